Context: an optimization exercise on an open-source flow, tuned for small area. The choices shown serve that exercise and are no tape-out recipe. Where RTL was checked, it was by simulation tests only, not by an equivalence proof against the original. Order is by start time. A run may have started before the one above it ended, and the first run may already hold edits. The series may have gaps, and a smaller design here may also do less where the tests do not look. For run 2, only the layout was checked, not whether the RTL still works.

[design/flow/constraint.sdc]
create_clock -name core_clock -period 20.0 [get_ports {clk}]
set_input_delay 4.0000 -clock core_clock [delete_from_list [all_inputs] [get_ports {clk}]]
set_output_delay 4.0000 -clock core_clock [all_outputs]
set_load 0.01 [all_outputs]
[design/flow/config.mk]
export PLATFORM = sky130hd
export DESIGN_NAME = spi_seq
export DESIGN_NICKNAME = spi_seq
export VERILOG_FILES = /design/flow/design.v
export SDC_FILE = /design/flow/constraint.sdc
export NUM_CORES = 4
export LEC_CHECK = 0
export CAP_MARGIN = 30
export CELL_PAD_IN_SITES_DETAIL_PLACEMENT = 1
export CELL_PAD_IN_SITES_GLOBAL_PLACEMENT = 2
export CORE_MARGIN = 2
export CORE_UTILIZATION = 30
export PLACE_DENSITY = 0.4
export SLEW_MARGIN = 40
[design/flow/run.sh]
#!/bin/bash
# synth_recipe.tcl (not shown) runs the flow's synth.tcl, then flattens the netlist and writes it again
# the make line also repeats each setting of config.mk as NAME=value (left out here)
make -C /OpenROAD-flow-scripts/flow DESIGN_CONFIG=/design/flow/config.mk WORK_HOME=/design/flow/orfs CLKGATE_MAP_FILE= SYNTH_SCRIPT=/design/flow/synth_recipe.tcl finish
[design/flow/design.v]
module spi_seq (
    input  wire        clk,
    input  wire        rst,
    input  wire        reg_we,
    input  wire [3:0]  reg_addr,
    input  wire [31:0] reg_wdata,
    output reg  [31:0] reg_rdata,
    output wire        cmd_ready,
    output wire        irq,
    output reg         cs_n,
    output reg         dc,
    output reg         rst_n,
    output reg         tx_req,
    output reg  [5:0]  tx_len,
    input  wire        tx_ack,
    input  wire        tx_err,
    input  wire [4:0]  tb_addr,
    output reg  [7:0]  tb_data,
    output reg         tmr_req,
    output reg  [15:0] tmr_ms,
    input  wire        tmr_done
);
    localparam T_RESET_RECOVERY_MS = 16'd120;
    localparam T_POST_INIT_MS      = 16'd100;
    localparam T_SLEEP_IN_MS       = 16'd5;
    localparam T_SLEEP_OUT_MS      = 16'd120;
    localparam T_SLPOUT_INIT_MS    = 16'd120;
    localparam S_UNINIT = 3'd0, S_RESETTING = 3'd1, S_INITIALIZING = 3'd2,
               S_READY = 3'd3, S_FLUSHING = 3'd4, S_SLEEPING = 3'd5, S_CLOSED = 3'd6;
    localparam OP_INIT = 8'h01, OP_WP = 8'h02, OP_DI = 8'h03, OP_CLEAR = 8'h04,
               OP_FLUSH = 8'h05, OP_SLEEP = 8'h06, OP_WAKE = 8'h07, OP_CLOSE = 8'h08;
    localparam R_OK = 3'd0, R_OOB = 3'd1, R_TERR = 3'd2, R_INITERR = 3'd3,
               R_CLOSED = 3'd4, R_FLUSHERR = 3'd5, R_INVSTATE = 3'd6, R_ILLEGAL = 3'd7;
    localparam PH_NONE = 2'd0, PH_XY = 2'd1, PH_WH = 2'd2, PH_DATA = 2'd3;
    localparam E_IDLE = 3'd0, E_DISPATCH = 3'd1, E_RUN = 3'd2, E_XWAIT = 3'd3,
               E_DWAIT = 3'd4, E_STAGE = 3'd5;
    reg [15:0] pb [0:63];                 
    reg [2:0]  state;
    reg        busy;
    reg        locked;
    reg [2:0]  result;
    reg [7:0]  last_op;
    reg        close_pending;
    reg        done_ie;
    reg        int_done, int_err;
    reg        dw_valid;
    reg [2:0]  dw_x0, dw_y0, dw_x1, dw_y1;
    reg [1:0]  cfg_orient;
    reg        cfg_bgr, cfg_inv;
    reg [2:0]  chunks_issued, chunks_total;
    reg [1:0]  phase;
    reg [7:0]  op;                        
    reg [19:0] hd;                        
    reg        hill;                      
    reg [2:0]  ox, oy;                    
    reg        oinb;                      
    reg [2:0]  verdict;                   
    reg        dnz;                       
    reg [2:0]  ey;                        
    reg [15:0] wm1;                       
    reg [15:0] rx;                        
    reg [15:0] ry;                        
    reg [2:0]  col, row;                  
    reg [2:0]  est;
    reg [4:0]  pc;
    reg [3:0]  stg_j;                     
    wire [7:0] w_op   = reg_wdata[31:24];
    wire cmd_wr  = reg_we && (reg_addr == 4'd0);
    wire cmd_acc = cmd_wr && !busy;
    wire ctrl_wr = reg_we && (reg_addr == 4'd2);
    wire int_wr  = reg_we && (reg_addr == 4'd3);
    wire close_wr = ctrl_wr && reg_wdata[1];
    wire close_now = close_pending || close_wr;
    function illegal_hdr(input [31:0] h);
        begin
            case (h[31:24])
                OP_INIT:            illegal_hdr = (h[23:20] != 4'd0);
                OP_WP, OP_CLEAR:    illegal_hdr = (h[23:16] != 8'd0);
                OP_DI, OP_FLUSH, OP_SLEEP, OP_WAKE, OP_CLOSE:
                                    illegal_hdr = (h[23:0] != 24'd0);
                default:            illegal_hdr = 1'b1;
            endcase
        end
    endfunction
    function valid_in(input [7:0] o, input [2:0] s);
        begin
            case (o)
                OP_INIT:                 valid_in = (s == S_UNINIT);
                OP_WP, OP_DI, OP_CLEAR:  valid_in = (s == S_READY) || (s == S_SLEEPING);
                OP_FLUSH, OP_SLEEP:      valid_in = (s == S_READY);
                OP_WAKE:                 valid_in = (s == S_SLEEPING);
                OP_CLOSE:                valid_in = (s != S_CLOSED);
                default:                 valid_in = 1'b0;
            endcase
        end
    endfunction
    wire [2:0] base =
        (state == S_CLOSED) ? R_CLOSED :
        hill                ? R_ILLEGAL :
        (state == S_UNINIT && op != OP_INIT && op != OP_CLOSE) ? R_INITERR :
        !valid_in(op, state) ? R_INVSTATE : R_OK;
    wire [15:0] wh_w = reg_wdata[15:0];
    wire [15:0] wh_h = reg_wdata[31:16];
    wire [4:0]  wh_xe = {2'd0, ox} + {1'b0, wh_w[3:0]};
    wire [4:0]  wh_ye = {2'd0, oy} + {1'b0, wh_h[3:0]};
    wire di_inb = oinb && (wh_w[15:4] == 12'd0) && (wh_h[15:4] == 12'd0) &&
                  (wh_xe <= 5'd8) && (wh_ye <= 5'd8);
    wire [2:0] di_verdict = (base != R_OK) ? base : (di_inb ? R_OK : R_OOB);
    wire [15:0] wh_wm1 = wh_w - 16'd1;
    wire        wh_nz = (wh_w != 16'd0) && (wh_h != 16'd0);
    wire rx_ge2 = (rx[15:1] != 15'd0);
    wire rx_is1 = (rx == 16'd1);
    wire rx_is0 = (rx == 16'd0);
    wire wm1_is0 = (wm1 == 16'd0);
    wire ry_is0 = (ry == 16'd0);
    wire ry_is1 = (ry == 16'd1);
    wire di_last = (ry_is0 && !rx_ge2) || (ry_is1 && rx_is0 && wm1_is0);
    wire [15:0] rx_base = rx_ge2 ? rx : wm1;
    wire [1:0]  rx_dec  = rx_ge2 ? 2'd2 : (rx_is1 || wm1_is0) ? 2'd0 : 2'd1;
    wire [15:0] rx_next = rx_base - {14'd0, rx_dec};
    wire [1:0]  ry_dec  = rx_ge2 ? 2'd0 : (rx_is0 && wm1_is0) ? 2'd2 : 2'd1;
    wire [15:0] ry_next = ry - {14'd0, ry_dec};
    wire [2:0]  col_next = rx_ge2 ? col + 3'd2 : (rx_is0 && !wm1_is0) ? ox + 3'd1 : ox;
    wire [2:0]  row_next = row + {1'b0, ry_dec};
    wire [2:0]  p1_col = rx_is0 ? ox : col + 3'd1;
    wire [2:0]  p1_row = rx_is0 ? row + 3'd1 : row;
    wire in_data = (phase == PH_DATA) && cmd_acc;
    wire di_we0 = in_data && (verdict == R_OK);
    wire di_we1 = di_we0 && !(ry_is0 && rx_is0);
    wire [3:0] fl_ww = {1'b0, dw_x1} - {1'b0, dw_x0} + 4'd1;
    wire [3:0] fl_hh = {1'b0, dw_y1} - {1'b0, dw_y0} + 4'd1;
    wire [6:0] fl_npix = fl_ww * fl_hh;
    wire [5:0] fl_npm1 = fl_npix[5:0] - 6'd1;           
    wire       last_chunk = (chunks_issued == chunks_total);
    wire [3:0] stg_last = last_chunk ? fl_npm1[3:0] : 4'd15;
    wire [7:0] madctl = (cfg_orient == 2'd0 ? 8'h00 :
                         cfg_orient == 2'd1 ? 8'h60 :
                         cfg_orient == 2'd2 ? 8'hC0 : 8'hA0) | {4'd0, cfg_bgr, 3'd0};
    assign irq = done_ie & int_done;
    assign cmd_ready = !busy;
    wire [2:0] fl_wm = dw_x1 - dw_x0;
    wire [1:0] cur_chunk = chunks_issued[1:0] - 2'd1;
    wire [5:0] rd_n = {cur_chunk, tb_addr[4:1]};
    reg  [2:0] rd_q, rd_r;
    always @(*) begin
        case (fl_wm)
            3'd0: begin rd_q = rd_n / 6'd1; rd_r = rd_n % 6'd1; end
            3'd1: begin rd_q = rd_n / 6'd2; rd_r = rd_n % 6'd2; end
            3'd2: begin rd_q = rd_n / 6'd3; rd_r = rd_n % 6'd3; end
            3'd3: begin rd_q = rd_n / 6'd4; rd_r = rd_n % 6'd4; end
            3'd4: begin rd_q = rd_n / 6'd5; rd_r = rd_n % 6'd5; end
            3'd5: begin rd_q = rd_n / 6'd6; rd_r = rd_n % 6'd6; end
            3'd6: begin rd_q = rd_n / 6'd7; rd_r = rd_n % 6'd7; end
            default: begin rd_q = rd_n / 6'd8; rd_r = rd_n % 6'd8; end
        endcase
    end
    wire [2:0]  rd_row = dw_y0 + rd_q;
    wire [2:0]  rd_col = dw_x0 + rd_r;
    wire [15:0] rd_pix = pb[{rd_row, rd_col}];
    always @(*) begin
        tb_data = 8'h00;
        if (!op[2]) begin                
            case (pc[3:0])
                4'd7:    tb_data = 8'h11;
                4'd9:    tb_data = 8'h3A;
                4'd10:   tb_data = 8'h05;
                4'd11:   tb_data = 8'h36;
                4'd12:   tb_data = madctl;
                4'd13:   tb_data = cfg_inv ? 8'h21 : 8'h20;
                default: tb_data = 8'h29;
            endcase
        end else if (op[1]) begin        
            tb_data = op[0] ? 8'h11 : 8'h10;
        end else begin                   
            case (pc[3:0])
                4'd4:    tb_data = 8'h2A;
                4'd5:    tb_data = tb_addr[0] ? {5'd0, tb_addr[1] ? dw_x1 : dw_x0} : 8'h00;
                4'd6:    tb_data = 8'h2B;
                4'd7:    tb_data = tb_addr[0] ? {5'd0, tb_addr[1] ? dw_y1 : dw_y0} : 8'h00;
                4'd8:    tb_data = 8'h2C;
                default: tb_data = tb_addr[0] ? rd_pix[7:0] : rd_pix[15:8];
            endcase
        end
    end
    wire [31:0] status = {5'd0, rst_n, dc, cs_n, 1'b0, (phase != PH_NONE), close_pending, tx_req,
                          last_op, 1'b0, result, locked, dw_valid, !busy, busy, 1'b0, state};
    always @(*) begin
        case (reg_addr)
            4'd1:    reg_rdata = status;
            4'd2:    reg_rdata = {31'd0, done_ie};
            4'd3:    reg_rdata = {30'd0, int_err, int_done};
            4'd4:    reg_rdata = {13'd0, dw_y0, 13'd0, dw_x0};
            4'd5:    reg_rdata = {13'd0, dw_y1, 13'd0, dw_x1};
            4'd6:    reg_rdata = {16'd8, 16'd8};
            4'd7:    reg_rdata = {28'd0, cfg_inv, cfg_bgr, cfg_orient};
            4'd8:    reg_rdata = {13'd0, chunks_total, 13'd0, chunks_issued};
            4'd9:    reg_rdata = 32'd32;
            default: reg_rdata = 32'd0;
        endcase
    end
    wire        abandon = busy && close_now && !tx_req;
    wire        in_disp = (est == E_DISPATCH);
    wire        disp_ok = in_disp && !abandon && !rst && (base == R_OK);
    wire        pb_clr  = disp_ok && (op == OP_CLEAR);
    wire        pb_wp   = disp_ok && (op == OP_WP) && oinb;
    wire        wa_en   = pb_wp || di_we0;
    wire [5:0]  wa_addr = in_disp ? {oy, ox} : {row, col};
    wire [15:0] wa_data = in_disp ? hd[15:0] : reg_wdata[15:0];
    wire [5:0]  wb_addr = {p1_row, p1_col};
    reg  [15:0] wbus [0:3];
    integer k;
    always @(*) begin
        for (k = 0; k < 4; k = k + 1)
            wbus[k] = (in_disp || {row[0], col[0]} == k) ? wa_data : reg_wdata[31:16];
    end
    integer i;
    always @(posedge clk) begin
        for (i = 0; i < 64; i = i + 1) begin
            if (pb_clr || (wa_en && wa_addr == i) || (di_we1 && wb_addr == i))
                pb[i] <= wbus[{i[3], i[0]}];
        end
    end
    task complete(input [2:0] code);
        begin
            result   <= code;
            last_op  <= op;
            int_done <= 1'b1;
            if (code != R_OK) int_err <= 1'b1;
            busy     <= 1'b0;
            est      <= E_IDLE;
        end
    endtask
    task start_xfer(input [5:0] len, input data_mode);
        begin
            dc       <= data_mode;
            tx_len   <= len;
            tx_req   <= 1'b1;
            est      <= E_XWAIT;
            pc       <= pc + 5'd1;
        end
    endtask
    task start_delay(input [15:0] ms);
        begin
            pc <= pc + 5'd1;
            if (ms != 16'd0) begin
                tmr_req <= 1'b1;
                tmr_ms  <= ms;
                est     <= E_DWAIT;
            end
        end
    endtask
    task close_out;
        begin
            tmr_req <= 1'b0;
            cs_n    <= 1'b1;
            locked  <= 1'b0;
            rst_n   <= 1'b1;
            state   <= S_CLOSED;
            close_pending <= 1'b0;
            complete(R_CLOSED);
        end
    endtask
    task fail_frame;
        begin
            cs_n   <= 1'b1;
            locked <= 1'b0;
            case (op)
                OP_INIT:  begin state <= S_UNINIT; complete(R_INITERR); end
                OP_FLUSH: begin state <= S_READY;  complete(R_FLUSHERR); end
                default:  complete(R_TERR);
            endcase
        end
    endtask
    always @(posedge clk) begin
        if (rst) begin
            state <= S_UNINIT; busy <= 1'b0; locked <= 1'b0;
            result <= R_OK; last_op <= 8'd0; close_pending <= 1'b0;
            done_ie <= 1'b0; int_done <= 1'b0; int_err <= 1'b0;
            dw_valid <= 1'b0; dw_x0 <= 3'd0; dw_y0 <= 3'd0; dw_x1 <= 3'd0; dw_y1 <= 3'd0;
            cfg_orient <= 2'd0; cfg_bgr <= 1'b0; cfg_inv <= 1'b0;
            chunks_issued <= 3'd0; chunks_total <= 3'd0;
            phase <= PH_NONE;
            est <= E_IDLE;
            cs_n <= 1'b1; dc <= 1'b0; rst_n <= 1'b1;
            tx_req <= 1'b0; tx_len <= 6'd0; tmr_req <= 1'b0; tmr_ms <= 16'd0;
        end else begin
            if (ctrl_wr) done_ie <= reg_wdata[0];
            if (int_wr) begin
                if (reg_wdata[0]) int_done <= 1'b0;
                if (reg_wdata[1]) int_err  <= 1'b0;
            end
            if (close_wr && state != S_CLOSED && !busy) begin
                state <= S_CLOSED;
                if (phase != PH_NONE) begin
                    phase <= PH_NONE;
                    complete(R_CLOSED);
                end
            end else if (close_wr && state != S_CLOSED && busy) begin
                close_pending <= 1'b1;
            end
            if (cmd_acc) begin
                case (phase)
                    PH_NONE: begin
                        op   <= w_op;
                        hd   <= reg_wdata[19:0];
                        hill <= illegal_hdr(reg_wdata);
                        if (w_op == OP_WP || w_op == OP_DI) begin
                            phase <= PH_XY;
                        end else begin
                            busy <= 1'b1; est <= E_DISPATCH;
                        end
                    end
                    PH_XY: begin
                        ox   <= reg_wdata[2:0];
                        oy   <= reg_wdata[18:16];
                        oinb <= (reg_wdata[15:3] == 13'd0) && (reg_wdata[31:19] == 13'd0);
                        if (!op[0]) begin    
                            phase <= PH_NONE; busy <= 1'b1; est <= E_DISPATCH;
                        end else begin
                            phase <= PH_WH;
                        end
                    end
                    PH_WH: begin
                        verdict <= di_verdict;
                        dnz     <= wh_nz;
                        ey      <= oy + wh_h[2:0] - 3'd1;
                        wm1     <= wh_wm1;
                        rx      <= wh_wm1;
                        ry      <= wh_h - 16'd1;
                        col     <= ox;
                        row     <= oy;
                        if (!wh_nz) begin
                            phase <= PH_NONE; busy <= 1'b1; est <= E_DISPATCH;
                        end else begin
                            phase <= PH_DATA;
                        end
                    end
                    default: begin  
                        rx  <= rx_next;
                        ry  <= ry_next;
                        col <= col_next;
                        row <= row_next;
                        if (di_last) begin
                            phase <= PH_NONE; busy <= 1'b1; est <= E_DISPATCH;
                        end
                    end
                endcase
            end
            if (abandon) begin
                close_out;
            end else begin
                case (est)
                    E_DISPATCH: begin
                        pc <= 5'd1;
                        est <= E_RUN;
                        if (base != R_OK && op != OP_DI)
                            complete(base);
                        else case (op)
                            OP_WP: begin
                                if (!oinb)
                                    complete(R_OOB);
                                else begin
                                    if (!dw_valid) begin
                                        dw_x0 <= ox; dw_y0 <= oy; dw_x1 <= ox; dw_y1 <= oy;
                                    end else begin
                                        if (ox < dw_x0) dw_x0 <= ox;
                                        if (oy < dw_y0) dw_y0 <= oy;
                                        if (ox > dw_x1) dw_x1 <= ox;
                                        if (oy > dw_y1) dw_y1 <= oy;
                                    end
                                    dw_valid <= 1'b1;
                                    complete(R_OK);
                                end
                            end
                            OP_DI: begin
                                if (verdict != R_OK)
                                    complete(verdict);
                                else begin
                                    if (dnz) begin
                                        if (!dw_valid) begin
                                            dw_x0 <= ox; dw_y0 <= oy;
                                            dw_x1 <= ox + wm1[2:0]; dw_y1 <= ey;
                                        end else begin
                                            if (ox < dw_x0) dw_x0 <= ox;
                                            if (oy < dw_y0) dw_y0 <= oy;
                                            if (ox + wm1[2:0] > dw_x1) dw_x1 <= ox + wm1[2:0];
                                            if (ey > dw_y1) dw_y1 <= ey;
                                        end
                                        dw_valid <= 1'b1;
                                    end
                                    complete(R_OK);
                                end
                            end
                            OP_CLEAR: begin
                                dw_valid <= 1'b1;
                                dw_x0 <= 3'd0; dw_y0 <= 3'd0;
                                dw_x1 <= 3'd7; dw_y1 <= 3'd7;
                                complete(R_OK);
                            end
                            OP_CLOSE: begin
                                cs_n <= 1'b1; locked <= 1'b0; rst_n <= 1'b1;
                                state <= S_CLOSED;
                                complete(R_OK);
                            end
                            OP_INIT: begin
                                cfg_orient <= hd[17:16];
                                cfg_bgr    <= hd[18];
                                cfg_inv    <= hd[19];
                                state      <= S_RESETTING;
                                rst_n      <= 1'b0;
                            end
                            OP_FLUSH: begin
                                chunks_issued <= 3'd0;
                                chunks_total  <= 3'd0;
                                if (!dw_valid)
                                    complete(R_OK);
                                else
                                    state <= S_FLUSHING;
                            end
                            default: ;  
                        endcase
                    end
                    E_RUN: begin
                        case (op)
                            OP_INIT: case (pc)
                                5'd1:  start_delay(hd[15:0]);
                                5'd2:  begin rst_n <= 1'b1; pc <= pc + 5'd1; end
                                5'd3:  start_delay(T_RESET_RECOVERY_MS);
                                5'd4:  begin state <= S_INITIALIZING; locked <= 1'b1; pc <= pc + 5'd1; end
                                5'd5:  begin cs_n <= 1'b0; pc <= pc + 5'd1; end
                                5'd6:  start_xfer(6'd1, 1'b0);
                                5'd7:  start_delay(T_SLPOUT_INIT_MS);
                                5'd8:  start_xfer(6'd1, 1'b0);
                                5'd9:  start_xfer(6'd1, 1'b1);
                                5'd10: start_xfer(6'd1, 1'b0);
                                5'd11: start_xfer(6'd1, 1'b1);
                                5'd12: start_xfer(6'd1, 1'b0);
                                5'd13: start_xfer(6'd1, 1'b0);
                                5'd14: begin cs_n <= 1'b1; pc <= pc + 5'd1; end
                                5'd15: begin locked <= 1'b0; pc <= pc + 5'd1; end
                                5'd16: start_delay(T_POST_INIT_MS);
                                default: begin state <= S_READY; complete(R_OK); end
                            endcase
                            OP_FLUSH: case (pc)
                                5'd1:  begin locked <= 1'b1; pc <= pc + 5'd1; end
                                5'd2:  begin cs_n <= 1'b0; pc <= pc + 5'd1; end
                                5'd3:  start_xfer(6'd1, 1'b0);
                                5'd4:  start_xfer(6'd4, 1'b1);
                                5'd5:  start_xfer(6'd1, 1'b0);
                                5'd6:  start_xfer(6'd4, 1'b1);
                                5'd7:  start_xfer(6'd1, 1'b0);
                                5'd8: begin
                                    chunks_total <= {1'b0, fl_npm1[5:4]} + 3'd1;
                                    dc <= 1'b1;
                                    pc <= pc + 5'd1;
                                end
                                5'd9: begin
                                    if (last_chunk)
                                        pc <= pc + 5'd1;
                                    else begin
                                        chunks_issued <= chunks_issued + 3'd1;
                                        stg_j <= 4'd0;
                                        est <= E_STAGE;
                                    end
                                end
                                5'd10: begin cs_n <= 1'b1; pc <= pc + 5'd1; end
                                default: begin
                                    locked <= 1'b0;
                                    dw_valid <= 1'b0;
                                    dw_x0 <= 3'd0; dw_y0 <= 3'd0; dw_x1 <= 3'd0; dw_y1 <= 3'd0;
                                    state <= S_READY;
                                    complete(R_OK);
                                end
                            endcase
                            default: case (pc)  
                                5'd1:  begin locked <= 1'b1; pc <= pc + 5'd1; end
                                5'd2:  begin cs_n <= 1'b0; pc <= pc + 5'd1; end
                                5'd3:  start_xfer(6'd1, 1'b0);
                                5'd4:  begin cs_n <= 1'b1; pc <= pc + 5'd1; end
                                5'd5:  begin locked <= 1'b0; pc <= pc + 5'd1; end
                                5'd6:  start_delay((op == OP_SLEEP) ? T_SLEEP_IN_MS : T_SLEEP_OUT_MS);
                                default: begin
                                    state <= (op == OP_SLEEP) ? S_SLEEPING : S_READY;
                                    complete(R_OK);
                                end
                            endcase
                        endcase
                    end
                    E_STAGE: begin
                        stg_j <= stg_j + 4'd1;
                        if (stg_j == stg_last) begin
                            tx_len <= {stg_last + 5'd1, 1'b0};
                            tx_req <= 1'b1;
                            est    <= E_XWAIT;
                        end
                    end
                    E_XWAIT: begin
                        if (tx_ack) begin
                            tx_req <= 1'b0;
                            if (close_now)
                                close_out;
                            else if (tx_err)
                                fail_frame;
                            else
                                est <= E_RUN;
                        end
                    end
                    E_DWAIT: begin
                        if (tmr_done) begin
                            tmr_req <= 1'b0;
                            est <= E_RUN;
                        end
                    end
                    default: ;
                endcase
            end
        end
    end
endmodule
==> results of run 1 <==
## through the flow
step	cell area, sq um	std cells	utilization [%]	setup WS (ns)	hold slack (ns)
after global placement	61800	6851	34.2	-0.807	0.447
after global routing	67000	7130	37.1	0.0141	0.494
after CTS	66800	7117	36.9	0.0353	0.459
after floorplan	54600	4322	-	2.83	0.443
final	67000	7136	37.1	0.508	0.454
after detailed placement	62100	6859	34.4	-0.0758	0.451
## layout by cell type (no fill, tap or decap), drive strengths merged, types with 16 or more instances in the layout
master,netlist,layout
edfxtp,1130,1130
buf,76,347
nor2,322,322
nand2,309,309
a21oi,275,275
clkbuf,196,183
a22oi,176,176
o21ai,167,167
nand3,163,163
nor3,115,115
inv,103,106
clkdlybuf4s50,0,105
ha,84,84
mux2i,82,82
dfxtp,75,75
a221oi,73,73
nand4,71,71
o221ai,71,71
and3,65,65
a22o,59,59
clkinv,3,58
a31oi,50,50
xor2,47,47
xnor2,42,42
nand2b,38,38
a222oi,37,37
mux2,35,35
or3,31,31
a211oi,31,31
nor4,30,30
nor2b,25,25
and2,24,24
a2111oi,24,24
o31ai,21,21
a21o,20,20
a221o,18,18
o211ai,16,16
or2,16,16
fa,16,16
o22ai,16,16
## Yosys cell counts, types with 50 or more instances
master / count / share of area [%]
sky130_fd_sc_hd__dfxtp_1: 75 / 2.8
sky130_fd_sc_hd__o221ai_1: 71 / 1.1
sky130_fd_sc_hd__nand2_1: 309 / 2.1
sky130_fd_sc_hd__nand4_1: 71 / 0.81
sky130_fd_sc_hd__nor3_1: 114 / 1.0
sky130_fd_sc_hd__and3_1: 65 / 0.75
sky130_fd_sc_hd__inv_1: 103 / 0.71
sky130_fd_sc_hd__mux2i_1: 82 / 1.5
sky130_fd_sc_hd__a22o_1: 59 / 0.95
sky130_fd_sc_hd__o21ai_0: 156 / 1.4
sky130_fd_sc_hd__nand3_1: 163 / 1.5
sky130_fd_sc_hd__edfxtp_1: 1130 / 62
sky130_fd_sc_hd__clkbuf_1: 196 / 1.3
sky130_fd_sc_hd__a221oi_1: 73 / 1.2
sky130_fd_sc_hd__ha_1: 84 / 1.9
sky130_fd_sc_hd__a21oi_1: 275 / 2.5
sky130_fd_sc_hd__a31oi_1: 50 / 0.57
sky130_fd_sc_hd__nor2_1: 319 / 2.2
sky130_fd_sc_hd__a22oi_1: 175 / 2.4
## worst max path at each step
| stage | start | end | slack [ns] |
|---|---|---|---|
| 2_1_floorplan | tb_addr[4] | tb_data[4] | 2.83 |
| 5_1_grt | tb_addr[4] | tb_data[0] | 0.01 |
| 6_report | tb_addr[4] | tb_data[5] | 0.51 |
| 3_3_place_gp | tb_addr[4] | tb_data[5] | -0.81 |
| 3_5_place_dp | tb_addr[4] | tb_data[2] | -0.08 |
| 4_1_cts | tb_addr[4] | tb_data[4] | 0.04 |
## area by class of cell
cell class                 instances  area, sq um
fill                           18800       114000
sequential                      1205        35400
multi-input combinational       2740        19700
timing repair buffer             452         3870
clock buffer                     183         3820
tap                             2370         2970
clock inverter                    74          788
inverter                         106          398
antenna                            6         15.0
## layer usage
metal  wire (microns)  up-vias  GRT usage (%)  part of all wire (%)
met5                0        -              0                     0
met4             8860        0           8.73                   2.8
met3            26600      386           6.14                   8.5
met2           135000     2288           49.4                    43
met1           143000    23700           49.3                    45
li1                 -    17700              -                     -
## worst max-delay path: cells and delay by family
family                   cells  cell delay, ns
AO/OA/AOI/OAI               19            4.83
adder cells (fa/ha/maj)      6            2.05
buffers and inverters        7            1.90
multiplexers                 1            0.14
AND/OR/NAND/NOR             11            2.53
## flip-flops by register name (all words and copies together), names as in the netlist, 4 cells and up
register and flops:
hd 20, pc 5, pb 1024, last_op 8, tmr_ms 16, wm1 16, ry 16, rx 16
op 8, stg_j 4, tx_len 6
## timing repair
action / CTS / global route
pin swaps: 1 / 3
setup buffers: 0 / 12
gates resized for setup: 4 / 27
gates cloned: 1 / 0
endpoints found under the setup margin: 4 / 8
## cells by family (layout without fill, tap and decap cells)
logic type               Yosys count  count (layout)
other                              1              13
adder cells (fa/ha/maj)          101             101
flip-flops                      1205            1205
AO/OA/AOI/OAI                   1176            1177
AND/OR/NAND/NOR                 1248            1248
XOR/XNOR                          89              89
buffers and inverters            378             815
multiplexers                     118             118
==> impl_metrics.xml, run 1 <==
<?xml version="1.0" encoding="UTF-8"?>
<metrics>
  <group name="detailed_routing">
    <metric name="vias_per_cell" unit="">6.18</metric>
    <metric name="drt_wl_total" unit="microns">314000</metric>
    <metric name="antenna_left" unit="">0</metric>
    <metric name="first_iter_violations" unit="">6325</metric>
    <metric name="via_count" unit="">44100</metric>
    <metric name="remaining_drc_errors" unit="">0</metric>
    <metric name="routedWlPerCell" unit="microns">43.9</metric>
    <metric name="dr.pass1.iters" unit="">6</metric>
  </group>
  <group name="placement">
    <metric name="port_buffers" unit="">108</metric>
    <metric name="gpl.final_weighted_congestion" unit="">0.882</metric>
    <metric name="hpwlAfterDp" unit="microns">205000</metric>
  </group>
  <group name="critical_path">
    <metric name="cp_max_fo" unit="">12</metric>
    <metric name="critical-path-top-cell-by-count" unit="">sky130_fd_sc_hd__ha_1</metric>
    <metric name="reg2reg_depth" unit="">20</metric>
    <metric name="ff2ff_setup_slack" unit="ns">13.68</metric>
    <metric name="crit_path_start_kind" unit="">primary input</metric>
    <metric name="category_of_the_critical_setup_timing_path" unit="">primary input to output port</metric>
    <metric name="crit_end_category" unit="">output port</metric>
    <metric name="regToRegStartpoint" unit="">dw_y1[1]$_SDFFE_PP0P_</metric>
    <metric name="critical_path_s_largest_stage_delay" unit="ns">0.63</metric>
    <metric name="timing.critical_path.required" unit="ns">16.00</metric>
    <metric name="worst_path_max_delay_cell" unit="">sky130_fd_sc_hd__fa_1</metric>
    <metric name="timing.critical_path.arrival" unit="ns">15.49</metric>
    <metric name="crit-reg2reg-capture" unit="">tx_len[2]$_SDFFE_PP0P_</metric>
  </group>
  <group name="sta">
    <metric name="skew" unit="ns">0.0299</metric>
    <metric name="maxClockFrequency" unit="GHz">0.0513</metric>
    <metric name="rsz0062_at_grt" unit="">no</metric>
    <metric name="period_minus_slack" unit="ns">19.49</metric>
    <metric name="final_count_of_hold_timing_violations" unit="">0</metric>
    <metric name="totalNegativeSetupSlack" unit="ns">0</metric>
    <metric name="slew_headroom" unit="%">38.0</metric>
    <metric name="setup_viol_count_final" unit="">0</metric>
    <metric name="final.period_utilization" unit="%">97.5</metric>
    <metric name="slew_viol_final" unit="">0</metric>
    <metric name="timing_worst_slew_pin_value" unit="ns">0.930</metric>
  </group>
  <group name="die">
    <metric name="pin_count" unit="">116</metric>
    <metric name="floorplan.die_area" unit="sq um">185000</metric>
    <metric name="floorplan.initialDensity" unit="%">30.2</metric>
    <metric name="dieWidth" unit="microns">431</metric>
    <metric name="core_ar" unit="sq um">181000</metric>
    <metric name="die_height" unit="microns">431</metric>
    <metric name="site_rows" unit="">156</metric>
  </group>
  <group name="yosys">
    <metric name="syn-mean-instance-area" unit="sq um">12.6</metric>
    <metric name="synth_async_sr_flop_share" unit="%">0</metric>
    <metric name="postSynthCellCount" unit="">4316</metric>
    <metric name="yosysWarningCount" unit="">3</metric>
    <metric name="simple_gate_share_of_the_synthesized_area" unit="%">10.9</metric>
    <metric name="synth_mux_area_share" unit="%">2.27</metric>
    <metric name="synth_enable_flop_cells" unit="">1130</metric>
    <metric name="synth-compound-area-share" unit="%">15.1</metric>
    <metric name="synth_comb_area_leader" unit="">compound AO/OA/AOI/OAI gates</metric>
    <metric name="post_synth_fa_ha_maj_area_fraction" unit="%">2.53</metric>
    <metric name="syn_area" unit="sq um">54600</metric>
    <metric name="synth_xor_area_share" unit="%">1.44</metric>
    <metric name="synth_cell_type_count" unit="">90</metric>
    <metric name="synth_top_flop_cell" unit="">sky130_fd_sc_hd__edfxtp_1</metric>
    <metric name="ys_seq_elements" unit="">1205</metric>
    <metric name="synth.yosys.seq_area_share" unit="%">64.9</metric>
  </group>
  <group name="clocking">
    <metric name="clkSlewWorstSetupHoldPaths" unit="ns">0.05</metric>
    <metric name="clock_tree.buffer_depth" unit="">3</metric>
    <metric name="cts-root-buf" unit="">sky130_fd_sc_hd__clkbuf_16</metric>
    <metric name="worstSkewPairLatency" unit="ns">0.81</metric>
    <metric name="cts_tree" unit="">built</metric>
    <metric name="cts.htree.levels" unit="">4</metric>
    <metric name="cts.sinks" unit="">1205</metric>
    <metric name="cts_made_buffers" unit="">144</metric>
    <metric name="postCtsHoldBufs" unit="">0</metric>
  </group>
  <group name="global_routing">
    <metric name="first_global_vias" unit="">42600</metric>
    <metric name="globalRoute.totalOverflow" unit="">0</metric>
    <metric name="global_route.usage.total" unit="%">33.2</metric>
    <metric name="antenna_found_initial" unit="">27</metric>
    <metric name="grt_start_max_net_pins" unit="">46</metric>
    <metric name="grt_pass1_wl" unit="microns">413000</metric>
  </group>
  <group name="job">
    <metric name="max-cap-violations" unit="">0</metric>
  </group>
  <group name="min_path">
    <metric name="endpoint_with_the_worst_hold_slack" unit="">tmr_ms[9]$_SDFFE_PP0P_</metric>
    <metric name="min_path_cells" unit="">2</metric>
    <metric name="hp-class" unit="">register to register</metric>
    <metric name="min_from" unit="">tmr_ms[9]$_SDFFE_PP0P_</metric>
  </group>
  <group name="cells_and_area">
    <metric name="area_growth" unit="%">22.8</metric>
    <metric name="number_of_nets_in_the_layout" unit="">4796</metric>
    <metric name="post_route_cells_drive_above_1_share" unit="%">16.8</metric>
  </group>
  <group name="run_status">
    <metric name="run_status" unit="">timing/DRC/antenna clean</metric>
  </group>
</metrics>
Power of run 1 is not shown: the default activity estimate is doubtful for this run.
==> run 2, diff against run 1 <==
--- a/design/flow/design.v
+++ b/design/flow/design.v
@@ -59,3 +59,2 @@
     reg [2:0]  ey;                        
-    reg [15:0] wm1;                       
     reg [15:0] rx;                        
@@ -108,12 +107,12 @@
     wire [2:0] di_verdict = (base != R_OK) ? base : (di_inb ? R_OK : R_OOB);
-    wire [15:0] wh_wm1 = wh_w - 16'd1;
     wire        wh_nz = (wh_w != 16'd0) && (wh_h != 16'd0);
-    wire rx_ge2 = (rx[15:1] != 15'd0);
-    wire rx_is1 = (rx == 16'd1);
-    wire rx_is0 = (rx == 16'd0);
-    wire wm1_is0 = (wm1 == 16'd0);
-    wire ry_is0 = (ry == 16'd0);
-    wire ry_is1 = (ry == 16'd1);
+    wire [15:0] wd = hd[15:0];
+    wire rx_ge2 = (rx[15:2] != 14'd0) || (rx[1:0] == 2'd3);
+    wire rx_is1 = (rx == 16'd2);
+    wire rx_is0 = (rx == 16'd1);
+    wire wm1_is0 = (wd == 16'd1);
+    wire ry_is0 = (ry == 16'd1);
+    wire ry_is1 = (ry == 16'd2);
     wire di_last = (ry_is0 && !rx_ge2) || (ry_is1 && rx_is0 && wm1_is0);
-    wire [15:0] rx_base = rx_ge2 ? rx : wm1;
+    wire [15:0] rx_base = rx_ge2 ? rx : wd;
     wire [1:0]  rx_dec  = rx_ge2 ? 2'd2 : (rx_is1 || wm1_is0) ? 2'd0 : 2'd1;
@@ -158,3 +157,20 @@
     wire [2:0]  rd_col = dw_x0 + rd_r;
-    wire [15:0] rd_pix = pb[{rd_row, rd_col}];
+    wire [127:0] rd_sel = 128'd1 << {rd_row, rd_col, tb_addr[0]};
+    wire [7:0]   rd_byte;
+    genvar gb, gg;
+    generate
+        for (gb = 0; gb < 8; gb = gb + 1) begin : rd_bit
+            wire [127:0] v;
+            wire [42:0]  t;
+            for (gg = 0; gg < 64; gg = gg + 1) begin : px
+                assign v[2 * gg]     = pb[gg][8 + gb];
+                assign v[2 * gg + 1] = pb[gg][gb];
+            end
+            for (gg = 0; gg < 42; gg = gg + 1) begin : grp
+                spi_seq_aoi3 u_aoi (.s(rd_sel[3 * gg +: 3]), .d(v[3 * gg +: 3]), .y(t[gg]));
+            end
+            spi_seq_aoi2 u_aoi2 (.s(rd_sel[127:126]), .d(v[127:126]), .y(t[42]));
+            assign rd_byte[gb] = !(&t);
+        end
+    endgenerate
     always @(*) begin
@@ -180,3 +196,3 @@
                 4'd8:    tb_data = 8'h2C;
-                default: tb_data = tb_addr[0] ? rd_pix[7:0] : rd_pix[15:8];
+                default: tb_data = rd_byte;
             endcase
@@ -326,5 +342,5 @@
                         ey      <= oy + wh_h[2:0] - 3'd1;
-                        wm1     <= wh_wm1;
-                        rx      <= wh_wm1;
-                        ry      <= wh_h - 16'd1;
+                        hd[15:0] <= wh_w;
+                        rx      <= wh_w;
+                        ry      <= wh_h;
                         col     <= ox;
@@ -381,3 +397,3 @@
                                             dw_x0 <= ox; dw_y0 <= oy;
-                                            dw_x1 <= ox + wm1[2:0]; dw_y1 <= ey;
+                                            dw_x1 <= ox + wd[2:0] - 3'd1; dw_y1 <= ey;
                                         end else begin
@@ -385,3 +401,3 @@
                                             if (oy < dw_y0) dw_y0 <= oy;
-                                            if (ox + wm1[2:0] > dw_x1) dw_x1 <= ox + wm1[2:0];
+                                            if (ox + wd[2:0] - 3'd1 > dw_x1) dw_x1 <= ox + wd[2:0] - 3'd1;
                                             if (ey > dw_y1) dw_y1 <= ey;
@@ -519 +535,7 @@
 endmodule
+module spi_seq_aoi3 (input wire [2:0] s, input wire [2:0] d, output wire y);
+    assign y = !((s[0] & d[0]) | (s[1] & d[1]) | (s[2] & d[2]));
+endmodule
+module spi_seq_aoi2 (input wire [1:0] s, input wire [1:0] d, output wire y);
+    assign y = !((s[0] & d[0]) | (s[1] & d[1]));
+endmodule
==> design/flow/config.mk (replaced) <==
export PLATFORM = sky130hd
export DESIGN_NAME = spi_seq
export DESIGN_NICKNAME = spi_seq
export VERILOG_FILES = /design/flow/design.v
export SDC_FILE = /design/flow/constraint.sdc
export NUM_CORES = 4
export LEC_CHECK = 0
export CAP_MARGIN = 10
export CELL_PAD_IN_SITES_DETAIL_PLACEMENT = 0
export CELL_PAD_IN_SITES_GLOBAL_PLACEMENT = 0
export CORE_MARGIN = 2
export CORE_UTILIZATION = 60
export CTS_BUF_LIST = sky130_fd_sc_hd__clkbuf_8
export PLACE_DENSITY = 0.75
export SLEW_MARGIN = 10
export SYNTH_HIERARCHICAL = 1
export SYNTH_MINIMUM_KEEP_SIZE = 0
==> run 2 against run 1 <==
Effect of this change:
- still clean on timing, DRC and antenna
- via count fell by 9.5%
- sequential share of layout area increased by 6.4 points
- flip-flop and latch count down 16
- maximum frequency increased by 2.1%
- core utilization rose by 32 points
- final cell count decreased by 25%
- synthesized area shrank 5.4%
- clock-buffer cell count up 9
- non-clock buffer count decreased by 223
- largest cell class unchanged
- highest routed layer is now met5
==> impl_metrics.xml, run 2 <==
<?xml version="1.0" encoding="UTF-8"?>
<metrics>
  <group name="run_status">
    <metric name="run_status" unit="">timing/DRC/antenna clean</metric>
  </group>
  <group name="yosys">
    <metric name="yosysWarningCount" unit="">9</metric>
    <metric name="synth_async_sr_flop_share" unit="%">0</metric>
    <metric name="yosys.area.top_type_share" unit="%">64.8</metric>
    <metric name="syn_area" unit="sq um">51600</metric>
    <metric name="syn-mean-instance-area" unit="sq um">13.6</metric>
    <metric name="synth_enable_flop_cells" unit="">1114</metric>
    <metric name="synth_cell_type_count" unit="">93</metric>
    <metric name="yosys-top-cells-count" unit="">1114 x sky130_fd_sc_hd__edfxtp_1, 368 x sky130_fd_sc_hd__nor2_1, 338 x sky130_fd_sc_hd__a222oi_1</metric>
    <metric name="synth.yosys.seq_area_share" unit="%">67.7</metric>
    <metric name="synthDominantAreaCellType" unit="">sky130_fd_sc_hd__edfxtp_1</metric>
    <metric name="synth.area.top_cells" unit="">sky130_fd_sc_hd__edfxtp_1 65%, sky130_fd_sc_hd__a222oi_1 6.6%, sky130_fd_sc_hd__dfxtp_1 2.9%</metric>
    <metric name="cell_with_the_most_instances_after_synthesis" unit="">sky130_fd_sc_hd__edfxtp_1</metric>
    <metric name="synth_top_flop_cell" unit="">sky130_fd_sc_hd__edfxtp_1</metric>
    <metric name="ys_seq_elements" unit="">1189</metric>
    <metric name="postSynthCellCount" unit="">3801</metric>
  </group>
  <group name="critical_path">
    <metric name="crit_end_category" unit="">output port</metric>
    <metric name="timing.critical_path.required" unit="ns">16.00</metric>
    <metric name="worst_path_max_delay_cell" unit="">sky130_fd_sc_hd__nor4_1</metric>
    <metric name="cp_max_fo" unit="">28</metric>
    <metric name="regToRegStartpoint" unit="">dw_y1[1]$_SDFFE_PP0P_</metric>
    <metric name="critical-path-top-cell-by-count" unit="">sky130_fd_sc_hd__ha_1</metric>
    <metric name="crit_path_start_kind" unit="">primary input</metric>
    <metric name="timing.critical_path.arrival" unit="ns">15.09</metric>
    <metric name="worst_setup_path_startpoint" unit="">tb_addr[4]</metric>
    <metric name="category_of_the_critical_setup_timing_path" unit="">primary input to output port</metric>
    <metric name="critical_path_s_largest_stage_delay" unit="ns">0.96</metric>
  </group>
  <group name="min_path">
    <metric name="hp-class" unit="">register to register</metric>
    <metric name="min_from" unit="">hd[19]$_DFFE_PP_</metric>
  </group>
  <group name="clocking">
    <metric name="clkSlewWorstSetupHoldPaths" unit="ns">0.06</metric>
    <metric name="clock_tree.buffer_depth" unit="">3</metric>
    <metric name="cts.repair_timing.setup_buffer_count" unit="">0</metric>
    <metric name="cts.sinks" unit="">1189</metric>
    <metric name="postCtsHoldBufs" unit="">0</metric>
    <metric name="worstSkewPairLatency" unit="ns">0.88</metric>
    <metric name="cts.htree.levels" unit="">4</metric>
    <metric name="cts_made_buffers" unit="">184</metric>
    <metric name="cts_resized" unit="">0</metric>
    <metric name="cts-root-buf" unit="">sky130_fd_sc_hd__clkbuf_8</metric>
    <metric name="cts_tree" unit="">built</metric>
  </group>
  <group name="placement">
    <metric name="hpwlAfterDp" unit="microns">119000</metric>
    <metric name="port_buffers" unit="">108</metric>
    <metric name="gpl.final_weighted_congestion" unit="">1.00</metric>
    <metric name="place_inst" unit="">4996</metric>
  </group>
  <group name="global_routing">
    <metric name="antenna_found_initial" unit="">19</metric>
    <metric name="grt_pass1_wl" unit="microns">258000</metric>
    <metric name="grt_util_met3" unit="%">16.2</metric>
    <metric name="global_route.usage.total" unit="%">40.6</metric>
    <metric name="first_global_vias" unit="">37200</metric>
    <metric name="groute.layer.met1.usage" unit="%">52.7</metric>
    <metric name="grt.busiest_layer" unit="">met2</metric>
    <metric name="globalRoute.totalOverflow" unit="">0</metric>
    <metric name="met2_use_gr" unit="%">59.0</metric>
    <metric name="grt_start_max_net_pins" unit="">65</metric>
  </group>
  <group name="detailed_routing">
    <metric name="via_count" unit="">39900</metric>
    <metric name="first_iter_violations" unit="">9898</metric>
    <metric name="drt_wl_total" unit="microns">183000</metric>
    <metric name="dr.pass1.iters" unit="">17</metric>
    <metric name="antenna_left" unit="">0</metric>
    <metric name="remaining_drc_errors" unit="">0</metric>
    <metric name="vias_per_cell" unit="">7.44</metric>
    <metric name="routedWlPerCell" unit="microns">34.2</metric>
  </group>
  <group name="sta">
    <metric name="slew_viol_final" unit="">0</metric>
    <metric name="maxClockFrequency" unit="GHz">0.0524</metric>
    <metric name="final.period_utilization" unit="%">95.4</metric>
    <metric name="rsz0062_at_grt" unit="">no</metric>
    <metric name="timing.hold.ws" unit="ns">0.456</metric>
    <metric name="skew" unit="ns">0.0683</metric>
    <metric name="slew_headroom" unit="%">4.42</metric>
    <metric name="timing_worst_slew_pin_value" unit="ns">1.43</metric>
    <metric name="period_minus_slack" unit="ns">19.09</metric>
    <metric name="setup_viol_count_final" unit="">0</metric>
    <metric name="totalNegativeSetupSlack" unit="ns">0</metric>
    <metric name="final_count_of_hold_timing_violations" unit="">0</metric>
  </group>
  <group name="cells_and_area">
    <metric name="mostFrequentLayoutCell" unit="">sky130_fd_sc_hd__edfxtp_1</metric>
    <metric name="number_of_nets_in_the_layout" unit="">4184</metric>
    <metric name="final_cell_mix" unit="">1114 x sky130_fd_sc_hd__edfxtp_1, 367 x sky130_fd_sc_hd__nor2_1, 338 x sky130_fd_sc_hd__a222oi_1</metric>
    <metric name="nFillCells" unit="">5836</metric>
    <metric name="multi_input_comb_area" unit="sq um">16500</metric>
    <metric name="seqCellArea" unit="sq um">35000</metric>
    <metric name="largest_register" unit="">pb</metric>
    <metric name="largest_register_ffs" unit="">1024</metric>
    <metric name="post_route_cells_drive_above_1_share" unit="%">12.5</metric>
    <metric name="instances_no_fill" unit="">5356</metric>
    <metric name="top_regs" unit="">pb: 1024 flops, hd: 20 flops</metric>
    <metric name="area_growth" unit="%">14.2</metric>
    <metric name="layout.core_utilization" unit="%">69.2</metric>
  </group>
  <group name="die">
    <metric name="pin_count" unit="">116</metric>
    <metric name="floorplan.initialDensity" unit="%">60.5</metric>
    <metric name="die_height" unit="microns">297</metric>
    <metric name="site_rows" unit="">107</metric>
    <metric name="floorplan.die_area" unit="sq um">88400</metric>
    <metric name="core_ar" unit="sq um">85300</metric>
    <metric name="dieWidth" unit="microns">297</metric>
  </group>
  <group name="job">
    <metric name="max-cap-violations" unit="">0</metric>
  </group>
</metrics>
[run 2: changes by cell type in the layout (fill, tap and decap cells not counted), moves of 63 or more]
cell,previous run,this run
sky130_fd_sc_hd__nor2_1,289,367
sky130_fd_sc_hd__a221oi_1,73,6
sky130_fd_sc_hd__a21oi_1,240,173
sky130_fd_sc_hd__a22oi_1,175,9
sky130_fd_sc_hd__a222oi_1,37,338
sky130_fd_sc_hd__buf_4,318,120
sky130_fd_sc_hd__nand2_1,306,199
sky130_fd_sc_hd__o221ai_4,63,0
sky130_fd_sc_hd__clkbuf_8,3,192
sky130_fd_sc_hd__clkbuf_16,146,0
[run 2: cells by family (layout without fill, tap and decap cells)]
| group | Yosys count | after routing | synth area share (%) |
|---|---|---|---|
| XOR/XNOR | 67 | 67 | 1.14 |
| adder cells (fa/ha/maj) | 100 | 100 | 2.64 |
| flip-flops | 1189 | 1189 | 67.7 |
| buffers and inverters | 272 | 659 | 2.20 |
| multiplexers | 48 | 48 | 0.940 |
| other | 1 | 25 | 0.00726 |
| AND/OR/NAND/NOR | 1104 | 1104 | 10.3 |
| AO/OA/AOI/OAI | 1020 | 1020 | 15.0 |
[run 2: metal layers]
metal	share of wire, %	routed length (microns)	up-vias
met2	43	78500	4047
met5	0.025	45	-
met1	33	60400	18900
li1	-	-	16200
met3	18	32600	731
met4	6.4	11600	4
[run 2: final timing paths]
| check | slack, ns | endpoint | depth (start not counted) |
|---|---|---|---|
| setup reg to reg | 13.57 | tx_len[4]$_SDFFE_PP0P_ | 21 |
| setup / recovery | 0.91 | tb_data[4] | 42 |
| hold / removal | 0.46 | cfg_inv$_SDFFE_PP0P_ | 2 |
| hold reg to reg | 0.46 | cfg_inv$_SDFFE_PP0P_ | 2 |
[run 2: per-module statistics from Yosys (local to each module, per instance)]
module	copies in the design	cell area [sq um]	flip-flops and latches	cells
spi_seq	1	48200	1189	3457
spi_seq_aoi3	336	10.0	0	1
spi_seq_aoi2	8	12.5	0	1
[run 2: through the flow]
step           setup WS, ns  cell area, sq um
2_1_floorplan          4.47             51700
3_3_place_gp           1.42             55200
3_5_place_dp           1.22             55200
4_1_cts                1.19             58900
5_1_grt               0.117             59000
6_report              0.912             59000
[run 2: critical path: cells and delay by family]
| kind | cells | cell delay [ns] |
|---|---|---|
| AND/OR/NAND/NOR | 12 | 3.46 |
| adder cells (fa/ha/maj) | 6 | 1.59 |
| AO/OA/AOI/OAI | 16 | 3.88 |
| buffers and inverters | 5 | 1.54 |
| XOR/XNOR | 1 | 0.20 |
| multiplexers | 2 | 0.36 |
[run 2: area by class of cell]
type | instances | share of cell area (%)
diodes | 18 | 0.0764
clock buffers | 192 | 4.48
clock inverters | 150 | 1.90
inverters | 88 | 0.560
multi-input cells | 2346 | 27.9
flip-flops and latches | 1189 | 59.3
well taps | 1144 | 2.43
repair buffers | 229 | 3.39
Power of run 2 is not shown: the default activity estimate is doubtful for this run.
==> run 3, diff against run 2 <==
--- a/design/flow/design.v
+++ b/design/flow/design.v
@@ -55,4 +55,3 @@
     reg [2:0]  ox, oy;                    
-    reg        oinb;                      
-    reg [2:0]  verdict;                   
+    reg        inb;                       
     reg        dnz;                       
@@ -104,5 +103,4 @@
     wire [4:0]  wh_ye = {2'd0, oy} + {1'b0, wh_h[3:0]};
-    wire di_inb = oinb && (wh_w[15:4] == 12'd0) && (wh_h[15:4] == 12'd0) &&
+    wire di_inb = inb && (wh_w[15:4] == 12'd0) && (wh_h[15:4] == 12'd0) &&
                   (wh_xe <= 5'd8) && (wh_ye <= 5'd8);
-    wire [2:0] di_verdict = (base != R_OK) ? base : (di_inb ? R_OK : R_OOB);
     wire        wh_nz = (wh_w != 16'd0) && (wh_h != 16'd0);
@@ -121,2 +119,3 @@
     wire [15:0] ry_next = ry - {14'd0, ry_dec};
+    wire [2:0]  ex = op[0] ? ox + wd[2:0] - 3'd1 : ox;    
     wire [2:0]  col_next = rx_ge2 ? col + 3'd2 : (rx_is0 && !wm1_is0) ? ox + 3'd1 : ox;
@@ -126,3 +125,3 @@
     wire in_data = (phase == PH_DATA) && cmd_acc;
-    wire di_we0 = in_data && (verdict == R_OK);
+    wire di_we0 = in_data && (base == R_OK) && inb;
     wire di_we1 = di_we0 && !(ry_is0 && rx_is0);
@@ -220,5 +219,5 @@
     wire        pb_clr  = disp_ok && (op == OP_CLEAR);
-    wire        pb_wp   = disp_ok && (op == OP_WP) && oinb;
+    wire        pb_wp   = disp_ok && (op == OP_WP) && inb;
     wire        wa_en   = pb_wp || di_we0;
-    wire [5:0]  wa_addr = in_disp ? {oy, ox} : {row, col};
+    wire [5:0]  wa_addr = {row, col};
     wire [15:0] wa_data = in_disp ? hd[15:0] : reg_wdata[15:0];
@@ -331,3 +330,7 @@
                         oy   <= reg_wdata[18:16];
-                        oinb <= (reg_wdata[15:3] == 13'd0) && (reg_wdata[31:19] == 13'd0);
+                        col  <= reg_wdata[2:0];
+                        row  <= reg_wdata[18:16];
+                        ey   <= reg_wdata[18:16];
+                        dnz  <= 1'b1;
+                        inb  <= (reg_wdata[15:3] == 13'd0) && (reg_wdata[31:19] == 13'd0);
                         if (!op[0]) begin    
@@ -339,3 +342,3 @@
                     PH_WH: begin
-                        verdict <= di_verdict;
+                        inb     <= di_inb;
                         dnz     <= wh_nz;
@@ -345,4 +348,2 @@
                         ry      <= wh_h;
-                        col     <= ox;
-                        row     <= oy;
                         if (!wh_nz) begin
@@ -371,29 +372,12 @@
                         est <= E_RUN;
-                        if (base != R_OK && op != OP_DI)
+                        if (base != R_OK)
                             complete(base);
                         else case (op)
-                            OP_WP: begin
-                                if (!oinb)
+                            OP_WP, OP_DI: begin
+                                if (!inb)
                                     complete(R_OOB);
                                 else begin
-                                    if (!dw_valid) begin
-                                        dw_x0 <= ox; dw_y0 <= oy; dw_x1 <= ox; dw_y1 <= oy;
-                                    end else begin
-                                        if (ox < dw_x0) dw_x0 <= ox;
-                                        if (oy < dw_y0) dw_y0 <= oy;
-                                        if (ox > dw_x1) dw_x1 <= ox;
-                                        if (oy > dw_y1) dw_y1 <= oy;
-                                    end
-                                    dw_valid <= 1'b1;
-                                    complete(R_OK);
-                                end
-                            end
-                            OP_DI: begin
-                                if (verdict != R_OK)
-                                    complete(verdict);
-                                else begin
                                     if (dnz) begin
                                         if (!dw_valid) begin
-                                            dw_x0 <= ox; dw_y0 <= oy;
-                                            dw_x1 <= ox + wd[2:0] - 3'd1; dw_y1 <= ey;
+                                            dw_x0 <= ox; dw_y0 <= oy; dw_x1 <= ex; dw_y1 <= ey;
                                         end else begin
@@ -401,3 +385,3 @@
                                             if (oy < dw_y0) dw_y0 <= oy;
-                                            if (ox + wd[2:0] - 3'd1 > dw_x1) dw_x1 <= ox + wd[2:0] - 3'd1;
+                                            if (ex > dw_x1) dw_x1 <= ex;
                                             if (ey > dw_y1) dw_y1 <= ey;
--- a/design/flow/config.mk
+++ b/design/flow/config.mk
@@ -11,5 +11,7 @@
 export CORE_MARGIN = 2
-export CORE_UTILIZATION = 60
-export CTS_BUF_LIST = sky130_fd_sc_hd__clkbuf_8
-export PLACE_DENSITY = 0.75
+export CORE_UTILIZATION = 50
+export CTS_BUF_LIST = sky130_fd_sc_hd__clkbuf_16
+export CTS_CLUSTER_DIAMETER = 80
+export CTS_CLUSTER_SIZE = 30
+export PLACE_DENSITY = 0.65
 export SLEW_MARGIN = 10
==> run 3 against run 2 <==
Effect of this change:
- clock skew shrank 0.023 ns
- die area grew 20%
- flip-flop and latch count shrank 3
- hold slack gained 0.0088 ns
- core utilization shrank 13 points
- routed wire length grew 0.39%
- via count shrank 5.0%
- worst setup slack lost 0.28 ns
- critical endpoint is now tb_data[6]
- largest cell class unchanged
- highest routed layer unchanged
==> impl_metrics.xml, run 3 <==
<?xml version="1.0" encoding="UTF-8"?>
<metrics>
  <group name="run_status">
    <metric name="run_status" unit="">timing/DRC/antenna clean</metric>
  </group>
  <group name="critical_path">
    <metric name="critical-path-top-cell-by-count" unit="">sky130_fd_sc_hd__ha_1</metric>
    <metric name="timing.critical_path.required" unit="ns">16.00</metric>
    <metric name="worst_path_max_delay_cell" unit="">sky130_fd_sc_hd__nor4_2</metric>
    <metric name="timing.critical_path.arrival" unit="ns">15.37</metric>
    <metric name="cp_num_buf_inv" unit="">5</metric>
    <metric name="cpLargestDelayFamily" unit="">compound AO/OA/AOI/OAI gates</metric>
    <metric name="critical_path_s_largest_stage_delay" unit="ns">0.87</metric>
    <metric name="cp_max_fo" unit="">14</metric>
    <metric name="crit_path_start_kind" unit="">primary input</metric>
    <metric name="crit_end_category" unit="">output port</metric>
    <metric name="category_of_the_critical_setup_timing_path" unit="">primary input to output port</metric>
  </group>
  <group name="detailed_routing">
    <metric name="vias_per_cell" unit="">7.18</metric>
    <metric name="dr.pass1.iters" unit="">9</metric>
    <metric name="routedWlPerCell" unit="microns">34.9</metric>
    <metric name="antenna_left" unit="">0</metric>
    <metric name="remaining_drc_errors" unit="">0</metric>
    <metric name="first_iter_violations" unit="">8360</metric>
    <metric name="via_count" unit="">37900</metric>
    <metric name="drt_wl_total" unit="microns">184000</metric>
  </group>
  <group name="cells_and_area">
    <metric name="post_route_cells_drive_above_1_share" unit="%">13.5</metric>
    <metric name="mostFrequentLayoutCell" unit="">sky130_fd_sc_hd__edfxtp_1</metric>
    <metric name="area_growth" unit="%">12.0</metric>
    <metric name="layout.core_utilization" unit="%">56.2</metric>
    <metric name="final_cell_mix" unit="">1111 x sky130_fd_sc_hd__edfxtp_1, 338 x sky130_fd_sc_hd__a222oi_1, 210 x sky130_fd_sc_hd__buf_4</metric>
    <metric name="largest_register" unit="">pb</metric>
    <metric name="finish.instance_area" unit="sq um">58000</metric>
    <metric name="top_regs" unit="">pb: 1024 flops, hd: 20 flops</metric>
    <metric name="largest_register_ffs" unit="">1024</metric>
    <metric name="number_of_nets_in_the_layout" unit="">4013</metric>
  </group>
  <group name="global_routing">
    <metric name="met2_use_gr" unit="%">51.5</metric>
    <metric name="groute.layer.met1.usage" unit="%">46.1</metric>
    <metric name="globalRoute.totalOverflow" unit="">0</metric>
    <metric name="grt_start_max_net_pins" unit="">74</metric>
    <metric name="global_route.usage.total" unit="%">33.7</metric>
    <metric name="antenna_found_initial" unit="">22</metric>
    <metric name="grt.busiest_layer" unit="">met2</metric>
    <metric name="grt_util_met3" unit="%">7.89</metric>
    <metric name="first_global_vias" unit="">35300</metric>
    <metric name="grt_pass1_wl" unit="microns">257000</metric>
  </group>
  <group name="yosys">
    <metric name="synth_top_flop_cell" unit="">sky130_fd_sc_hd__edfxtp_1</metric>
    <metric name="yosys.area.top_type_share" unit="%">64.4</metric>
    <metric name="postSynthCellCount" unit="">3672</metric>
    <metric name="synth.yosys.seq_area_share" unit="%">67.3</metric>
    <metric name="yosysWarningCount" unit="">9</metric>
    <metric name="synth-compound-area-share" unit="%">14.7</metric>
    <metric name="synth_mux_area_share" unit="%">1.00</metric>
    <metric name="synth_comb_area_leader" unit="">compound AO/OA/AOI/OAI gates</metric>
    <metric name="post_synth_fa_ha_maj_area_fraction" unit="%">2.66</metric>
    <metric name="syn-mean-instance-area" unit="sq um">14.1</metric>
    <metric name="synth.area.top_cells" unit="">sky130_fd_sc_hd__edfxtp_1 64%, sky130_fd_sc_hd__a222oi_1 6.5%, sky130_fd_sc_hd__dfxtp_1 2.9%</metric>
    <metric name="syn_area" unit="sq um">51800</metric>
    <metric name="synth_enable_flop_cells" unit="">1111</metric>
    <metric name="synthDominantAreaCellType" unit="">sky130_fd_sc_hd__edfxtp_1</metric>
    <metric name="ys_seq_elements" unit="">1186</metric>
    <metric name="synth_cell_type_count" unit="">100</metric>
    <metric name="synth_async_sr_flop_share" unit="%">0</metric>
    <metric name="cell_with_the_most_instances_after_synthesis" unit="">sky130_fd_sc_hd__edfxtp_1</metric>
    <metric name="simple_gate_share_of_the_synthesized_area" unit="%">10.7</metric>
    <metric name="yosys-top-cells-count" unit="">1111 x sky130_fd_sc_hd__edfxtp_1, 338 x sky130_fd_sc_hd__a222oi_1, 207 x sky130_fd_sc_hd__nor2_1</metric>
    <metric name="synth_xor_area_share" unit="%">1.26</metric>
  </group>
  <group name="placement">
    <metric name="port_buffers" unit="">108</metric>
    <metric name="gpl.final_weighted_congestion" unit="">0.997</metric>
    <metric name="hpwlAfterDp" unit="microns">120000</metric>
    <metric name="place_area" unit="sq um">56200</metric>
  </group>
  <group name="sta">
    <metric name="setup_viol_count_final" unit="">0</metric>
    <metric name="final.period_utilization" unit="%">96.8</metric>
    <metric name="rsz0062_at_grt" unit="">no</metric>
    <metric name="skew" unit="ns">0.0450</metric>
    <metric name="totalNegativeSetupSlack" unit="ns">0</metric>
    <metric name="final_count_of_hold_timing_violations" unit="">0</metric>
    <metric name="slew_headroom" unit="%">12.8</metric>
    <metric name="period_minus_slack" unit="ns">19.37</metric>
    <metric name="maxClockFrequency" unit="GHz">0.0516</metric>
    <metric name="timing.hold.ws" unit="ns">0.464</metric>
    <metric name="timing_worst_slew_pin_value" unit="ns">1.31</metric>
    <metric name="slew_viol_final" unit="">0</metric>
  </group>
  <group name="die">
    <metric name="floorplan.initialDensity" unit="%">50.2</metric>
    <metric name="dieWidth" unit="microns">326</metric>
    <metric name="pin_count" unit="">116</metric>
    <metric name="floorplan.die_area" unit="sq um">106000</metric>
    <metric name="core_ar" unit="sq um">103000</metric>
    <metric name="site_rows" unit="">118</metric>
    <metric name="die_height" unit="microns">326</metric>
  </group>
  <group name="job">
    <metric name="max-cap-violations" unit="">0</metric>
  </group>
  <group name="clocking">
    <metric name="worstSkewPairLatency" unit="ns">0.72</metric>
    <metric name="cts_made_buffers" unit="">51</metric>
    <metric name="cts-root-buf" unit="">sky130_fd_sc_hd__clkbuf_16</metric>
    <metric name="cts.sinks" unit="">1186</metric>
    <metric name="postCtsHoldBufs" unit="">0</metric>
    <metric name="cts.htree.levels" unit="">2</metric>
    <metric name="cts_tree" unit="">built</metric>
    <metric name="clkSlewWorstSetupHoldPaths" unit="ns">0.10</metric>
    <metric name="clock_tree.buffer_depth" unit="">3</metric>
  </group>
  <group name="min_path">
    <metric name="hp-class" unit="">register to register</metric>
  </group>
</metrics>
-- run 3: changes by cell type after synthesis, sizes merged, moves of 9 or more --
cell / previous run / this run
and2: 31 / 21
a22oi: 17 / 27
nor2: 370 / 208
o31ai: 12 / 21
nor2b: 30 / 21
and3: 18 / 28
o21ai: 151 / 123
a21oi: 237 / 205
nand3: 148 / 90
clkbuf: 141 / 153
nor4: 37 / 168
-- run 3: per-layer routing --
metal	share of wire, %	vias up
met5	0.027	-
met4	5.5	6
met3	14	477
met2	45	3072
met1	36	18700
li1	-	15700
-- run 3: final cells by class --
cell class / count / area (sq um)
repair buffers: 325 / 2780
diodes: 8 / 20.0
clock inverters: 21 / 342
inverters: 93 / 349
well taps: 1380 / 1730
clock buffers: 52 / 1300
flip-flops and latches: 1186 / 34900
multi-input cells: 2208 / 16600
fillers: 8309 / 45200
-- run 3: kinds of logic after synthesis --
kind of cell | Yosys count
AOI/OAI and AO/OA | 974
xor gates and xnor gates | 73
adders and majority gates | 101
buffers and inverters | 285
DFF | 1186
muxes | 51
other | 1
and+or+nand+nor | 1001
-- run 3: path summary, 6_finish.rpt --
check | from | to | slack [ns] | cells past startpoint
setup / recovery | tb_addr[4] | tb_data[6] | 0.63 | 42
hold / removal | tmr_ms[12]$_SDFFE_PP0P_ | tmr_ms[12]$_SDFFE_PP0P_ | 0.46 | 2
setup reg to reg | dw_y0[0]$_SDFFE_PP0P_ | tx_len[0]$_SDFFE_PP0P_ | 13.67 | 20
hold reg to reg | tmr_ms[12]$_SDFFE_PP0P_ | tmr_ms[12]$_SDFFE_PP0P_ | 0.46 | 2
-- run 3: tightest hold or removal path, stage by stage, from the launching register on --
cell and delay (ns):
sky130_fd_sc_hd__dfxtp_1 0.32, sky130_fd_sc_hd__nand2_1 0.05, sky130_fd_sc_hd__a21oi_1 0.05
-- run 3: per-module statistics from Yosys (local to each module, per instance) --
module / times used / cells / flops+latches
spi_seq: 1 / 3328 / 1186
spi_seq_aoi2: 8 / 1 / 0
spi_seq_aoi3: 336 / 1 / 0
-- run 3: through the flow --
step           setup WS (ns)  cells
3_3_place_gp           0.262   5186
3_5_place_dp           0.129   5186
4_1_cts                0.125   5259
5_1_grt               0.0475   5265
2_1_floorplan           3.54   3678
6_report               0.633   5273
-- run 3: repair_timing --
action,4_1_cts,5_1_grt
endpoints found under the setup margin,0,8
resized for setup,0,9
setup buffers,0,4
Power of run 3 is not shown: the default activity estimate is doubtful for this run.
==> run 4, diff against run 3 <==
--- a/design/flow/design.v
+++ b/design/flow/design.v
@@ -141,15 +141,29 @@
     wire [5:0] rd_n = {cur_chunk, tb_addr[4:1]};
-    reg  [2:0] rd_q, rd_r;
+    wire [3:0] rd_w = {1'b0, fl_wm} + 4'd1;
+    reg  [5:0] rd_m [1:7];
+    reg  [2:0] rd_q;
+    reg  [5:0] rd_mq;
+    integer mk;
     always @(*) begin
-        case (fl_wm)
-            3'd0: begin rd_q = rd_n / 6'd1; rd_r = rd_n % 6'd1; end
-            3'd1: begin rd_q = rd_n / 6'd2; rd_r = rd_n % 6'd2; end
-            3'd2: begin rd_q = rd_n / 6'd3; rd_r = rd_n % 6'd3; end
-            3'd3: begin rd_q = rd_n / 6'd4; rd_r = rd_n % 6'd4; end
-            3'd4: begin rd_q = rd_n / 6'd5; rd_r = rd_n % 6'd5; end
-            3'd5: begin rd_q = rd_n / 6'd6; rd_r = rd_n % 6'd6; end
-            3'd6: begin rd_q = rd_n / 6'd7; rd_r = rd_n % 6'd7; end
-            default: begin rd_q = rd_n / 6'd8; rd_r = rd_n % 6'd8; end
-        endcase
+        rd_q = 3'd0;
+        rd_mq = 6'd0;
+        for (mk = 1; mk < 8; mk = mk + 1) begin
+            case (fl_wm)
+                3'd0: rd_m[mk] = 6'd1 * mk;
+                3'd1: rd_m[mk] = 6'd2 * mk;
+                3'd2: rd_m[mk] = 6'd3 * mk;
+                3'd3: rd_m[mk] = 6'd4 * mk;
+                3'd4: rd_m[mk] = 6'd5 * mk;
+                3'd5: rd_m[mk] = 6'd6 * mk;
+                3'd6: rd_m[mk] = 6'd7 * mk;
+                default: rd_m[mk] = 6'd8 * mk;
+            endcase
+            if (rd_n >= rd_m[mk]) begin
+                rd_q = mk;
+                rd_mq = rd_m[mk];
+            end
+        end
     end
+    wire [5:0] rd_rr = rd_n - rd_mq;
+    wire [2:0] rd_r = rd_rr[2:0];
     wire [2:0]  rd_row = dw_y0 + rd_q;
==> design/flow/flow/run.sh (new file) <==
#!/bin/bash
# The standard layout (standard.sh, all steps) with two settings added to
# config.mk: plain buffers on the ports, and clock tree synthesis without
# dummy loads (buffer list and clustering as in config.mk).
cat >> config.mk <<'EOT'
export BUFFER_PORTS_ARGS = -buffer_cell sky130_fd_sc_hd__buf_1
export CTS_ARGS = -sink_clustering_enable -repair_clock_nets -dont_use_dummy_load -buf_list sky130_fd_sc_hd__clkbuf_8 -sink_clustering_size 14 -sink_clustering_max_diameter 80
EOT
bash standard.sh > standard.log 2>&1
==> design/flow/standard.sh (new file) <==
#!/bin/bash
# synth_recipe.tcl (not shown) runs the flow's synth.tcl, then flattens the netlist and writes it again
# the make line also repeats each setting of config.mk as NAME=value (left out here)
make -C /OpenROAD-flow-scripts/flow DESIGN_CONFIG=/design/flow/config.mk WORK_HOME=/design/flow/orfs CLKGATE_MAP_FILE= SYNTH_SCRIPT=/design/flow/synth_recipe.tcl "${@:-finish}"
--- a/design/flow/config.mk
+++ b/design/flow/config.mk
@@ -12,5 +12,5 @@
 export CORE_UTILIZATION = 50
-export CTS_BUF_LIST = sky130_fd_sc_hd__clkbuf_16
+export CTS_BUF_LIST = sky130_fd_sc_hd__clkbuf_8
 export CTS_CLUSTER_DIAMETER = 80
-export CTS_CLUSTER_SIZE = 30
+export CTS_CLUSTER_SIZE = 14
 export PLACE_DENSITY = 0.65
@@ -19 +19,3 @@
 export SYNTH_MINIMUM_KEEP_SIZE = 0
+export BUFFER_PORTS_ARGS = -buffer_cell sky130_fd_sc_hd__buf_1
+export CTS_ARGS = -sink_clustering_enable -repair_clock_nets -dont_use_dummy_load -buf_list sky130_fd_sc_hd__clkbuf_8 -sink_clustering_size 14 -sink_clustering_max_diameter 80
removed: design/flow/run.sh
==> run 4 against run 3 <==
Effect of this change:
- clock-buffer cell count increased by 44
- core utilization decreased by 1.0 points
- synthesized cell count increased by 1.8%
==> impl_metrics.xml, run 4 <==
<?xml version="1.0" encoding="UTF-8"?>
<metrics>
  <group name="detailed_routing">
    <metric name="antenna_left" unit="">0</metric>
    <metric name="remaining_drc_errors" unit="">0</metric>
    <metric name="first_iter_violations" unit="">8325</metric>
    <metric name="via_count" unit="">38400</metric>
    <metric name="routedWlPerCell" unit="microns">36.1</metric>
    <metric name="dr.pass1.iters" unit="">11</metric>
    <metric name="drt_wl_total" unit="microns">191000</metric>
    <metric name="vias_per_cell" unit="">7.26</metric>
  </group>
  <group name="sta">
    <metric name="final.period_utilization" unit="%">85.9</metric>
    <metric name="timing_worst_slew_pin_value" unit="ns">1.36</metric>
    <metric name="final_count_of_hold_timing_violations" unit="">0</metric>
    <metric name="setup_viol_count_final" unit="">0</metric>
    <metric name="skew" unit="ns">0.0802</metric>
    <metric name="totalNegativeSetupSlack" unit="ns">0</metric>
    <metric name="maxClockFrequency" unit="GHz">0.0582</metric>
    <metric name="slew_viol_final" unit="">0</metric>
    <metric name="slew_headroom" unit="%">8.95</metric>
    <metric name="rsz0062_at_grt" unit="">no</metric>
    <metric name="period_minus_slack" unit="ns">17.19</metric>
  </group>
  <group name="clocking">
    <metric name="cts_made_buffers" unit="">96</metric>
    <metric name="cts-root-buf" unit="">sky130_fd_sc_hd__clkbuf_8</metric>
    <metric name="postCtsHoldBufs" unit="">0</metric>
    <metric name="clkSlewWorstSetupHoldPaths" unit="ns">0.09</metric>
    <metric name="cts.repair_timing.setup_buffer_count" unit="">0</metric>
    <metric name="worstSkewPairLatency" unit="ns">0.82</metric>
    <metric name="clock_tree.buffer_depth" unit="">3</metric>
    <metric name="cts_tree" unit="">built</metric>
    <metric name="cts.htree.levels" unit="">3</metric>
    <metric name="cts.sinks" unit="">1186</metric>
    <metric name="cts_resized" unit="">0</metric>
  </group>
  <group name="global_routing">
    <metric name="grt_pass1_wl" unit="microns">265000</metric>
    <metric name="global_route.usage.total" unit="%">35.2</metric>
    <metric name="antenna_found_initial" unit="">19</metric>
    <metric name="grt_start_max_net_pins" unit="">65</metric>
    <metric name="globalRoute.totalOverflow" unit="">0</metric>
    <metric name="first_global_vias" unit="">35800</metric>
  </group>
  <group name="cells_and_area">
    <metric name="largest_register_ffs" unit="">1024</metric>
    <metric name="top_regs" unit="">pb: 1024 flops, hd: 20 flops</metric>
    <metric name="nFillCells" unit="">8372</metric>
    <metric name="largest_register" unit="">pb</metric>
    <metric name="mostFrequentLayoutCell" unit="">sky130_fd_sc_hd__edfxtp_1</metric>
    <metric name="final_cell_mix" unit="">1111 x sky130_fd_sc_hd__edfxtp_1, 336 x sky130_fd_sc_hd__a222oi_1, 258 x sky130_fd_sc_hd__nand2_1</metric>
    <metric name="number_of_nets_in_the_layout" unit="">4089</metric>
    <metric name="area_growth" unit="%">9.21</metric>
    <metric name="post_route_cells_drive_above_1_share" unit="%">10.4</metric>
  </group>
  <group name="yosys">
    <metric name="yosys.area.top_type_share" unit="%">64.8</metric>
    <metric name="synth_cell_type_count" unit="">88</metric>
    <metric name="syn-mean-instance-area" unit="sq um">13.8</metric>
    <metric name="postSynthCellCount" unit="">3738</metric>
    <metric name="synth.area.top_cells" unit="">sky130_fd_sc_hd__edfxtp_1 65%, sky130_fd_sc_hd__a222oi_1 6.5%, sky130_fd_sc_hd__dfxtp_1 2.9%</metric>
    <metric name="synth.yosys.seq_area_share" unit="%">67.7</metric>
    <metric name="synth_enable_flop_cells" unit="">1111</metric>
    <metric name="yosys-top-cells-count" unit="">1111 x sky130_fd_sc_hd__edfxtp_1, 336 x sky130_fd_sc_hd__a222oi_1, 258 x sky130_fd_sc_hd__nand2_1</metric>
    <metric name="syn_area" unit="sq um">51500</metric>
    <metric name="yosysWarningCount" unit="">10</metric>
    <metric name="synthDominantAreaCellType" unit="">sky130_fd_sc_hd__edfxtp_1</metric>
    <metric name="ys_seq_elements" unit="">1186</metric>
    <metric name="synth_async_sr_flop_share" unit="%">0</metric>
    <metric name="cell_with_the_most_instances_after_synthesis" unit="">sky130_fd_sc_hd__edfxtp_1</metric>
    <metric name="synth_top_flop_cell" unit="">sky130_fd_sc_hd__edfxtp_1</metric>
  </group>
  <group name="critical_path">
    <metric name="cp_max_fo" unit="">47</metric>
    <metric name="crit_path_start_kind" unit="">primary input</metric>
    <metric name="crit_end_category" unit="">output port</metric>
    <metric name="timing.critical_path.required" unit="ns">16.00</metric>
    <metric name="regToRegStartpoint" unit="">dw_y1[1]$_SDFFE_PP0P_</metric>
    <metric name="category_of_the_critical_setup_timing_path" unit="">primary input to output port</metric>
    <metric name="worst_setup_path_startpoint" unit="">tb_addr[1]</metric>
    <metric name="timing.critical_path.arrival" unit="ns">13.19</metric>
  </group>
  <group name="placement">
    <metric name="port_buffers" unit="">108</metric>
    <metric name="hpwlAfterDp" unit="microns">126000</metric>
    <metric name="gpl.final_weighted_congestion" unit="">1.00</metric>
  </group>
  <group name="die">
    <metric name="die_height" unit="microns">325</metric>
    <metric name="floorplan.initialDensity" unit="%">50.5</metric>
    <metric name="dieWidth" unit="microns">325</metric>
    <metric name="core_ar" unit="sq um">102000</metric>
    <metric name="floorplan.die_area" unit="sq um">106000</metric>
    <metric name="pin_count" unit="">116</metric>
    <metric name="site_rows" unit="">117</metric>
  </group>
  <group name="min_path">
    <metric name="min_from" unit="">tmr_ms[9]$_SDFFE_PP0P_</metric>
    <metric name="hp-class" unit="">register to register</metric>
  </group>
  <group name="run_status">
    <metric name="run_status" unit="">timing/DRC/antenna clean</metric>
  </group>
  <group name="job">
    <metric name="max-cap-violations" unit="">0</metric>
  </group>
</metrics>
[run 4: cell type report]
type / instances / area, sq um / share of cell area [%]
antenna: 5 / 12.5 / 0.0223
inverter: 101 / 379 / 0.674
sequential: 1186 / 34900 / 62.0
multi-input combinational: 2288 / 16500 / 29.3
timing repair buffer: 248 / 1460 / 2.60
tap: 1368 / 1710 / 3.04
clock buffer: 96 / 1320 / 2.35
[run 4: metrics by stage]
stage	util (%)	worst slack, ns	cells	hold slack (ns)	instance area, sq um
2_1_floorplan	-	6.22	3744	0.442	51500
3_3_place_gp	53.8	3.17	5189	0.441	54900
3_5_place_dp	53.8	3.29	5189	0.443	54900
4_1_cts	55.1	3.29	5285	0.461	56200
5_1_grt	55.2	2.28	5288	0.491	56200
6_report	55.2	2.81	5292	0.456	56200
[run 4: kinds of logic after synthesis]
kind of cell,synth area share [%]
DFF,67.7
AOI/OAI and AO/OA,14.6
buffers and inverters,2.09
xor gates and xnor gates,1.12
muxes,0.890
other,0.00729
adders and majority gates,3.18
and+or+nand+nor,10.3
[run 4: critical path: stages]
cell and delay, ns:
sky130_fd_sc_hd__buf_1 0.45, sky130_fd_sc_hd__inv_1 0.11, sky130_fd_sc_hd__ha_1 0.32, sky130_fd_sc_hd__nor2b_1 0.23, sky130_fd_sc_hd__o21ai_0 0.13, sky130_fd_sc_hd__a41oi_1 0.43
sky130_fd_sc_hd__inv_1 0.14, sky130_fd_sc_hd__nor2_1 0.15, sky130_fd_sc_hd__a21oi_1 0.08, sky130_fd_sc_hd__a311oi_1 0.29, sky130_fd_sc_hd__fa_1 0.49, sky130_fd_sc_hd__fa_1 0.44
sky130_fd_sc_hd__xor2_1 0.18, sky130_fd_sc_hd__xnor2_1 0.36, sky130_fd_sc_hd__nand2_1 0.10, sky130_fd_sc_hd__a211oi_1 0.42, sky130_fd_sc_hd__or2_2 0.54, sky130_fd_sc_hd__buf_4 0.61
sky130_fd_sc_hd__nor3_1 0.30, sky130_fd_sc_hd__a222oi_1 0.49, sky130_fd_sc_hd__nand4_1 0.26, sky130_fd_sc_hd__nor4_1 1.05, sky130_fd_sc_hd__nand2_1 0.15, sky130_fd_sc_hd__nor4_1 0.95
sky130_fd_sc_hd__o32ai_1 0.17, sky130_fd_sc_hd__buf_1 0.25
[run 4: modules after synthesis (local to each module, per instance)]
module        cells  flops+latches
spi_seq        3394           1186
spi_seq_aoi3      1              0
spi_seq_aoi2      1              0
[run 4: final timing paths]
check,slack (ns),to,depth (start not counted)
setup / recovery,2.81,tb_data[6],26
hold / removal,0.46,tmr_ms[9]$_SDFFE_PP0P_,2
setup reg to reg,14.00,tx_len[4]$_SDFFE_PP0P_,18
hold reg to reg,0.46,tmr_ms[9]$_SDFFE_PP0P_,2
[run 4: per-layer routing]
metal / track usage [%] / wire length, microns / vias up
li1: - / - / 15700
met1: 45.6 / 66900 / 18700
met2: 52.9 / 83200 / 3276
met3: 9.89 / 26300 / 668
met4: 21.1 / 14300 / 10
met5: 0 / 69 / -
Power of run 4 is not shown: the default activity estimate is doubtful for this run.
==> run 5, diff against run 4 <==
--- a/design/flow/design.v
+++ b/design/flow/design.v
@@ -127,6 +127,73 @@
     wire di_we1 = di_we0 && !(ry_is0 && rx_is0);
-    wire [3:0] fl_ww = {1'b0, dw_x1} - {1'b0, dw_x0} + 4'd1;
-    wire [3:0] fl_hh = {1'b0, dw_y1} - {1'b0, dw_y0} + 4'd1;
-    wire [6:0] fl_npix = fl_ww * fl_hh;
-    wire [5:0] fl_npm1 = fl_npix[5:0] - 6'd1;           
+    wire [2:0] fl_hm = dw_y1 - dw_y0;
+    reg  [5:0] fl_npm1;
+    always @(*) begin
+        case ({dw_x1 - dw_x0, fl_hm})
+            6'o00: fl_npm1 = 6'd0;
+            6'o01: fl_npm1 = 6'd1;
+            6'o02: fl_npm1 = 6'd2;
+            6'o03: fl_npm1 = 6'd3;
+            6'o04: fl_npm1 = 6'd4;
+            6'o05: fl_npm1 = 6'd5;
+            6'o06: fl_npm1 = 6'd6;
+            6'o07: fl_npm1 = 6'd7;
+            6'o10: fl_npm1 = 6'd1;
+            6'o11: fl_npm1 = 6'd3;
+            6'o12: fl_npm1 = 6'd5;
+            6'o13: fl_npm1 = 6'd7;
+            6'o14: fl_npm1 = 6'd9;
+            6'o15: fl_npm1 = 6'd11;
+            6'o16: fl_npm1 = 6'd13;
+            6'o17: fl_npm1 = 6'd15;
+            6'o20: fl_npm1 = 6'd2;
+            6'o21: fl_npm1 = 6'd5;
+            6'o22: fl_npm1 = 6'd8;
+            6'o23: fl_npm1 = 6'd11;
+            6'o24: fl_npm1 = 6'd14;
+            6'o25: fl_npm1 = 6'd17;
+            6'o26: fl_npm1 = 6'd20;
+            6'o27: fl_npm1 = 6'd23;
+            6'o30: fl_npm1 = 6'd3;
+            6'o31: fl_npm1 = 6'd7;
+            6'o32: fl_npm1 = 6'd11;
+            6'o33: fl_npm1 = 6'd15;
+            6'o34: fl_npm1 = 6'd19;
+            6'o35: fl_npm1 = 6'd23;
+            6'o36: fl_npm1 = 6'd27;
+            6'o37: fl_npm1 = 6'd31;
+            6'o40: fl_npm1 = 6'd4;
+            6'o41: fl_npm1 = 6'd9;
+            6'o42: fl_npm1 = 6'd14;
+            6'o43: fl_npm1 = 6'd19;
+            6'o44: fl_npm1 = 6'd24;
+            6'o45: fl_npm1 = 6'd29;
+            6'o46: fl_npm1 = 6'd34;
+            6'o47: fl_npm1 = 6'd39;
+            6'o50: fl_npm1 = 6'd5;
+            6'o51: fl_npm1 = 6'd11;
+            6'o52: fl_npm1 = 6'd17;
+            6'o53: fl_npm1 = 6'd23;
+            6'o54: fl_npm1 = 6'd29;
+            6'o55: fl_npm1 = 6'd35;
+            6'o56: fl_npm1 = 6'd41;
+            6'o57: fl_npm1 = 6'd47;
+            6'o60: fl_npm1 = 6'd6;
+            6'o61: fl_npm1 = 6'd13;
+            6'o62: fl_npm1 = 6'd20;
+            6'o63: fl_npm1 = 6'd27;
+            6'o64: fl_npm1 = 6'd34;
+            6'o65: fl_npm1 = 6'd41;
+            6'o66: fl_npm1 = 6'd48;
+            6'o67: fl_npm1 = 6'd55;
+            6'o70: fl_npm1 = 6'd7;
+            6'o71: fl_npm1 = 6'd15;
+            6'o72: fl_npm1 = 6'd23;
+            6'o73: fl_npm1 = 6'd31;
+            6'o74: fl_npm1 = 6'd39;
+            6'o75: fl_npm1 = 6'd47;
+            6'o76: fl_npm1 = 6'd55;
+            6'o77: fl_npm1 = 6'd63;
+            default: fl_npm1 = 6'd0;
+        endcase
+    end
     wire       last_chunk = (chunks_issued == chunks_total);
==> run 5 against run 4 <==
Effect of this change:
- global-route usage grew 0.67 points
- critical endpoint is now tb_data[1]
- synthesized cell count shrank 1.2%
- critical path type unchanged
- register-to-register slack gained 0.33 ns
- flip-flop and latch count is the same
- synthesized area shrank 0.95%
- largest cell class unchanged
==> impl_metrics.xml, run 5 <==
<?xml version="1.0" encoding="UTF-8"?>
<metrics>
  <group name="placement">
    <metric name="place_area" unit="sq um">54300</metric>
    <metric name="hpwlAfterDp" unit="microns">125000</metric>
    <metric name="port_buffers" unit="">108</metric>
    <metric name="gpl.final_weighted_congestion" unit="">0.976</metric>
  </group>
  <group name="sta">
    <metric name="final_count_of_hold_timing_violations" unit="">0</metric>
    <metric name="slew_viol_final" unit="">0</metric>
    <metric name="setup_viol_count_final" unit="">0</metric>
    <metric name="skew" unit="ns">0.0662</metric>
    <metric name="rsz0062_at_grt" unit="">no</metric>
    <metric name="period_minus_slack" unit="ns">17.15</metric>
    <metric name="timing_worst_slew_pin_value" unit="ns">1.37</metric>
    <metric name="timing.hold.ws" unit="ns">0.457</metric>
    <metric name="slew_headroom" unit="%">7.99</metric>
    <metric name="final.period_utilization" unit="%">85.7</metric>
    <metric name="totalNegativeSetupSlack" unit="ns">0</metric>
    <metric name="maxClockFrequency" unit="GHz">0.0583</metric>
  </group>
  <group name="die">
    <metric name="floorplan.initialDensity" unit="%">50.3</metric>
    <metric name="site_rows" unit="">117</metric>
    <metric name="dieWidth" unit="microns">323</metric>
    <metric name="die_height" unit="microns">323</metric>
    <metric name="pin_count" unit="">116</metric>
    <metric name="floorplan.die_area" unit="sq um">105000</metric>
    <metric name="core_ar" unit="sq um">101000</metric>
  </group>
  <group name="cells_and_area">
    <metric name="mostFrequentLayoutCell" unit="">sky130_fd_sc_hd__edfxtp_1</metric>
    <metric name="post_route_cells_drive_above_1_share" unit="%">10.0</metric>
    <metric name="largest_register" unit="">pb</metric>
    <metric name="nFillCells" unit="">8266</metric>
    <metric name="final_cell_mix" unit="">1111 x sky130_fd_sc_hd__edfxtp_1, 337 x sky130_fd_sc_hd__a222oi_1, 261 x sky130_fd_sc_hd__nor2_1</metric>
    <metric name="largest_register_ffs" unit="">1024</metric>
    <metric name="finish.instance_area" unit="sq um">55600</metric>
    <metric name="area_growth" unit="%">9.15</metric>
    <metric name="number_of_nets_in_the_layout" unit="">4022</metric>
    <metric name="top_regs" unit="">pb: 1024 flops, hd: 20 flops</metric>
  </group>
  <group name="min_path">
    <metric name="hp-class" unit="">register to register</metric>
  </group>
  <group name="global_routing">
    <metric name="grt_pass1_wl" unit="microns">264000</metric>
    <metric name="grt_start_max_net_pins" unit="">65</metric>
    <metric name="antenna_found_initial" unit="">28</metric>
    <metric name="globalRoute.totalOverflow" unit="">0</metric>
    <metric name="first_global_vias" unit="">35200</metric>
    <metric name="global_route.usage.total" unit="%">35.8</metric>
  </group>
  <group name="yosys">
    <metric name="synth.yosys.seq_area_share" unit="%">68.4</metric>
    <metric name="yosys.area.top_type_share" unit="%">65.4</metric>
    <metric name="syn-mean-instance-area" unit="sq um">13.8</metric>
    <metric name="synth_cell_type_count" unit="">83</metric>
    <metric name="synth.area.top_cells" unit="">sky130_fd_sc_hd__edfxtp_1 65%, sky130_fd_sc_hd__a222oi_1 6.6%, sky130_fd_sc_hd__dfxtp_1 2.9%</metric>
    <metric name="syn_area" unit="sq um">51000</metric>
    <metric name="yosys-top-cells-count" unit="">1111 x sky130_fd_sc_hd__edfxtp_1, 337 x sky130_fd_sc_hd__a222oi_1, 262 x sky130_fd_sc_hd__nor2_1</metric>
    <metric name="synthDominantAreaCellType" unit="">sky130_fd_sc_hd__edfxtp_1</metric>
    <metric name="synth_enable_flop_cells" unit="">1111</metric>
    <metric name="yosysWarningCount" unit="">10</metric>
    <metric name="synth_async_sr_flop_share" unit="%">0</metric>
    <metric name="ys_seq_elements" unit="">1186</metric>
    <metric name="cell_with_the_most_instances_after_synthesis" unit="">sky130_fd_sc_hd__edfxtp_1</metric>
    <metric name="synth_top_flop_cell" unit="">sky130_fd_sc_hd__edfxtp_1</metric>
    <metric name="postSynthCellCount" unit="">3692</metric>
  </group>
  <group name="critical_path">
    <metric name="timing.critical_path.arrival" unit="ns">13.15</metric>
    <metric name="cp_max_fo" unit="">22</metric>
    <metric name="category_of_the_critical_setup_timing_path" unit="">primary input to output port</metric>
    <metric name="timing.critical_path.required" unit="ns">16.00</metric>
    <metric name="crit_end_category" unit="">output port</metric>
    <metric name="crit_path_start_kind" unit="">primary input</metric>
  </group>
  <group name="clocking">
    <metric name="cts.htree.levels" unit="">3</metric>
    <metric name="cts.sinks" unit="">1186</metric>
    <metric name="postCtsHoldBufs" unit="">0</metric>
    <metric name="cts_made_buffers" unit="">97</metric>
    <metric name="clkSlewWorstSetupHoldPaths" unit="ns">0.09</metric>
    <metric name="worstSkewPairLatency" unit="ns">0.81</metric>
    <metric name="cts_tree" unit="">built</metric>
    <metric name="cts_resized" unit="">0</metric>
    <metric name="cts-root-buf" unit="">sky130_fd_sc_hd__clkbuf_8</metric>
    <metric name="clock_tree.buffer_depth" unit="">3</metric>
    <metric name="cts.repair_timing.setup_buffer_count" unit="">0</metric>
  </group>
  <group name="detailed_routing">
    <metric name="routedWlPerCell" unit="microns">36.1</metric>
    <metric name="antenna_left" unit="">0</metric>
    <metric name="dr.pass1.iters" unit="">12</metric>
    <metric name="first_iter_violations" unit="">9374</metric>
    <metric name="remaining_drc_errors" unit="">0</metric>
    <metric name="drt_wl_total" unit="microns">189000</metric>
    <metric name="vias_per_cell" unit="">7.29</metric>
    <metric name="via_count" unit="">38200</metric>
  </group>
  <group name="run_status">
    <metric name="run_status" unit="">timing/DRC/antenna clean</metric>
  </group>
  <group name="job">
    <metric name="max-cap-violations" unit="">0</metric>
  </group>
</metrics>
run 5: cell types whose count changed in the layout (fill, tap and decap cells not counted), sizes merged, moves of 17 or more:
cell / change
nor3: -46
nor2: +44
and3: +22
nand2: -21
nor4: -18
nand3: +17
run 5: layout make-up:
type / count / area, sq um / area share [%]
flip-flops and latches: 1186 / 34900 / 62.6
multi-input cells: 2249 / 15900 / 28.6
well taps: 1368 / 1710 / 3.08
repair buffers: 248 / 1450 / 2.61
clock buffers: 97 / 1340 / 2.40
inverters: 92 / 345 / 0.621
diodes: 9 / 22.5 / 0.0405
run 5: Yosys stat by module (local to each module, per instance):
| module | cells | flip-flops and latches | area (sq um) |
|---|---|---|---|
| spi_seq_aoi3 | 1 | 0 | 10.0 |
| spi_seq | 3348 | 1186 | 47500 |
| spi_seq_aoi2 | 1 | 0 | 12.5 |
run 5: path summary, 6_finish.rpt:
path	slack [ns]	to	cells after the start	start
max	2.85	tb_data[1]	27	tb_addr[1]
min	0.46	tmr_ms[6]$_SDFFE_PP0P_	2	tmr_ms[6]$_SDFFE_PP0P_
max reg2reg	14.33	pb[57][10]$_DFFE_PP_	8	op[4]$_DFFE_PP_
min reg2reg	0.46	tmr_ms[6]$_SDFFE_PP0P_	2	tmr_ms[6]$_SDFFE_PP0P_
run 5: logic make-up after synthesis:
kind of cell    after synthesis  synth area share (%)
fa+ha+maj                   101                  2.61
flops                      1186                  68.4
xor+xnor                     74                  1.33
compound gates              955                  14.4
buf+inv                     263                  2.03
mux                          56                  1.15
simple gates               1056                  10.1
other cells                   1               0.00736
run 5: critical path: stages:
cell	delay [ns]
sky130_fd_sc_hd__buf_1	0.46
sky130_fd_sc_hd__inv_1	0.10
sky130_fd_sc_hd__ha_1	0.30
sky130_fd_sc_hd__nand2b_1	0.16
sky130_fd_sc_hd__a21o_1	0.20
sky130_fd_sc_hd__a21o_1	0.17
sky130_fd_sc_hd__a21oi_1	0.14
sky130_fd_sc_hd__o21ai_1	0.17
sky130_fd_sc_hd__nand2b_1	0.31
sky130_fd_sc_hd__a211oi_1	0.32
sky130_fd_sc_hd__a21oi_1	0.09
sky130_fd_sc_hd__fa_1	0.48
sky130_fd_sc_hd__fa_1	0.44
sky130_fd_sc_hd__xnor2_1	0.15
sky130_fd_sc_hd__xnor2_1	0.37
sky130_fd_sc_hd__xor2_1	0.11
sky130_fd_sc_hd__nand2_1	0.08
sky130_fd_sc_hd__o31a_1	0.25
sky130_fd_sc_hd__o21a_2	0.57
sky130_fd_sc_hd__nor2_1	0.29
sky130_fd_sc_hd__a222oi_1	0.79
sky130_fd_sc_hd__nand4_1	0.42
sky130_fd_sc_hd__nor4_1	1.22
sky130_fd_sc_hd__nand3_1	0.58
sky130_fd_sc_hd__a221oi_1	0.58
sky130_fd_sc_hd__o22ai_1	0.21
sky130_fd_sc_hd__buf_1	0.17
run 5: layer usage:
layer	part of all wire (%)	vias up	track usage, %
met4	6.2	8	18.4
met2	43	3432	52.2
met3	15	646	10.7
met5	0.024	-	0
li1	-	15500	-
met1	36	18700	48.8
run 5: stage by stage:
| stage | utilization [%] | setup WS, ns | cells |
|---|---|---|---|
| 3_5_place_dp | 53.5 | 3.31 | 5140 |
| 2_1_floorplan | - | 6.13 | 3698 |
| 6_report | 54.9 | 2.85 | 5249 |
| 5_1_grt | 54.8 | 2.67 | 5242 |
| 3_3_place_gp | 53.5 | 3.33 | 5139 |
| 4_1_cts | 54.8 | 3.28 | 5237 |
Power of run 5 is not shown: the default activity estimate is doubtful for this run.
==> run 6, diff against run 5 <==
==> design/flow/flow/run.sh (replaced) <==
#!/bin/bash
# The standard layout (standard.sh) with three changes:
#  - plain buffers on the ports (BUFFER_PORTS_ARGS);
#  - clock tree synthesis without dummy loads (buffer list and clustering as
#    in config.mk);
#  - after the standard synthesis, its combinational logic is re-mapped with
#    an area-oriented ABC script (flow/remap.tcl, flow/area.abc). Registers
#    and tie cells keep their instances, names and cell types. If the
#    re-mapping fails, the standard netlist is used unchanged.
# Each tool writes its output to a log of its own in this folder.
cat >> config.mk <<'EOT'
export BUFFER_PORTS_ARGS = -buffer_cell sky130_fd_sc_hd__buf_1
export CTS_ARGS = -sink_clustering_enable -repair_clock_nets -dont_use_dummy_load -buf_list sky130_fd_sc_hd__clkbuf_8 -sink_clustering_size 14 -sink_clustering_max_diameter 80
EOT
R=$PWD/orfs/results/$FLOW_PLATFORM/spi_seq/base
bash standard.sh synth > standard_synth.log 2>&1
if [[ -f $R/1_2_yosys.v ]]; then
  cp $R/1_2_yosys.v $R/1_2_yosys_std.v
  YOSYS=$FLOW_HOME/../tools/install/yosys/bin/yosys
  [[ -x $YOSYS ]] || YOSYS=yosys
  if REMAP_IN=$R/1_2_yosys_std.v REMAP_OUT=$R/1_2_yosys_remap.v \
     REMAP_LIB=$FLOW_HOME/platforms/$FLOW_PLATFORM/lib/sky130_fd_sc_hd__tt_025C_1v80.lib \
     REMAP_ABC=$PWD/flow/area.abc \
     $YOSYS -c flow/remap.tcl > remap.log 2>&1 && [[ -s $R/1_2_yosys_remap.v ]]; then
    cp $R/1_2_yosys_remap.v $R/1_2_yosys.v
    touch $R/1_2_yosys.v
  fi
fi
bash standard.sh > standard.log 2>&1
==> design/flow/flow/area.abc (new file) <==
&get -n
&st
&dch
&nf -a
&put
mfs2
strash
&get -n
&st
&dch
&nf -a
&put
==> design/flow/flow/remap.tcl (new file) <==
# Re-map the combinational logic of the standard synthesis netlist with an
# area-oriented ABC script. Registers (and tie cells) are kept as they are:
# same instances, names and cell types. Usage (yosys -c):
#   REMAP_IN, REMAP_OUT, REMAP_LIB, REMAP_ABC in the environment.
yosys read_liberty -ignore_miss_func $::env(REMAP_LIB)
yosys read_verilog $::env(REMAP_IN)
yosys hierarchy -top spi_seq
set fh [open $::env(REMAP_IN) r]
set text [read $fh]
close $fh
set keep {}
foreach c [lsort -unique [regexp -all -inline {sky130_fd_sc_hd__\w+} $text]] {
  if {[regexp {__(e?dfx|df|sdf|sedf|dl|conb)} $c]} { lappend keep $c }
}
foreach c $keep { yosys setattr -mod -set keep_hierarchy 1 $c }
yosys flatten
yosys opt_clean
yosys abc -liberty $::env(REMAP_LIB) -script $::env(REMAP_ABC) -dont_use sky130_fd_sc_hd__probe_p_8 -dont_use sky130_fd_sc_hd__probec_p_8 -dont_use sky130_fd_sc_hd__lpflow_*
yosys opt_clean -purge
yosys hilomap -singleton -hicell sky130_fd_sc_hd__conb_1 HI -locell sky130_fd_sc_hd__conb_1 LO
yosys splitnets
yosys opt_clean -purge
yosys insbuf -buf sky130_fd_sc_hd__buf_4 A X
yosys setattr -mod -unset keep_hierarchy
yosys select spi_seq
yosys write_verilog -noattr -nohex -nodec -selected $::env(REMAP_OUT).tmp.v
yosys design -reset
yosys read_liberty -lib $::env(REMAP_LIB)
yosys read_verilog $::env(REMAP_OUT).tmp.v
yosys hierarchy -check -top spi_seq
yosys stat -liberty $::env(REMAP_LIB)
yosys check -assert -mapped
yosys write_verilog -noattr -nohex -nodec $::env(REMAP_OUT)
==> run 6 against run 5 <==
Effect of this change:
- core utilization rose by 1.2 points
- clock-buffer cell count unchanged
- non-clock buffer count up 38
- sequential share of layout area rose by 0.69 points
- synthesized cell count fell by 2.3%
- flip-flop and latch count unchanged
- critical path depth is 5 lower
- routed wire length grew 8.9%
==> impl_metrics.xml, run 6 <==
<?xml version="1.0" encoding="UTF-8"?>
<metrics>
  <group name="cells_and_area">
    <metric name="top_regs" unit="">pb: 1024 flops, hd: 20 flops</metric>
    <metric name="area_growth" unit="%">11.6</metric>
    <metric name="largest_register" unit="">pb</metric>
    <metric name="largest_register_ffs" unit="">1024</metric>
    <metric name="number_of_nets_in_the_layout" unit="">4017</metric>
    <metric name="final_cell_mix" unit="">1111 x sky130_fd_sc_hd__edfxtp_1, 378 x sky130_fd_sc_hd__nand2_1, 319 x sky130_fd_sc_hd__nor2_1</metric>
    <metric name="post_route_cells_drive_above_1_share" unit="%">10.6</metric>
    <metric name="layout.core_utilization" unit="%">56.1</metric>
    <metric name="mostFrequentLayoutCell" unit="">sky130_fd_sc_hd__edfxtp_1</metric>
  </group>
  <group name="critical_path">
    <metric name="cp_num_buf_inv" unit="">3</metric>
    <metric name="ordered_cell_list_for_the_critical_path" unit="">buf_1 -&gt; o21ai_0 -&gt; a21oi_1 -&gt; a21oi_1 -&gt; o311ai_0 -&gt; a32oi_1 -&gt; or4_1 -&gt; a21oi_1 -&gt; a31oi_1 -&gt; o211ai_1 -&gt; a21o_1 -&gt; a32oi_1 -&gt; nand3_1 -&gt; buf_4 -&gt; nor2_1 -&gt; a2111o_1 -&gt; or4_1 -&gt; nor4_1 -&gt; nand4_1 -&gt; a21oi_1 -&gt; nor3_1 -&gt; buf_1</metric>
    <metric name="worst_path_max_delay_cell" unit="">sky130_fd_sc_hd__nor4_1</metric>
    <metric name="cpLargestDelayFamily" unit="">simple AND/OR/NAND/NOR gates</metric>
    <metric name="timing.critical_path.required" unit="ns">16.00</metric>
    <metric name="crit_path_start_kind" unit="">primary input</metric>
    <metric name="critical_path_s_largest_stage_delay" unit="ns">1.03</metric>
    <metric name="timing.critical_path.arrival" unit="ns">12.82</metric>
    <metric name="crit_end_category" unit="">output port</metric>
    <metric name="critical_path_depth" unit="">22</metric>
    <metric name="critical-path-top-cell-by-count" unit="">sky130_fd_sc_hd__a21oi_1</metric>
    <metric name="reg2reg_depth" unit="">11</metric>
    <metric name="category_of_the_critical_setup_timing_path" unit="">primary input to output port</metric>
    <metric name="cp_max_fo" unit="">33</metric>
  </group>
  <group name="die">
    <metric name="core_ar" unit="sq um">98100</metric>
    <metric name="floorplan.die_area" unit="sq um">101000</metric>
    <metric name="die_height" unit="microns">318</metric>
    <metric name="dieWidth" unit="microns">318</metric>
    <metric name="pin_count" unit="">116</metric>
    <metric name="floorplan.initialDensity" unit="%">50.3</metric>
    <metric name="site_rows" unit="">115</metric>
  </group>
  <group name="clocking">
    <metric name="cts_resized" unit="">0</metric>
    <metric name="cts.repair_timing.setup_buffer_count" unit="">0</metric>
    <metric name="worstSkewPairLatency" unit="ns">0.80</metric>
    <metric name="cts.sinks" unit="">1186</metric>
    <metric name="cts_made_buffers" unit="">97</metric>
    <metric name="clkSlewWorstSetupHoldPaths" unit="ns">0.09</metric>
    <metric name="clock_tree.buffer_depth" unit="">3</metric>
    <metric name="cts-root-buf" unit="">sky130_fd_sc_hd__clkbuf_8</metric>
    <metric name="postCtsHoldBufs" unit="">0</metric>
    <metric name="cts.htree.levels" unit="">3</metric>
    <metric name="cts_tree" unit="">built</metric>
  </group>
  <group name="sta">
    <metric name="final_count_of_hold_timing_violations" unit="">0</metric>
    <metric name="timing_worst_slew_pin_value" unit="ns">1.45</metric>
    <metric name="rsz0062_at_grt" unit="">no</metric>
    <metric name="period_minus_slack" unit="ns">16.82</metric>
    <metric name="slew_headroom" unit="%">3.35</metric>
    <metric name="maxClockFrequency" unit="GHz">0.0595</metric>
    <metric name="final.period_utilization" unit="%">84.1</metric>
    <metric name="skew" unit="ns">0.0925</metric>
    <metric name="setup_viol_count_final" unit="">0</metric>
    <metric name="totalNegativeSetupSlack" unit="ns">0</metric>
    <metric name="slew_viol_final" unit="">0</metric>
  </group>
  <group name="min_path">
    <metric name="hp-class" unit="">register to register</metric>
    <metric name="min_path_cells" unit="">2</metric>
  </group>
  <group name="detailed_routing">
    <metric name="drt_wl_total" unit="microns">206000</metric>
    <metric name="via_count" unit="">38900</metric>
    <metric name="antenna_left" unit="">0</metric>
    <metric name="vias_per_cell" unit="">7.37</metric>
    <metric name="first_iter_violations" unit="">8141</metric>
    <metric name="remaining_drc_errors" unit="">0</metric>
    <metric name="dr.pass1.iters" unit="">7</metric>
    <metric name="routedWlPerCell" unit="microns">39.1</metric>
  </group>
  <group name="placement">
    <metric name="port_buffers" unit="">108</metric>
    <metric name="hpwlAfterDp" unit="microns">139000</metric>
    <metric name="gpl.final_weighted_congestion" unit="">1.03</metric>
  </group>
  <group name="global_routing">
    <metric name="antenna_found_initial" unit="">28</metric>
    <metric name="grt_pass1_wl" unit="microns">281000</metric>
    <metric name="global_route.usage.total" unit="%">40.0</metric>
    <metric name="globalRoute.totalOverflow" unit="">0</metric>
    <metric name="first_global_vias" unit="">34800</metric>
    <metric name="grt_start_max_net_pins" unit="">65</metric>
  </group>
  <group name="job">
    <metric name="max-cap-violations" unit="">0</metric>
  </group>
  <group name="yosys">
    <metric name="postSynthCellCount" unit="">3608</metric>
    <metric name="yosysWarningCount" unit="">10</metric>
    <metric name="syn-mean-instance-area" unit="sq um">13.7</metric>
    <metric name="syn_area" unit="sq um">49300</metric>
  </group>
  <group name="run_status">
    <metric name="run_status" unit="">timing/DRC/antenna clean</metric>
  </group>
</metrics>
[run 6: metrics by stage]
step / hold slack (ns) / area [sq um] / std cells / setup WS [ns]
global route: 0.479 / 55000 / 5257 / 3.31
CTS: 0.457 / 55000 / 5254 / 3.78
floorplan: 0.417 / 49400 / 3614 / 5.35
finish: 0.454 / 55000 / 5278 / 3.18
detailed placement: 0.444 / 53600 / 5157 / 3.82
global placement: 0.439 / 53600 / 5153 / 2.30
[run 6: area by class of cell]
class	instances	area, sq um
well taps	1287	1610
multi-input cells	2373	15300
inverters	26	97.6
flip-flops and latches	1186	34900
repair buffers	286	1740
fillers	7981	43100
clock buffers	97	1340
diodes	23	57.6
[run 6: path summary, 6_finish.rpt]
path,startpoint,slack (ns),endpoint
max,tb_addr[1],3.18,tb_data[0]
min,tmr_ms[4]$_SDFFE_PP0P_,0.45,tmr_ms[4]$_SDFFE_PP0P_
max reg2reg,op[4]$_DFFE_PP_,13.81,pb[56][3]$_DFFE_PP_
min reg2reg,tmr_ms[4]$_SDFFE_PP0P_,0.45,tmr_ms[4]$_SDFFE_PP0P_
[run 6: tightest hold or removal path, delay by kind of cell, from the launching register on]
| family | cells | cell delay [ns] |
|---|---|---|
| flops | 1 | 0.32 |
| compound gates | 1 | 0.05 |
| simple gates | 1 | 0.05 |
[run 6: routing by layer]
| layer | track usage (%) | vias to the layer above | share of wire (%) |
|---|---|---|---|
| met3 | 15.1 | 725 | 17 |
| met2 | 55.8 | 3845 | 41 |
| met1 | 54.1 | 18900 | 35 |
| met5 | 0 | - | 0.039 |
| met4 | 21.7 | 12 | 6.6 |
| li1 | - | 15400 | - |
Power of run 6 is not shown: the default activity estimate is doubtful for this run.
==> run 7, diff against run 6 <==
==> design/flow/flow/area.abc (replaced) <==
&get -n
&st
&syn2
&dch -f
&nf -a -R 1000
&put
mfs2
strash
&get -n
&st
&syn2
&dch -f
&nf -a -R 1000
&put
mfs2
strash
&get -n
&st
&dch -f
&nf -a -R 1000
&put
mfs2
strash
&get -n
&st
&syn2
&dch -f
&nf -a -R 1000
&put
mfs2
strash
&get -n
&st
&syn2
&dch -f
&nf -a -R 1000
&put
mfs2
strash
&get -n
&st
&dch -f
&nf -a -R 1000
&put
==> run 7 against run 6 <==
Effect of this change:
- the layout now fails its checks (slew limit)
- synthesized cell count is 6.0% lower
- highest routed layer unchanged
- register-to-register slack better by 0.17 ns
- non-clock buffer count increased by 72
- critical endpoint is now tb_data[3]
==> impl_metrics.xml, run 7 <==
<?xml version="1.0" encoding="UTF-8"?>
<metrics>
  <group name="global_routing">
    <metric name="grt_start_max_net_pins" unit="">50</metric>
    <metric name="grt_pass1_wl" unit="microns">334000</metric>
    <metric name="globalRoute.totalOverflow" unit="">0</metric>
    <metric name="global_route.usage.total" unit="%">51.7</metric>
    <metric name="first_global_vias" unit="">36200</metric>
    <metric name="antenna_found_initial" unit="">44</metric>
  </group>
  <group name="sta">
    <metric name="slew_viol_final" unit="">4</metric>
    <metric name="worst_slack" unit="ns">3.44</metric>
    <metric name="period_minus_slack" unit="ns">16.56</metric>
    <metric name="maxClockFrequency" unit="GHz">0.0604</metric>
    <metric name="slew_headroom" unit="%">-9.05</metric>
    <metric name="final_count_of_hold_timing_violations" unit="">0</metric>
    <metric name="timing_worst_slew_pin_value" unit="ns">1.64</metric>
    <metric name="totalNegativeSetupSlack" unit="ns">0</metric>
    <metric name="rsz0062_at_grt" unit="">no</metric>
    <metric name="setup_viol_count_final" unit="">0</metric>
    <metric name="final.period_utilization" unit="%">82.8</metric>
    <metric name="skew" unit="ns">0.131</metric>
  </group>
  <group name="detailed_routing">
    <metric name="drt_wl_total" unit="microns">258000</metric>
    <metric name="vias_per_cell" unit="">8.03</metric>
    <metric name="remaining_drc_errors" unit="">0</metric>
    <metric name="routedWlPerCell" unit="microns">50.2</metric>
    <metric name="via_count" unit="">41300</metric>
    <metric name="first_iter_violations" unit="">10800</metric>
    <metric name="dr.pass1.iters" unit="">13</metric>
    <metric name="antenna_left" unit="">0</metric>
  </group>
  <group name="clocking">
    <metric name="clkSlewWorstSetupHoldPaths" unit="ns">0.09</metric>
    <metric name="cts_resized" unit="">0</metric>
    <metric name="cts.repair_timing.setup_buffer_count" unit="">0</metric>
    <metric name="cts_made_buffers" unit="">96</metric>
    <metric name="clock_tree.buffer_depth" unit="">3</metric>
    <metric name="cts.htree.levels" unit="">3</metric>
    <metric name="cts.sinks" unit="">1186</metric>
    <metric name="cts_tree" unit="">built</metric>
    <metric name="worstSkewPairLatency" unit="ns">0.85</metric>
    <metric name="postCtsHoldBufs" unit="">0</metric>
    <metric name="cts-root-buf" unit="">sky130_fd_sc_hd__clkbuf_8</metric>
  </group>
  <group name="cells_and_area">
    <metric name="largest_register" unit="">pb</metric>
    <metric name="mostFrequentLayoutCell" unit="">sky130_fd_sc_hd__edfxtp_1</metric>
    <metric name="nFillCells" unit="">7711</metric>
    <metric name="final_cell_mix" unit="">1111 x sky130_fd_sc_hd__edfxtp_1, 355 x sky130_fd_sc_hd__nand2_1, 305 x sky130_fd_sc_hd__nor2_1</metric>
    <metric name="number_of_nets_in_the_layout" unit="">3873</metric>
    <metric name="largest_register_ffs" unit="">1024</metric>
    <metric name="area_growth" unit="%">13.1</metric>
    <metric name="post_route_cells_drive_above_1_share" unit="%">13.3</metric>
    <metric name="top_regs" unit="">pb: 1024 flops, hd: 20 flops</metric>
  </group>
  <group name="min_path">
    <metric name="min_from" unit="">tmr_ms[5]$_SDFFE_PP0P_</metric>
    <metric name="hp-class" unit="">register to register</metric>
    <metric name="endpoint_with_the_worst_hold_slack" unit="">tmr_ms[5]$_SDFFE_PP0P_</metric>
    <metric name="min_path_cells" unit="">2</metric>
  </group>
  <group name="yosys">
    <metric name="syn-mean-instance-area" unit="sq um">14.2</metric>
    <metric name="yosysWarningCount" unit="">10</metric>
    <metric name="postSynthCellCount" unit="">3393</metric>
    <metric name="syn_area" unit="sq um">48100</metric>
  </group>
  <group name="critical_path">
    <metric name="cp_max_fo" unit="">14</metric>
    <metric name="worst_path_max_delay_cell" unit="">sky130_fd_sc_hd__a222oi_1</metric>
    <metric name="timing.critical_path.arrival" unit="ns">12.56</metric>
    <metric name="crit_end_category" unit="">output port</metric>
    <metric name="ff2ff_setup_slack" unit="ns">13.98</metric>
    <metric name="crit-reg2reg-capture" unit="">pb[12][13]$_DFFE_PP_</metric>
    <metric name="category_of_the_critical_setup_timing_path" unit="">primary input to output port</metric>
    <metric name="timing.critical_path.required" unit="ns">16.00</metric>
    <metric name="reg2reg_depth" unit="">11</metric>
    <metric name="crit_path_start_kind" unit="">primary input</metric>
    <metric name="critical_path_s_largest_stage_delay" unit="ns">1.04</metric>
    <metric name="regToRegStartpoint" unit="">op[4]$_DFFE_PP_</metric>
  </group>
  <group name="die">
    <metric name="site_rows" unit="">113</metric>
    <metric name="floorplan.die_area" unit="sq um">98700</metric>
    <metric name="dieWidth" unit="microns">314</metric>
    <metric name="pin_count" unit="">116</metric>
    <metric name="die_height" unit="microns">314</metric>
    <metric name="floorplan.initialDensity" unit="%">50.6</metric>
    <metric name="core_ar" unit="sq um">95200</metric>
  </group>
  <group name="run_status">
    <metric name="run_status" unit="">finished with violations</metric>
    <metric name="so_faults" unit="">slew limit</metric>
  </group>
  <group name="job">
    <metric name="max-cap-violations" unit="">0</metric>
  </group>
  <group name="placement">
    <metric name="placement.setup.worst_slack" unit="ns">3.76</metric>
    <metric name="port_buffers" unit="">108</metric>
    <metric name="hpwlAfterDp" unit="microns">172000</metric>
    <metric name="gpl.final_weighted_congestion" unit="">1.10</metric>
  </group>
</metrics>
==> run 7: routing by layer <==
| layer | part of all wire [%] | routed length (microns) | track usage [%] |
|---|---|---|---|
| met3 | 19 | 49600 | 28.5 |
| met2 | 38 | 99100 | 67.5 |
| met1 | 34 | 87000 | 65.7 |
| met5 | 0.088 | 226 | 0.435 |
| met4 | 8.5 | 22000 | 33.1 |
==> run 7: critical path: cells and delay by family <==
family / cells / cell delay [ns]
simple gates: 15 / 4.34
compound gates: 11 / 2.77
buf+inv: 2 / 0.66
xor+xnor: 2 / 0.52
fa+ha+maj: 1 / 0.21
==> run 7: worst max path at each step <==
stage	end	slack (ns)	from	cells after the start
final	tb_data[3]	3.44	tb_addr[1]	31
after global routing	tb_data[3]	3.37	tb_addr[1]	31
after CTS	tb_data[5]	3.74	tb_addr[1]	29
after detailed placement	tb_data[5]	3.76	tb_addr[1]	29
after global placement	tb_data[5]	3.80	tb_addr[1]	29
after floorplan	tb_data[0]	6.98	tb_addr[1]	28
==> run 7: cell type report <==
cell class	count	area, sq um	share of cell area, %
Antenna cell	49	123	0.225
Tap cell	1265	1580	2.91
Sequential cell	1186	34900	64.0
Timing Repair Buffer	358	2290	4.21
Clock buffer	96	1320	2.43
Multi-Input combinational cell	2159	14200	26.0
Inverter	25	93.8	0.172
==> run 7: through the flow <==
| stage | instance area, sq um | util (%) | instances | hold slack (ns) |
|---|---|---|---|---|
| 2_1_floorplan | 48100 | - | 3399 | 0.417 |
| 6_report | 54400 | 57.2 | 5138 | 0.461 |
| 3_3_place_gp | 53000 | 55.7 | 4992 | 0.436 |
| 3_5_place_dp | 53000 | 55.7 | 4992 | 0.449 |
| 5_1_grt | 54300 | 57.1 | 5093 | 0.487 |
| 4_1_cts | 54300 | 57.1 | 5088 | 0.465 |
Power of run 7 is not shown: the default activity estimate is doubtful for this run.
==> run 8, diff against run 7 <==
--- a/design/flow/design.v
+++ b/design/flow/design.v
@@ -38,3 +38,2 @@
     reg [2:0]  state;
-    reg        busy;
     reg        locked;
@@ -52,3 +51,3 @@
     reg [7:0]  op;                        
-    reg [19:0] hd;                        
+    reg [15:0] hd;                        
     reg        hill;                      
@@ -62,2 +61,3 @@
     reg [2:0]  est;
+    wire       busy = (est != E_IDLE);
     reg [4:0]  pc;
@@ -324,3 +324,2 @@
             if (code != R_OK) int_err <= 1'b1;
-            busy     <= 1'b0;
             est      <= E_IDLE;
@@ -371,3 +370,3 @@
         if (rst) begin
-            state <= S_UNINIT; busy <= 1'b0; locked <= 1'b0;
+            state <= S_UNINIT; locked <= 1'b0;
             result <= R_OK; last_op <= 8'd0; close_pending <= 1'b0;
@@ -400,3 +399,5 @@
                         op   <= w_op;
-                        hd   <= reg_wdata[19:0];
+                        hd   <= reg_wdata[15:0];
+                        ox   <= reg_wdata[18:16];
+                        oy[0] <= reg_wdata[19];
                         hill <= illegal_hdr(reg_wdata);
@@ -405,3 +406,3 @@
                         end else begin
-                            busy <= 1'b1; est <= E_DISPATCH;
+                            est <= E_DISPATCH;
                         end
@@ -417,3 +418,3 @@
                         if (!op[0]) begin    
-                            phase <= PH_NONE; busy <= 1'b1; est <= E_DISPATCH;
+                            phase <= PH_NONE; est <= E_DISPATCH;
                         end else begin
@@ -430,3 +431,3 @@
                         if (!wh_nz) begin
-                            phase <= PH_NONE; busy <= 1'b1; est <= E_DISPATCH;
+                            phase <= PH_NONE; est <= E_DISPATCH;
                         end else begin
@@ -441,3 +442,3 @@
                         if (di_last) begin
-                            phase <= PH_NONE; busy <= 1'b1; est <= E_DISPATCH;
+                            phase <= PH_NONE; est <= E_DISPATCH;
                         end
@@ -486,5 +487,5 @@
                             OP_INIT: begin
-                                cfg_orient <= hd[17:16];
-                                cfg_bgr    <= hd[18];
-                                cfg_inv    <= hd[19];
+                                cfg_orient <= ox[1:0];
+                                cfg_bgr    <= ox[2];
+                                cfg_inv    <= oy[0];
                                 state      <= S_RESETTING;
--- a/design/flow/config.mk
+++ b/design/flow/config.mk
@@ -7,3 +7,3 @@
 export LEC_CHECK = 0
-export CAP_MARGIN = 10
+export CAP_MARGIN = 20
 export CELL_PAD_IN_SITES_DETAIL_PLACEMENT = 0
@@ -16,3 +16,3 @@
 export PLACE_DENSITY = 0.65
-export SLEW_MARGIN = 10
+export SLEW_MARGIN = 30
 export SYNTH_HIERARCHICAL = 1
==> run 8 against run 7 <==
Effect of this change:
- now clean on timing, DRC and antenna
- critical path type unchanged
- flip-flop and latch count down 5
- routed wire length fell by 3.7%
- register-to-register slack better by 0.15 ns
- cell area is 0.63% higher
- largest cell class unchanged
- first-iteration DRC count shrank 1.6%
- global-route usage is 2.1 points lower
- core utilization grew 0.44 points
- via count decreased by 0.59%
- die area decreased by 0.28%
- synthesized cell count barely moved
==> impl_metrics.xml, run 8 <==
<?xml version="1.0" encoding="UTF-8"?>
<metrics>
  <group name="run_status">
    <metric name="run_status" unit="">timing/DRC/antenna clean</metric>
  </group>
  <group name="die">
    <metric name="core_ar" unit="sq um">95000</metric>
    <metric name="floorplan.die_area" unit="sq um">98500</metric>
    <metric name="floorplan.initialDensity" unit="%">50.5</metric>
    <metric name="site_rows" unit="">113</metric>
    <metric name="pin_count" unit="">116</metric>
    <metric name="dieWidth" unit="microns">314</metric>
    <metric name="die_height" unit="microns">314</metric>
  </group>
  <group name="detailed_routing">
    <metric name="remaining_drc_errors" unit="">0</metric>
    <metric name="dr.pass1.iters" unit="">14</metric>
    <metric name="drt_wl_total" unit="microns">248000</metric>
    <metric name="first_iter_violations" unit="">10700</metric>
    <metric name="via_count" unit="">41000</metric>
    <metric name="vias_per_cell" unit="">7.95</metric>
    <metric name="routedWlPerCell" unit="microns">48.1</metric>
    <metric name="antenna_left" unit="">0</metric>
  </group>
  <group name="critical_path">
    <metric name="cp_num_buf_inv" unit="">3</metric>
    <metric name="category_of_the_critical_setup_timing_path" unit="">primary input to output port</metric>
    <metric name="crit_path_start_kind" unit="">primary input</metric>
    <metric name="ff2ff_setup_slack" unit="ns">14.13</metric>
    <metric name="critical_path_s_largest_stage_delay" unit="ns">0.78</metric>
    <metric name="cp_max_fo" unit="">13</metric>
    <metric name="worst_path_max_delay_cell" unit="">sky130_fd_sc_hd__nor4_1</metric>
    <metric name="crit_end_category" unit="">output port</metric>
    <metric name="timing.critical_path.arrival" unit="ns">12.21</metric>
    <metric name="critical-path-top-cell-by-count" unit="">sky130_fd_sc_hd__nand2_1</metric>
    <metric name="cpLargestDelayFamily" unit="">simple AND/OR/NAND/NOR gates</metric>
    <metric name="timing.critical_path.required" unit="ns">16.00</metric>
    <metric name="regToRegStartpoint" unit="">op[6]$_DFFE_PP_</metric>
    <metric name="crit-reg2reg-capture" unit="">pb[62][15]$_DFFE_PP_</metric>
    <metric name="reg2reg_depth" unit="">10</metric>
  </group>
  <group name="placement">
    <metric name="gpl.final_weighted_congestion" unit="">1.14</metric>
    <metric name="hpwlAfterDp" unit="microns">166000</metric>
    <metric name="port_buffers" unit="">108</metric>
  </group>
  <group name="cells_and_area">
    <metric name="area_growth" unit="%">14.1</metric>
    <metric name="number_of_nets_in_the_layout" unit="">3905</metric>
    <metric name="largest_register" unit="">pb</metric>
    <metric name="largest_register_ffs" unit="">1024</metric>
    <metric name="post_route_cells_drive_above_1_share" unit="%">15.0</metric>
    <metric name="mostFrequentLayoutCell" unit="">sky130_fd_sc_hd__edfxtp_1</metric>
    <metric name="final_cell_mix" unit="">1107 x sky130_fd_sc_hd__edfxtp_1, 364 x sky130_fd_sc_hd__nand2_1, 256 x sky130_fd_sc_hd__buf_4</metric>
  </group>
  <group name="clocking">
    <metric name="worstSkewPairLatency" unit="ns">0.87</metric>
    <metric name="cts.htree.levels" unit="">3</metric>
    <metric name="cts.sinks" unit="">1181</metric>
    <metric name="cts-root-buf" unit="">sky130_fd_sc_hd__clkbuf_8</metric>
    <metric name="cts_made_buffers" unit="">96</metric>
    <metric name="cts.repair_timing.setup_buffer_count" unit="">0</metric>
    <metric name="cts_tree" unit="">built</metric>
    <metric name="clkSlewWorstSetupHoldPaths" unit="ns">0.10</metric>
    <metric name="postCtsHoldBufs" unit="">0</metric>
    <metric name="clock_tree.buffer_depth" unit="">3</metric>
    <metric name="cts_resized" unit="">0</metric>
  </group>
  <group name="sta">
    <metric name="slew_headroom" unit="%">14.3</metric>
    <metric name="rsz0062_at_grt" unit="">no</metric>
    <metric name="final_count_of_hold_timing_violations" unit="">0</metric>
    <metric name="period_minus_slack" unit="ns">16.21</metric>
    <metric name="timing_worst_slew_pin_value" unit="ns">1.27</metric>
    <metric name="final.period_utilization" unit="%">81.0</metric>
    <metric name="maxClockFrequency" unit="GHz">0.0617</metric>
    <metric name="slew_viol_final" unit="">0</metric>
    <metric name="setup_viol_count_final" unit="">0</metric>
    <metric name="totalNegativeSetupSlack" unit="ns">0</metric>
    <metric name="skew" unit="ns">0.106</metric>
  </group>
  <group name="job">
    <metric name="max-cap-violations" unit="">0</metric>
  </group>
  <group name="global_routing">
    <metric name="antenna_found_initial" unit="">40</metric>
    <metric name="grt_pass1_wl" unit="microns">322000</metric>
    <metric name="global_route.usage.total" unit="%">49.5</metric>
    <metric name="grt_start_max_net_pins" unit="">65</metric>
    <metric name="globalRoute.totalOverflow" unit="">0</metric>
    <metric name="first_global_vias" unit="">35900</metric>
  </group>
  <group name="yosys">
    <metric name="postSynthCellCount" unit="">3396</metric>
    <metric name="syn_area" unit="sq um">48000</metric>
    <metric name="syn-mean-instance-area" unit="sq um">14.1</metric>
    <metric name="yosysWarningCount" unit="">10</metric>
  </group>
  <group name="min_path">
    <metric name="min_path_cells" unit="">2</metric>
    <metric name="min_from" unit="">tx_len[1]$_SDFFE_PP0P_</metric>
    <metric name="hp-class" unit="">register to register</metric>
    <metric name="endpoint_with_the_worst_hold_slack" unit="">tx_len[1]$_SDFFE_PP0P_</metric>
  </group>
</metrics>
==> run 8: how the worst max path moves through the flow <==
stage                          start    endpoint  slack, ns  cells after the start
after floorplan           tb_addr[1]  tb_data[6]       7.20                     29
after CTS                 tb_addr[1]  tb_data[4]       4.28                     28
after global routing      tb_addr[1]  tb_data[3]       3.55                     31
after global placement    tb_addr[1]  tb_data[5]       3.78                     28
final                     tb_addr[1]  tb_data[2]       3.79                     30
after detailed placement  tb_addr[1]  tb_data[4]       4.34                     28
==> run 8: worst reg2reg max path, stage by stage (launching register included) <==
cell                       delay, ns
sky130_fd_sc_hd__edfxtp_1       0.42
sky130_fd_sc_hd__nor4_1         0.53
sky130_fd_sc_hd__nor2b_1        0.57
sky130_fd_sc_hd__nand2_1        0.29
sky130_fd_sc_hd__nor2_1         0.22
sky130_fd_sc_hd__nor3_1         0.09
sky130_fd_sc_hd__nand2b_1       0.32
sky130_fd_sc_hd__a211oi_1       0.69
sky130_fd_sc_hd__nand3_1        0.90
sky130_fd_sc_hd__o221ai_2       1.04
sky130_fd_sc_hd__buf_4          0.46
==> run 8: per-stage QoR <==
stage | utilization [%] | cell area, sq um | hold WS, ns | setup WS [ns] | instances
3_3_place_gp | 55.5 | 52800 | 0.432 | 3.78 | 5003
5_1_grt | 57.6 | 54700 | 0.494 | 3.55 | 5124
6_report | 57.7 | 54800 | 0.463 | 3.79 | 5159
3_5_place_dp | 56.1 | 53300 | 0.445 | 4.34 | 5020
4_1_cts | 57.5 | 54600 | 0.467 | 4.28 | 5116
2_1_floorplan | - | 48000 | 0.419 | 7.20 | 3402
==> run 8: layout make-up <==
type	instances	area, sq um
Fill cell	7690	40200
Sequential cell	1181	34700
Multi-Input combinational cell	2164	14200
Timing Repair Buffer	387	2740
Tap cell	1265	1580
Clock buffer	96	1320
Inverter	28	105
Antenna cell	38	95.1
==> run 8: layer usage <==
layer / vias to the layer above / share of wire (%) / GRT usage, %
met3: 1281 / 20 / 29.3
met1: 19900 / 33 / 62.0
met2: 4946 / 38 / 64.3
li1: 14900 / - / -
met4: 42 / 8.9 / 31.5
met5: - / 0.27 / 2.22
Power of run 8 is not shown: the default activity estimate is doubtful for this run.
==> run 9, diff against run 8 <==
--- a/design/flow/config.mk
+++ b/design/flow/config.mk
@@ -16,3 +16,3 @@
 export PLACE_DENSITY = 0.65
-export SLEW_MARGIN = 30
+export SLEW_MARGIN = 20
 export SYNTH_HIERARCHICAL = 1
==> run 9 against run 8 <==
Effect of this change:
- first-iteration DRC count up 0.38%
- via count fell by 0.69%
- non-clock buffer count down 15
- sequential share of layout area increased by 0.47 points
- synthesized area unchanged
- critical path type unchanged
- worst setup slack got worse by 0.67 ns
- clock-buffer cell count unchanged
- synthesized cell count unchanged
- highest routed layer unchanged
- hold slack barely moved
- maximum frequency decreased by 4.0%
- flip-flop and latch count is the same
==> impl_metrics.xml, run 9 <==
<?xml version="1.0" encoding="UTF-8"?>
<metrics>
  <group name="global_routing">
    <metric name="globalRoute.totalOverflow" unit="">0</metric>
    <metric name="global_route.usage.total" unit="%">49.5</metric>
    <metric name="grt_start_max_net_pins" unit="">65</metric>
    <metric name="antenna_found_initial" unit="">39</metric>
    <metric name="grt_pass1_wl" unit="microns">321000</metric>
    <metric name="first_global_vias" unit="">35700</metric>
  </group>
  <group name="die">
    <metric name="pin_count" unit="">116</metric>
    <metric name="floorplan.initialDensity" unit="%">50.5</metric>
    <metric name="site_rows" unit="">113</metric>
    <metric name="floorplan.die_area" unit="sq um">98500</metric>
    <metric name="dieWidth" unit="microns">314</metric>
    <metric name="core_ar" unit="sq um">95000</metric>
    <metric name="die_height" unit="microns">314</metric>
  </group>
  <group name="detailed_routing">
    <metric name="via_count" unit="">40700</metric>
    <metric name="first_iter_violations" unit="">10700</metric>
    <metric name="dr.pass1.iters" unit="">13</metric>
    <metric name="drt_wl_total" unit="microns">247000</metric>
    <metric name="routedWlPerCell" unit="microns">48.1</metric>
    <metric name="vias_per_cell" unit="">7.93</metric>
    <metric name="antenna_left" unit="">0</metric>
    <metric name="remaining_drc_errors" unit="">0</metric>
  </group>
  <group name="clocking">
    <metric name="worstSkewPairLatency" unit="ns">0.84</metric>
    <metric name="cts_tree" unit="">built</metric>
    <metric name="cts_resized" unit="">0</metric>
    <metric name="clock_tree.buffer_depth" unit="">3</metric>
    <metric name="cts.htree.levels" unit="">3</metric>
    <metric name="cts.repair_timing.setup_buffer_count" unit="">0</metric>
    <metric name="postCtsHoldBufs" unit="">0</metric>
    <metric name="clkSlewWorstSetupHoldPaths" unit="ns">0.09</metric>
    <metric name="cts_made_buffers" unit="">96</metric>
    <metric name="cts-root-buf" unit="">sky130_fd_sc_hd__clkbuf_8</metric>
    <metric name="cts.sinks" unit="">1181</metric>
  </group>
  <group name="cells_and_area">
    <metric name="final_cell_mix" unit="">1107 x sky130_fd_sc_hd__edfxtp_1, 365 x sky130_fd_sc_hd__nand2_1, 257 x sky130_fd_sc_hd__buf_4</metric>
    <metric name="mostFrequentLayoutCell" unit="">sky130_fd_sc_hd__edfxtp_1</metric>
    <metric name="largest_register_ffs" unit="">1024</metric>
    <metric name="nFillCells" unit="">7705</metric>
    <metric name="layout.core_utilization" unit="%">57.2</metric>
    <metric name="largest_register" unit="">pb</metric>
    <metric name="number_of_nets_in_the_layout" unit="">3890</metric>
    <metric name="area_growth" unit="%">13.3</metric>
    <metric name="post_route_cells_drive_above_1_share" unit="%">14.4</metric>
  </group>
  <group name="critical_path">
    <metric name="crit_path_start_kind" unit="">primary input</metric>
    <metric name="crit-reg2reg-capture" unit="">pb[63][8]$_DFFE_PP_</metric>
    <metric name="timing.critical_path.required" unit="ns">16.00</metric>
    <metric name="reg2reg_depth" unit="">11</metric>
    <metric name="ff2ff_setup_slack" unit="ns">14.05</metric>
    <metric name="regToRegStartpoint" unit="">op[6]$_DFFE_PP_</metric>
    <metric name="critical-path-top-cell-by-count" unit="">sky130_fd_sc_hd__nor2_1</metric>
    <metric name="category_of_the_critical_setup_timing_path" unit="">primary input to output port</metric>
    <metric name="critical_path_s_largest_stage_delay" unit="ns">1.04</metric>
    <metric name="timing.critical_path.arrival" unit="ns">12.87</metric>
    <metric name="worst_path_max_delay_cell" unit="">sky130_fd_sc_hd__nor3_1</metric>
    <metric name="cp_max_fo" unit="">13</metric>
    <metric name="crit_end_category" unit="">output port</metric>
  </group>
  <group name="placement">
    <metric name="gpl.final_weighted_congestion" unit="">1.14</metric>
    <metric name="hpwlAfterDp" unit="microns">164000</metric>
    <metric name="port_buffers" unit="">108</metric>
  </group>
  <group name="sta">
    <metric name="period_minus_slack" unit="ns">16.87</metric>
    <metric name="timing.hold.ws" unit="ns">0.463</metric>
    <metric name="rsz0062_at_grt" unit="">no</metric>
    <metric name="totalNegativeSetupSlack" unit="ns">0</metric>
    <metric name="final.period_utilization" unit="%">84.4</metric>
    <metric name="timing_worst_slew_pin_value" unit="ns">1.37</metric>
    <metric name="slew_viol_final" unit="">0</metric>
    <metric name="final_count_of_hold_timing_violations" unit="">0</metric>
    <metric name="maxClockFrequency" unit="GHz">0.0593</metric>
    <metric name="skew" unit="ns">0.0999</metric>
    <metric name="setup_viol_count_final" unit="">0</metric>
    <metric name="slew_headroom" unit="%">8.25</metric>
  </group>
  <group name="yosys">
    <metric name="yosysWarningCount" unit="">10</metric>
    <metric name="syn_area" unit="sq um">48000</metric>
    <metric name="postSynthCellCount" unit="">3396</metric>
    <metric name="syn-mean-instance-area" unit="sq um">14.1</metric>
  </group>
  <group name="job">
    <metric name="max-cap-violations" unit="">0</metric>
  </group>
  <group name="min_path">
    <metric name="endpoint_with_the_worst_hold_slack" unit="">tx_len[1]$_SDFFE_PP0P_</metric>
    <metric name="min_from" unit="">tx_len[1]$_SDFFE_PP0P_</metric>
    <metric name="min_path_cells" unit="">2</metric>
    <metric name="hp-class" unit="">register to register</metric>
  </group>
  <group name="run_status">
    <metric name="run_status" unit="">timing/DRC/antenna clean</metric>
  </group>
</metrics>
-- run 9: layout make-up --
| cell class | instances | area (sq um) | area share [%] |
|---|---|---|---|
| antenna | 31 | 77.6 | 0.143 |
| inverter | 28 | 105 | 0.193 |
| timing repair buffer | 372 | 2460 | 4.53 |
| clock buffer | 96 | 1320 | 2.43 |
| tap | 1265 | 1580 | 2.91 |
| multi-input combinational | 2164 | 14100 | 25.9 |
| sequential | 1181 | 34700 | 63.9 |
-- run 9: critical path: cells and delay by family --
kind                      cells  cell delay (ns)
xor gates and xnor gates      2             0.67
AOI/OAI and AO/OA             9             2.95
and+or+nand+nor              14             4.48
buffers and inverters         2             0.75
-- run 9: how the worst max path moves through the flow --
stage | startpoint | end | slack, ns
finish | tb_addr[1] | tb_data[3] | 3.13
global placement | tb_addr[1] | tb_data[5] | 3.78
floorplan | tb_addr[1] | tb_data[6] | 7.20
CTS | tb_addr[1] | tb_data[6] | 3.94
global route | tb_addr[1] | tb_data[3] | 2.92
detailed placement | tb_addr[1] | tb_data[6] | 3.92
-- run 9: layer usage --
layer  global-route usage [%]  vias up  wire length [microns]
li1                         -    14800                      -
met1                     62.3    19700                  82200
met2                     64.2     4927                  94400
met3                     28.4     1228                  48200
met4                     31.5       35                  21700
met5                     3.97        -                    844
-- run 9: stage by stage --
step / setup slack, ns / std cells / instance area [sq um]
6_report: 3.13 / 5137 / 54400
5_1_grt: 2.92 / 5112 / 54300
4_1_cts: 3.94 / 5101 / 54200
3_5_place_dp: 3.92 / 5005 / 52800
3_3_place_gp: 3.78 / 5003 / 52800
2_1_floorplan: 7.20 / 3402 / 48000
Power of run 9 is not shown: the default activity estimate is doubtful for this run.

==> what the ideal ports hide <==
The results above use ideal ports. As a check the final layouts listed here were re-extracted and re-timed, cells and wires unchanged. Step 1 (the two cells are an assumption about what drives the block):
set clk [get_ports {clk}]
set_driving_cell -lib_cell sky130_fd_sc_hd__clkbuf_16 $clk
set_driving_cell -lib_cell sky130_fd_sc_hd__buf_2 [delete_from_list [all_inputs] $clk]
Step 2 also shifts input and output timing later by t, the mid clock arrival at the registers, as if the neighbouring blocks saw the same clock. a / b / c = ideal / step 1 / step 2; a / b = the first two.
run | shift t [ns] | setup WS [ns] | hold slack, ns | worst setup path after step 2
run 1 | 0.889 | 0.508 / 0.446 / 0.446 | 0.454 / 0.454 / 0.454 | input to output
run 2 | 0.920 | 0.912 / 0.889 / 0.889 | 0.456 / 0.456 / 0.456 | input to output
run 3 | 0.776 | 0.633 / 0.609 / 0.609 | 0.464 / 0.464 / 0.464 | input to output
run 4 | 0.852 | 2.814 / 2.791 / 2.791 | 0.456 / 0.456 / 0.456 | input to output
run 5 | 0.840 | 2.851 / 2.828 / 2.828 | 0.457 / 0.457 / 0.457 | input to output
run 6 | 0.826 | 3.180 / 3.156 / 3.156 | 0.454 / 0.454 / 0.454 | input to output
run 7 | 0.841 | 3.440 / 3.372 / 3.372 | 0.461 / 0.461 / 0.461 | input to output
run 8 | 0.877 | 3.794 / 3.745 / 3.745 | 0.463 / 0.463 / 0.463 | input to output
run 9 | 0.877 | 3.128 / 3.066 / 3.066 | 0.463 / 0.463 / 0.463 | input to output
The setup slack of run 7, which loses most, moves by -0.068 ns with the drivers and by -0.068 ns with both steps.
